Background: an optimization exercise with open tools, aiming at small area. Do not read the settings as production practice.
RTL that was checked went through simulation tests only; none was proved equivalent to the original.
Order is by start time. A run may have started before the one above it ended, and the first run may already hold edits.
The series may have gaps, and a smaller design here may also do less where the tests do not look.
No functional check of the RTL was part of runs 1 to 4.
No activity file was given, so power comes from the tool's default toggle rates.

==> design/flow/design.v <==
module datc_gain (
    input  wire        clk,
    input  wire        rst,
    input  wire        ctl_valid,
    input  wire        ctl_vol,        
    input  wire [1:0]  ctl_ch,         
    input  wire [15:0] ctl_arg,
    input  wire        blk_valid,
    output wire        blk_ready,
    input  wire [4:0]  blk_cnt,        
    input  wire [2:0]  blk_fmt,        
    input  wire        in_valid,
    output wire        in_ready,
    input  wire [63:0] in_data,        
    output wire        out_valid,
    input  wire        out_ready,
    output wire [31:0] out_data,
    output wire        out_last
);
    reg        mute [0:2];
    reg [15:0] vol  [0:2];
    integer    n;
    always @(posedge clk) begin
        if (rst) begin
            for (n = 0; n < 3; n = n + 1) begin
                mute[n] <= 1'b0;
                vol[n]  <= 16'd0;
            end
        end else if (ctl_valid && ctl_ch != 2'd3) begin
            if (ctl_vol)
                vol[ctl_ch] <= ctl_arg[15] ? ctl_arg : 16'd0;    
            else
                mute[ctl_ch] <= ctl_arg[0];
        end
    end
    wire signed [16:0] att0 = $signed({vol[2][15], vol[2]}) + $signed({vol[0][15], vol[0]});
    wire signed [16:0] att1 = $signed({vol[2][15], vol[2]}) + $signed({vol[1][15], vol[1]});
    wire        sil0 = mute[2] | mute[0] | (att0 <= -17'sd32768);
    wire        sil1 = mute[2] | mute[1] | (att1 <= -17'sd32768);
    wire [16:0] natt0 = -att0;
    wire [16:0] natt1 = -att1;
    localparam S_IDLE = 3'd0, S_DB = 3'd1, S_DT = 3'd2, S_WDIV = 3'd3,
               S_FR = 3'd4, S_PAD = 3'd5, S_END = 3'd6;
    reg [2:0]  state;
    reg        ch;                 
    reg [3:0]  i;                  
    reg [1:0]  j;                  
    reg [29:0] M;                  
    reg [1:0]  sil;                
    reg [4:0]  cnt;
    reg [2:0]  fmt;
    reg [30:0] A;                  
    reg [31:0] P;                  
    reg [24:0] G0, G1;             
    reg [24:0] Q0;                 
    reg [3:0]  R0, R1;             
    reg [3:0]  F0, F1;             
    reg        dneg;
    reg [4:0]  dcnt;               
    reg        outv, lastq, sgnq;
    reg [31:0] rom;
    always @(*) begin
        case (i)
            4'd0:    rom = 32'd4293036180;
            4'd1:    rom = 32'd4291105936;
            4'd2:    rom = 32'd4287248048;
            4'd3:    rom = 32'd4279542672;
            4'd4:    rom = 32'd4264173444;
            4'd5:    rom = 32'd4233600376;
            4'd6:    rom = 32'd4173110276;
            4'd7:    rom = 32'd4054710588;
            4'd8:    rom = 32'd3827893632;
            4'd9:    rom = 32'd3411613792;
            4'd10:   rom = 32'd2709941160;
            4'd11:   rom = 32'd1709857276;
            4'd12:   rom = 32'd680706444;
            4'd13:   rom = 32'd107884700;
            default: rom = 32'd2709940;
        endcase
    end
    wire [7:0] rom_chunk = (j == 2'd0) ? rom[7:0]   :
                           (j == 2'd1) ? rom[15:8]  :
                           (j == 2'd2) ? rom[23:16] : rom[31:24];
    wire [31:0] cont = (ch & fmt[0]) ? in_data[63:32] : in_data[31:0];
    wire [23:0] s24  = !fmt[1] ? {{8{cont[15]}}, cont[15:0]} :
                       fmt[2]  ? cont[31:8] : cont[23:0];
    wire        sgn  = s24[23];
    wire [23:0] u    = s24 ^ {24{sgn}};           
    wire [7:0]  s_chunk = (j == 2'd0) ? u[7:0] : (j == 2'd1) ? u[15:8] : u[23:16];
    wire [1:0]  lastj = fmt[1] ? 2'd2 : 2'd1;
    wire st_db = (state == S_DB);
    wire st_dt = (state == S_DT);
    wire st_fr = (state == S_FR);
    reg  [7:0]  chunk;
    reg  [30:0] X;
    reg  [39:0] Pin;
    always @(*) begin
        chunk = 8'd0;
        X     = A;
        Pin   = 40'd0;
        if (st_db) begin
            chunk = rom_chunk;
            Pin   = (j == 2'd0) ? 40'd0 : {{8{P[31]}}, P};
        end else if (st_dt) begin
            chunk = 8'd4;
            X     = {sil[0] ? 25'd0 : A[30:6], 6'h3F};
            Pin   = ~{7'd0, G0, 8'd0};             
        end else if (st_fr) begin
            chunk = s_chunk;
            X     = {6'd0, G0};
            Pin   = (j == 2'd0) ? (sgn ? {{16{~G0[24]}}, G0[23:0]} : 40'd0)
                                : {{8{P[31]}}, P};
        end
    end
    wire [39:0] S  = Pin + chunk * X;
    wire [31:0] Sh = S[39:8];
    reg bad;
    always @(*) begin
        case (cnt)
            5'd3, 5'd5, 5'd7, 5'd9, 5'd11, 5'd13, 5'd15:
                     bad = (R0 != 4'd0);
            5'd6:    bad = (R0 != 4'd0) && (R0 != 4'd3);
            5'd10:   bad = (R0 != 4'd0) && (R0 != 4'd5);
            5'd12:   bad = (R0 != 4'd0) && (R0 != 4'd3) && (R0 != 4'd6) && (R0 != 4'd9);
            5'd14:   bad = (R0 != 4'd0) && (R0 != 4'd7);
            default: bad = 1'b0;
        endcase
    end
    wire       mb    = ~Q0[24] & bad;
    wire [3:0] cm1   = cnt[3:0] - 4'd1;
    wire [3:0] F_eff = (i == 4'd0) ? (mb ? cm1 : 4'd0) : F0;
    wire [4:0] fsum  = {1'b0, F_eff} + {1'b0, R0};
    wire       nat   = fsum >= cnt;
    wire [4:0] fdif  = fsum - cnt;
    wire [3:0] F_nxt = nat ? fdif[3:0] : fsum[3:0];
    wire       rc    = mb ? ((i == 4'd0) ? 1'b0 : (i == cm1) ? 1'b1 : nat) : nat;
    wire [24:0] G_nxt = G0 + Q0 + {24'd0, rc};
    wire       dfirst = (dcnt == 5'd25);
    wire [4:0] dt     = {dfirst ? 4'd0 : R0, Q0[24]};
    wire       dge    = dt >= cnt;
    wire [4:0] ddif   = dt - cnt;
    wire       dq     = (dfirst & dneg) | dge;
    wire [3:0] dR     = (dfirst & dneg) ? cm1 : dge ? ddif[3:0] : dt[3:0];
    wire go      = ~outv | out_ready;
    wire fr_adv  = st_fr & go & in_valid;
    wire fr_done = fr_adv & (j == lastj);
    assign blk_ready = (state == S_IDLE);
    assign in_ready  = st_fr & go & (j == lastj) & ch;
    assign out_valid = outv;
    assign out_last  = lastq;
    wire [23:0] y    = P[23:0] ^ {24{sgnq}};
    assign out_data  = {y[23:8], fmt[1] ? y[7:0] : 8'd0, 8'd0};
    always @(posedge clk) begin
        if (dcnt != 5'd0) begin
            Q0   <= {Q0[23:0], dq};
            R0   <= dR;
            dcnt <= dcnt - 5'd1;
        end
        if (rst) begin
            state <= S_IDLE;
            G0    <= 25'd16777216;
            G1    <= 25'd16777216;
            dcnt  <= 5'd0;
            outv  <= 1'b0;
        end else begin
            if (outv & out_ready)
                outv <= 1'b0;
            case (state)
            S_IDLE: if (blk_valid) begin
                cnt <= blk_cnt;
                fmt <= blk_fmt;
                M   <= {natt1[14:0], natt0[14:0]};
                sil <= {sil1, sil0};
                A   <= 31'h40000000;
                ch  <= 1'b0;
                i   <= 4'd0;
                j   <= 2'd0;
                state <= (blk_cnt == 5'd0) ? S_PAD : S_DB;
            end
            S_DB: begin
                if (M[0]) begin
                    P <= Sh;
                    j <= j + 2'd1;
                    if (j == 2'd3)
                        A <= Sh[30:0];
                end
                if (!M[0] || j == 2'd3) begin
                    M <= {1'b0, M[29:1]};
                    i <= i + 4'd1;
                    if (i == 4'd14)
                        state <= S_DT;
                end
            end
            S_DT: begin
                if (!ch) begin
                    Q0    <= Sh[24:0];
                    dneg  <= Sh[31];
                    dcnt  <= 5'd25;
                    sil   <= {1'b0, sil[1]};
                    G0    <= G1;
                    G1    <= G0;
                    A     <= 31'h40000000;
                    i     <= 4'd0;
                    j     <= 2'd0;
                    ch    <= 1'b1;
                    state <= S_DB;
                end else if (dcnt == 5'd0) begin
                    A     <= {6'd0, Q0};
                    Q0    <= Sh[24:0];
                    dneg  <= Sh[31];
                    dcnt  <= 5'd25;
                    R1    <= R0;
                    G0    <= G1;
                    G1    <= G0;
                    state <= S_WDIV;
                end
            end
            S_WDIV: if (dcnt == 5'd0) begin
                Q0    <= A[24:0];
                A     <= {6'd0, Q0};
                R0    <= R1;
                R1    <= R0;
                ch    <= 1'b0;
                i     <= 4'd0;
                j     <= 2'd0;
                state <= S_FR;
            end
            S_FR: if (fr_adv) begin
                P <= Sh;
                if (j == lastj) begin
                    outv  <= 1'b1;
                    lastq <= ({i, ch} == 5'd31);
                    sgnq  <= sgn;
                    G1    <= G_nxt;
                    G0    <= G1;
                    Q0    <= A[24:0];
                    A     <= {6'd0, Q0};
                    R0    <= R1;
                    R1    <= R0;
                    F1    <= F_nxt;
                    F0    <= F1;
                    ch    <= ~ch;
                    j     <= 2'd0;
                    if (ch) begin
                        i <= i + 4'd1;
                        if ({1'b0, i} + 5'd1 == cnt)
                            state <= cnt[4] ? S_END : S_PAD;
                    end
                end else begin
                    j <= j + 2'd1;
                end
            end
            S_PAD: if (go) begin
                P     <= 32'd0;
                sgnq  <= 1'b0;
                outv  <= 1'b1;
                lastq <= ({i, ch} == 5'd31);
                {i, ch} <= {i, ch} + 5'd1;
                if ({i, ch} == 5'd31)
                    state <= S_END;
            end
            S_END: if (go)
                state <= S_IDLE;
            default: state <= S_IDLE;
            endcase
        end
    end
endmodule
==> design/flow/run.sh <==
#!/bin/bash
# synth_recipe.tcl (not shown) runs the flow's synth.tcl, then flattens the netlist and writes it again
# the make line also repeats each setting of config.mk as NAME=value (left out here)
make -C /OpenROAD-flow-scripts/flow DESIGN_CONFIG=/design/flow/config.mk WORK_HOME=/design/flow/orfs CLKGATE_MAP_FILE= SYNTH_SCRIPT=/design/flow/synth_recipe.tcl finish
==> design/flow/config.mk <==
export PLATFORM = sky130hd
export DESIGN_NAME = datc_gain
export DESIGN_NICKNAME = datc_gain
export VERILOG_FILES = /design/flow/design.v
export SDC_FILE = /design/flow/constraint.sdc
export NUM_CORES = 4
export LEC_CHECK = 0
export CAP_MARGIN = 20
export CORE_MARGIN = 2
export CORE_UTILIZATION = 40
export SLEW_MARGIN = 20
==> design/flow/constraint.sdc <==
create_clock -name core_clock -period 12.5 [get_ports {clk}]
set_input_delay 2.5000 -clock core_clock [delete_from_list [all_inputs] [get_ports {clk}]]
set_output_delay 2.5000 -clock core_clock [all_outputs]
set_load 0.01 [all_outputs]
==> metrics.yaml, run 1 <==
detailed_routing:
  vias: 23230
  viasPerCell: 5.564
  drcViolationCount: 0
  drtIter0Drc: 1967
  drt-pass1-iter-count: 6
  drt-total-wl_mm: 85.24
  ant_nets: 0
  avgRoutedWirePerCell_um: 20.42
critical_path:
  crit_buf_inv: 3
  reg2reg_from: "fmt[2]"
  worst-setup-path-type: "in2reg"
  reg2reg_slack_ps: 3370
  reg2reg_depth: 23
  r2r-end: "P[23]"
  timing.critical_path.slowest_stage_cell: "mux4_2"
  crit_path_start_kind: "primary input"
  crit_arrival_ps: 10600
  crit_path_frequent_cell: "fa_1"
  crit_start: "in_data[23]"
  critPathCaptureType: "register"
  crit_chain: "clkdlybuf4s50_1 > mux2i_1 > mux4_2 > xnor2_1 > a221oi_1 > a211oi_1 > a21oi_2 > nor2_1 > fa_1 > fa_1 > fa_1 > inv_1 > fa_1 > inv_1 > ha_1 > and3_1 > nand2_1 > nor3_1 > nand2_1 > o21ai_0 > o21ai_0 > a21boi_0 > mux2_2 > a21oi_1"
  worstPathMaxFanout: 19
  max_stage_delay_ps: 810
  cp.required_ps: 12920
  crit_family: "compound AO/OA/AOI/OAI gates"
clocking:
  clk_pin_slew_ps: 60
  cts.sinks: 294
  postCtsSetupRepairBufs: 0
  insertion_delay_ps: 570
  numCtsBuffers: 36
  ctsHoldBuffers: 0
  clock-root-buffer: "clkbuf_16"
  cts_tree: "built"
  htree_levels: 2
  cts_max_path_buffers: 3
  ctsResizeCount: 0
grt:
  antenna_found_initial: 1
  grt_max_degree: 65
  grt-ovfl-total: 0
  grt_pass1_wl_mm: 132.0
  track_usage_pct: 24.00
  grt_pass1_vias: 23110
logic_synthesis:
  yosysSeqAreaShare_pct: 27.62
  synth_ff_type: "edfxtp_1"
  postSynth.asyncResetShare_pct: 0
  yosysUniqueCellTypes: 87
  synth_area_um2: 27690
  synthTopCellsByArea: "edfxtp_1, fa_1, dfxtp_1"
  yosys_warnings: 1
  avgSynthCellArea_um2: 8.738
  yosysTopAreaCellShare_pct: 19.09
  synthTopCellsByCount: "nor2_1, nand2_1, inv_1"
  synthCells: 3169
  synth_most_common_cell: "nor2_1"
  synth_edf_count: 176
  yosys.area.top_type: "edfxtp_1"
  synth-seq-cells: 294
sta:
  fin_crit_sh_pct: 81.51
  tightest_slew_ps: 1105
  post-route-min-period_ps: 10190
  setup_violations: 0
  slew_headroom_pct: 26.31
  hold_viol: 0
  clock_skew_ps: 26.77
  slew_violations: 0
  fmax_mhz: 98.15
  rsz0062_at_grt: "false"
  finalSetupTns_ps: 0
hold_path:
  min_to: "F0[3]"
  hold_depth: 0
  hold_class: "reg2reg"
  worstHoldStart: "F1[3]"
final_layout:
  nets: 3683
  area_growth_pct: 12.57
  drive_gt1_share_pct: 6.381
  antenna_cells: 0
  fill_cells: 6700
  regArea_um2: 7647
  multiInputGateArea_um2: 18330
die:
  core_area_um2: 68590
  die_y_um: 267.1
  initial_core_util_pct: 40.37
  die_w_um: 267.1
  num_io_pins: 133
  num_rows: 96
  dieArea_um2: 71350
run_status:
  status: "finished clean"
placed_design:
  hpwl_mm: 65.37
  port-buffer-count: 124
  gp_congestion: 0.9369
flow_run:
  drv_cap: 0
==> cell families after synthesis <==
family                     share of synthesized area (%)
AOI/OAI and AO/OA                                  18.52
xor gates and xnor gates                           4.650
adders and majority gates                          22.60
buffers and inverters                              6.588
DFF                                                27.62
muxes                                              3.452
other                                            0.01354
and+or+nand+nor                                    16.56
==> sequential cells by signal (all words and copies together) (netlist names), 2 cells and up <==
| register | cells |
|---|---|
| F1 | 4 |
| R1 | 4 |
| G1 | 25 |
| vol | 48 |
| A | 31 |
| i | 4 |
| F0 | 4 |
| M | 30 |
| G0 | 25 |
| Q0 | 25 |
| dcnt | 5 |
| sil | 2 |
| state | 3 |
| R0 | 4 |
| P | 32 |
| rom | 30 |
| cnt | 5 |
| mute | 3 |
| fmt | 3 |
| j | 2 |
==> layout make-up <==
| cell class | count | share of cell area [%] |
|---|---|---|
| Inverter | 294 | 3.540 |
| Tap cell | 931 | 3.737 |
| Clock buffer | 46 | 3.207 |
| Multi-Input combinational cell | 2408 | 58.79 |
| Timing Repair Buffer | 182 | 5.363 |
| Clock inverter | 20 | 0.8269 |
| Sequential cell | 294 | 24.53 |
==> routing by layer <==
metal / track usage [%] / share of wire [%] / vias up
li1: - / - / 10990
met1: 30.06 / 41 / 11200
met2: 40.96 / 48 / 852
met3: 3.384 / 6.3 / 185
met4: 10.96 / 4.7 / 0
met5: 0 / 0 / -
==> how the worst max path moves through the flow <==
| stage | endpoint | slack, ps | cells past startpoint |
|---|---|---|---|
| floorplan | A[23] | 3280 | 28 |
| global placement | A[30] | 2070 | 24 |
| detailed placement | A[23] | 1830 | 24 |
| CTS | A[23] | 2420 | 24 |
| global route | A[23] | 1850 | 24 |
| finish | P[23] | 2310 | 24 |
==> through the flow <==
step                hold slack, ps  setup slack (ps)  util, %  instance area (um2)  instances
finish                       419.6              2311    45.45                31170       4175
CTS                          420.1              2418    45.44                31160       4174
detailed placement           406.4              1829    43.60                29910       4108
global placement             404.3              2074    43.60                29910       4108
global route                 437.4              1853    45.45                31170       4175
floorplan                    400.3              3281        -                27720       3176
==> cell usage in the layout (no fill, tap or decap), types with 11 or more instances in the layout <==
master,count
a211oi_1,20
a21o_1,59
a21oi_1,229
a221oi_1,14
a22o_1,39
a22oi_1,54
a31oi_1,18
and2_1,52
buf_4,57
clkbuf_16,37
clkdlybuf4s50_1,123
dfxtp_1,118
edfxtp_1,176
fa_1,217
ha_1,153
inv_1,292
mux2i_1,37
mux4_2,21
nand2_1,312
nand2b_1,33
nand3_1,54
nor2_1,419
nor2b_1,20
nor3_1,55
o211ai_1,17
o21a_1,11
o21ai_0,145
o21bai_1,13
o22a_1,13
o22ai_1,14
o2bb2ai_1,17
o31ai_1,15
or2_2,22
or3_1,12
xnor2_1,81
xor2_1,66
Power of run 1 is not shown: the default activity estimate is doubtful for this run.
==> inputs of run 2 (changes only) <==
--- a/design/flow/config.mk
+++ b/design/flow/config.mk
@@ -6,4 +6,5 @@
 export NUM_CORES = 4
 export LEC_CHECK = 0
+export ABC_AREA = 1
 export CAP_MARGIN = 20
 export CORE_MARGIN = 2
==> metrics.yaml, run 2 <==
run_status:
  status: "finished clean"
clocking:
  cts.sinks: 294  # unchanged
  ctsResizeCount: 0  # unchanged
  clk_pin_slew_ps: 70  # about the same
  insertion_delay_ps: 540  # -30 ps
  clock-root-buffer: "clkbuf_16"
  cts_tree: "built"
  numCtsBuffers: 34  # -5.6%
  postCtsSetupRepairBufs: 0  # unchanged
  htree_levels: 2  # unchanged
  ctsHoldBuffers: 0  # unchanged
  cts_max_path_buffers: 3  # unchanged
die:
  core_area_um2: 71730  # +4.6%
  die_w_um: 273.5  # +2.4%
  dieArea_um2: 74780  # +4.8%
  initial_core_util_pct: 40.49  # +0.12 points
  die_y_um: 273.5  # +2.4%
  num_io_pins: 133  # unchanged
  num_rows: 98  # +2.1%
detailed_routing:
  ant_nets: 0  # unchanged
  vias: 26370  # +13%
  avgRoutedWirePerCell_um: 18.89  # -7.5%
  drt-total-wl_mm: 92.81  # +8.9%
  drtIter0Drc: 2499  # +27%
  drt-met1-wl_mm: 42.46  # +22%
  wl_met3_mm: 5.164  # -3.9%
  viasPerCell: 5.367  # -3.5%
  drcViolationCount: 0  # unchanged
  wl_met2_mm: 42.41  # +3.6%
  drt-pass1-iter-count: 6  # unchanged
  routed.top_layer: "met4"
logic_synthesis:
  yosysTopAreaCellShare_pct: 18.20  # -0.89 points
  synthCells: 3896  # +23%
  yosys_warnings: 1  # unchanged
  synth-seq-cells: 294  # unchanged
  yosysSeqAreaShare_pct: 26.33  # -1.3 points
  yosysUniqueCellTypes: 74  # -15%
  synth_most_common_cell: "nand2_1"
  synth_edf_count: 176  # unchanged
  synth_area_um2: 29040  # +4.9%
  postSynth.asyncResetShare_pct: 0  # unchanged
  synthTopCellsByArea: "edfxtp_1, fa_1, nand2_1"
  avgSynthCellArea_um2: 7.455  # -15%
  synth_ff_type: "edfxtp_1"
  yosys.area.top_type: "edfxtp_1"
  synthTopCellsByCount: "nand2_1, inv_1, nor2_1"
final_layout:
  drive_gt1_share_pct: 4.467  # -1.9 points
  layout.cells.non_filler: 4912  # +18%
  largest_reg_flops: 48  # unchanged
  final_cell_mix: "nand2_1, inv_1, nor2_1"
  nets: 4403  # +20%
  antenna_cells: 0  # unchanged
  area_growth_pct: 10.80
  regMostFlops: "vol"
  largestRegisters: "vol: 48 flops, P: 32 flops, A: 31 flops"
  layout_commonest_cell: "nand2_1"
placed_design:
  dp.cells: 4850  # +18%
  gp_congestion: 0.9378  # about the same
  port-buffer-count: 124  # unchanged
  hpwl_mm: 73.14  # +12%
sta:
  hold_ws_ps: 417.7  # -1.839 ps
  rsz0062_at_grt: "false"
  clock_skew_ps: 31.35  # +4.579 ps
  finalSetupTns_ps: 0  # unchanged
  slew_violations: 0  # unchanged
  slew_headroom_pct: 21.75  # -4.6 points
  fin_crit_sh_pct: 77.95  # -3.6 points
  tightest_slew_ps: 1174  # +68.35 ps
  setup_violations: 0  # unchanged
  hold_viol: 0  # unchanged
  post-route-min-period_ps: 9744  # -444.6 ps
  fmax_mhz: 102.6  # +4.6%
grt:
  grt_pass1_vias: 25600  # +11%
  grt_pass1_wl_mm: 146.0  # +11%
  track_usage_pct: 24.74  # +0.74 points
  grt-ovfl-total: 0  # unchanged
  antenna_found_initial: 0  # -1
  grt_max_degree: 82  # +26%
critical_path:
  reg2reg_slack_ps: 3870  # +500 ps
  worstSetupEndpoint: "A[30]"
  max_stage_delay_ps: 720  # -90 ps
  cp.required_ps: 12790  # -130 ps
  crit_start: "in_data[55]"
  worstPathMaxFanout: 27  # +8
  r2r-end: "A[30]"
  reg2reg_depth: 33  # +43%
  crit_path_start_kind: "primary input"
  reg2reg_from: "ch"
  crit_path_frequent_cell: "nand2_1"
  worst-setup-path-type: "in2reg"
  crit_arrival_ps: 10040  # -560 ps
  timing.critical_path.slowest_stage_cell: "clkinv_1"
  critPathCaptureType: "register"
hold_path:
  hold_class: "reg2reg"
flow_run:
  drv_cap: 0  # unchanged
[run 2: cell count changes after synthesis, sizes merged, moves of 45 or more]
cell and delta:
nand3 +93, clkbuf -57, o21ai +144, inv +332, nor2 +49, a21o -52
a22oi -49, and2 -51, a21oi +45, nand2 +469
[run 2: cell type report]
class	instances	area [um2]
Multi-Input combinational cell	2824	18400
Tap cell	950	1189
Timing Repair Buffer	154	1466
Fill cell	7411	39550
Clock buffer	40	924.6
Clock inverter	22	195.2
Sequential cell	294	7647
Inverter	628	2360
[run 2: cells by family after synthesis]
kind of cell / count (synthesis) / synth area share [%]
flops: 294 / 26.33
mux: 1 / 0.03446
other cells: 1 / 0.01291
compound gates: 841 / 17.05
xor+xnor: 105 / 3.270
simple gates: 1499 / 21.18
buf+inv: 785 / 10.58
fa+ha+maj: 370 / 21.55
[run 2: how the worst min path moves through the flow]
| stage | from | to | slack (ps) | depth (start not counted) |
|---|---|---|---|---|
| 3_5_place_dp | F1[0] | F0[0] | 410 | 0 |
| 4_1_cts | F1[0] | F0[0] | 420 | 0 |
| 5_1_grt | F1[0] | F0[0] | 420 | 0 |
| 3_3_place_gp | F1[3] | F0[3] | 400 | 0 |
| 2_1_floorplan | F1[0] | F0[0] | 400 | 0 |
| 6_report | F1[3] | F0[3] | 420 | 0 |
[run 2: metal layers]
layer	up-vias	GRT usage, %
met5	-	0
met4	0	7.276
met3	140	2.018
met2	932	40.54
met1	12500	34.83
li1	12790	-
[run 2: stage by stage]
step                setup slack [ps]  cell area [um2]  util [%]
floorplan                       4686            29070         -
global placement                2281            31060     43.30
detailed placement              2172            31060     43.30
CTS                             2713            32180     44.86
global route                    2076            32180     44.86
finish                          2756            32180     44.86
[run 2: critical path, delay by kind of cell]
| kind | cells | cell delay, ps |
|---|---|---|
| AOI/OAI and AO/OA | 7 | 1250 |
| adders and majority gates | 5 | 2330 |
| buffers and inverters | 9 | 1880 |
| and+or+nand+nor | 13 | 2050 |
Power of run 2 is left out: the tool's default activity adds up to more than one toggle a clock period on the data nets, which glitch-free logic cannot reach.
==> inputs of run 3 (changes only) <==
--- a/design/flow/design.v
+++ b/design/flow/design.v
@@ -19,25 +19,24 @@
 );
     reg        mute [0:2];
-    reg [15:0] vol  [0:2];
+    reg [15:0] nv   [0:2];
     integer    n;
+    wire [15:0] nv_wr = ctl_arg[15] ? (~ctl_arg + 16'd1) : 16'd0;    
     always @(posedge clk) begin
         if (rst) begin
             for (n = 0; n < 3; n = n + 1) begin
                 mute[n] <= 1'b0;
-                vol[n]  <= 16'd0;
+                nv[n]   <= 16'd0;
             end
         end else if (ctl_valid && ctl_ch != 2'd3) begin
             if (ctl_vol)
-                vol[ctl_ch] <= ctl_arg[15] ? ctl_arg : 16'd0;    
+                nv[ctl_ch] <= nv_wr;
             else
                 mute[ctl_ch] <= ctl_arg[0];
         end
     end
-    wire signed [16:0] att0 = $signed({vol[2][15], vol[2]}) + $signed({vol[0][15], vol[0]});
-    wire signed [16:0] att1 = $signed({vol[2][15], vol[2]}) + $signed({vol[1][15], vol[1]});
-    wire        sil0 = mute[2] | mute[0] | (att0 <= -17'sd32768);
-    wire        sil1 = mute[2] | mute[1] | (att1 <= -17'sd32768);
-    wire [16:0] natt0 = -att0;
-    wire [16:0] natt1 = -att1;
+    wire [16:0] m0   = {1'b0, nv[2]} + {1'b0, nv[0]};
+    wire [16:0] m1   = {1'b0, nv[2]} + {1'b0, nv[1]};
+    wire        sil0 = mute[2] | mute[0] | m0[16] | m0[15];
+    wire        sil1 = mute[2] | mute[1] | m1[16] | m1[15];
     localparam S_IDLE = 3'd0, S_DB = 3'd1, S_DT = 3'd2, S_WDIV = 3'd3,
                S_FR = 3'd4, S_PAD = 3'd5, S_END = 3'd6;
@@ -59,33 +58,30 @@
     reg [4:0]  dcnt;               
     reg        outv, lastq, sgnq;
-    reg [31:0] rom;
-    always @(*) begin
-        case (i)
-            4'd0:    rom = 32'd4293036180;
-            4'd1:    rom = 32'd4291105936;
-            4'd2:    rom = 32'd4287248048;
-            4'd3:    rom = 32'd4279542672;
-            4'd4:    rom = 32'd4264173444;
-            4'd5:    rom = 32'd4233600376;
-            4'd6:    rom = 32'd4173110276;
-            4'd7:    rom = 32'd4054710588;
-            4'd8:    rom = 32'd3827893632;
-            4'd9:    rom = 32'd3411613792;
-            4'd10:   rom = 32'd2709941160;
-            4'd11:   rom = 32'd1709857276;
-            4'd12:   rom = 32'd680706444;
-            4'd13:   rom = 32'd107884700;
-            default: rom = 32'd2709940;
-        endcase
-    end
+    wire [31:0] rom =
+        (i == 4'd0) ? 32'd4293036180 :
+        (i == 4'd1) ? 32'd4291105936 :
+        (i == 4'd2) ? 32'd4287248048 :
+        (i == 4'd3) ? 32'd4279542672 :
+        (i == 4'd4) ? 32'd4264173444 :
+        (i == 4'd5) ? 32'd4233600376 :
+        (i == 4'd6) ? 32'd4173110276 :
+        (i == 4'd7) ? 32'd4054710588 :
+        (i == 4'd8) ? 32'd3827893632 :
+        (i == 4'd9) ? 32'd3411613792 :
+        (i == 4'd10) ? 32'd2709941160 :
+        (i == 4'd11) ? 32'd1709857276 :
+        (i == 4'd12) ? 32'd680706444 :
+        (i == 4'd13) ? 32'd107884700 :
+                       32'd2709940;
     wire [7:0] rom_chunk = (j == 2'd0) ? rom[7:0]   :
                            (j == 2'd1) ? rom[15:8]  :
                            (j == 2'd2) ? rom[23:16] : rom[31:24];
     wire [31:0] cont = (ch & fmt[0]) ? in_data[63:32] : in_data[31:0];
-    wire [23:0] s24  = !fmt[1] ? {{8{cont[15]}}, cont[15:0]} :
-                       fmt[2]  ? cont[31:8] : cont[23:0];
-    wire        sgn  = s24[23];
-    wire [23:0] u    = s24 ^ {24{sgn}};           
-    wire [7:0]  s_chunk = (j == 2'd0) ? u[7:0] : (j == 2'd1) ? u[15:8] : u[23:16];
+    wire        lj   = fmt[1] & fmt[2];
+    wire [1:0]  sb   = j + {1'b0, lj};
+    wire [7:0]  byte_sel = (sb == 2'd0) ? cont[7:0]   : (sb == 2'd1) ? cont[15:8] :
+                           (sb == 2'd2) ? cont[23:16] : cont[31:24];
+    wire        sgn  = !fmt[1] ? cont[15] : fmt[2] ? cont[31] : cont[23];
+    wire [7:0]  s_chunk = byte_sel ^ {8{sgn}};    
     wire [1:0]  lastj = fmt[1] ? 2'd2 : 2'd1;
     wire st_db = (state == S_DB);
@@ -113,5 +109,18 @@
         end
     end
-    wire [39:0] S  = Pin + chunk * X;
+    reg  [39:0] cs_s, cs_c, cs_p, cs_ns, cs_nc;
+    integer     r;
+    always @(*) begin
+        cs_s = Pin;
+        cs_c = 40'd0;
+        for (r = 0; r < 8; r = r + 1) begin
+            cs_p  = ({9'd0, X} & {40{chunk[r]}}) << r;
+            cs_ns = cs_s ^ cs_c ^ cs_p;
+            cs_nc = ((cs_s & cs_c) | (cs_s & cs_p) | (cs_c & cs_p)) << 1;
+            cs_s  = cs_ns;
+            cs_c  = cs_nc;
+        end
+    end
+    wire [39:0] S  = cs_s + cs_c;
     wire [31:0] Sh = S[39:8];
     reg bad;
@@ -170,5 +179,5 @@
                 cnt <= blk_cnt;
                 fmt <= blk_fmt;
-                M   <= {natt1[14:0], natt0[14:0]};
+                M   <= {m1[14:0], m0[14:0]};
                 sil <= {sil1, sil0};
                 A   <= 31'h40000000;
--- a/design/flow/config.mk
+++ b/design/flow/config.mk
@@ -6,5 +6,4 @@
 export NUM_CORES = 4
 export LEC_CHECK = 0
-export ABC_AREA = 1
 export CAP_MARGIN = 20
 export CORE_MARGIN = 2
==> metrics.yaml, run 3 <==
critical_path:
  reg2reg_depth: 33  # unchanged
  worstPathMaxFanout: 21  # -22%
  critPathCaptureType: "register"
  timing.critical_path.slowest_stage_cell: "fa_1"
  crit_family: "adder cells"
  crit_path_start_kind: "primary input"
  worst-setup-path-type: "in2reg"
  crit_arrival_ps: 11670  # +1630 ps
  cp.required_ps: 12800  # about the same
  max_stage_delay_ps: 510  # -210 ps
  crit_buf_inv: 7  # -2
  cp_num_cells: 34  # unchanged
  crit_path_frequent_cell: "fa_1"
placed_design:
  gp_congestion: 0.9590  # +2.3%
  hpwl_mm: 60.14  # -18%
  port-buffer-count: 124  # unchanged
logic_synthesis:
  yosys.area.top_type: "edfxtp_1"
  postSynth.asyncResetShare_pct: 0  # unchanged
  synth_ff_type: "edfxtp_1"
  yosys_warnings: 1  # unchanged
  synth-seq-cells: 264  # -10%
  synthTopCellsByArea: "edfxtp_1, fa_1, ha_1"
  yosysTopAreaCellShare_pct: 20.44  # +2.2 points
  yosysUniqueCellTypes: 86  # +16%
  synth_most_common_cell: "nand2_1"
  yosysSeqAreaShare_pct: 27.25  # +0.92 points
  avgSynthCellArea_um2: 8.834  # +19%
  synth_area_um2: 25860  # -11%
  synthCells: 2927  # -25%
  synthTopCellsByCount: "nand2_1, nor2_1, inv_1"
  synth_edf_count: 176  # unchanged
hold_path:
  hold_class: "reg2reg"
  hold_depth: 0  # unchanged
clocking:
  cts.sinks: 264  # -10%
  numCtsBuffers: 31  # -8.8%
  clock-root-buffer: "clkbuf_16"
  htree_levels: 1  # -1
  clk_pin_slew_ps: 70  # about the same
  cts_max_path_buffers: 3  # unchanged
  ctsHoldBuffers: 0  # unchanged
  insertion_delay_ps: 620  # +80 ps
  cts_tree: "built"
  ctsResizeCount: 0  # unchanged
  postCtsSetupRepairBufs: 0  # unchanged
grt:
  grt-ovfl-total: 0  # unchanged
  track_usage_pct: 23.58  # -1.2 points
  grt_pass1_wl_mm: 125.2  # -14%
  antenna_found_initial: 0  # unchanged
  grt_max_degree: 84  # +2.4%
  grt_pass1_vias: 22070  # -14%
sta:
  slew_headroom_pct: 28.09  # +6.3 points
  hold_viol: 0  # unchanged
  post-route-min-period_ps: 11370  # +1630 ps
  fin_crit_sh_pct: 90.99  # +13 points
  clock_skew_ps: 43.84  # +12.49 ps
  slew_violations: 0  # unchanged
  rsz0062_at_grt: "false"
  fmax_mhz: 87.92  # -14%
  setup_violations: 0  # unchanged
  finalSetupTns_ps: 0  # unchanged
  tightest_slew_ps: 1067  # -106.4 ps
flow_run:
  drv_cap: 0  # unchanged
final_layout:
  area_growth_pct: 11.88
  largest_reg_flops: 48  # unchanged
  regMostFlops: "nv"
  drive_gt1_share_pct: 5.290  # +0.82 points
  final_cell_mix: "nand2_1, nor2_1, inv_1"
  fill_cells: 6291  # -15%
  largestRegisters: "nv: 48 flops, P: 32 flops, A: 31 flops"
  nets: 3426  # -22%
  layout_commonest_cell: "nand2_1"
  antenna_cells: 0  # unchanged
detailed_routing:
  ant_nets: 0  # unchanged
  viasPerCell: 5.720  # +6.6%
  drt-met1-wl_mm: 35.01  # -18%
  drcViolationCount: 0  # unchanged
  avgRoutedWirePerCell_um: 20.59  # +9.0%
  vias: 21980  # -17%
  wl_met3_mm: 4.963  # -3.9%
  routed.top_layer: "met4"
  drtIter0Drc: 1754  # -30%
  drt-pass1-iter-count: 8  # +2
  wl_met2_mm: 37.19  # -12%
  drt-total-wl_mm: 79.11  # -15%
run_status:
  status: "finished clean"
die:
  num_rows: 93  # -5.1%
  core_area_um2: 64230  # -10%
  num_io_pins: 133  # unchanged
  initial_core_util_pct: 40.26  # -0.23 points
  dieArea_um2: 66700  # -11%
  die_y_um: 258.3  # -5.6%
  die_w_um: 258.3  # -5.6%
## run 3: kinds of logic (layout without fill, tap and decap cells)
kind of cell    Yosys count  count (layout)  share of synthesized area (%)
simple gates            964             964                          16.76
compound gates          742             742                          18.94
buf+inv                 423             476                          6.358
fa+ha+maj               367             367                          24.09
flops                   264             264                          27.25
xor+xnor                128             128                          4.335
mux                      38              38                          2.250
other cells               1               8                        0.01450
## run 3: routing by layer
metal | vias up | global-route usage, %
li1 | 10260 | -
met1 | 10880 | 32.21
met2 | 719 | 39.33
met3 | 118 | 3.541
met4 | 0 | 5.796
met5 | - | 0
## run 3: final timing paths
| check | from | end | slack, ps |
|---|---|---|---|
| max | in_data[55] | A[30] | 1130 |
| max reg2reg | state[1] | A[30] | 1720 |
| min | F1[1] | F0[1] | 420 |
| min reg2reg | F1[1] | F0[1] | 420 |
## run 3: cell type report
class	instances	area [um2]	area share (%)
Sequential cell	264	7047	24.36
Multi-Input combinational cell	2247	17310	59.82
Inverter	245	919.6	3.179
Timing Repair Buffer	173	1604	5.544
Tap cell	855	1070	3.698
Clock buffer	45	899.6	3.109
Clock inverter	13	85.08	0.2941
## run 3: per-stage QoR
step | instance area [um2] | worst slack [ps] | hold slack (ps) | cells | util [%]
floorplan | 25880 | 2166 | 400.3 | 2934 | -
global placement | 27940 | 792.3 | 402.4 | 3784 | 43.50
detailed placement | 27940 | 665.4 | 407.1 | 3784 | 43.50
CTS | 28920 | 1233 | 422.7 | 3842 | 45.03
global route | 28930 | 637.3 | 430.0 | 3842 | 45.04
finish | 28930 | 1126 | 421.3 | 3842 | 45.04
Power of run 3 is not shown: the default activity estimate is doubtful for this run.
==> inputs of run 4 (changes only) <==
--- a/design/flow/config.mk
+++ b/design/flow/config.mk
@@ -6,6 +6,8 @@
 export NUM_CORES = 4
 export LEC_CHECK = 0
-export CAP_MARGIN = 20
+export CAP_MARGIN = 5
 export CORE_MARGIN = 2
 export CORE_UTILIZATION = 40
-export SLEW_MARGIN = 20
+export CTS_BUF_LIST = sky130_fd_sc_hd__clkbuf_4 sky130_fd_sc_hd__clkbuf_8
+export CTS_CLUSTER_SIZE = 40
+export SLEW_MARGIN = 5
==> metrics.yaml, run 4 <==
run_status:
  status: "finished clean"
detailed_routing:
  vias: 22050  # +0.32%
  wl_met2_mm: 36.95  # -0.65%
  drt-met1-wl_mm: 34.60  # -1.2%
  drtIter0Drc: 1731  # -1.3%
  ant_nets: 0  # unchanged
  viasPerCell: 5.695  # -0.43%
  avgRoutedWirePerCell_um: 20.48  # -0.55%
  drcViolationCount: 0  # unchanged
  wl_met3_mm: 5.656  # +14%
  drt-total-wl_mm: 79.27  # +0.20%
  routed.top_layer: "met4"
  drt-pass1-iter-count: 6  # -2
sta:
  slew_headroom_pct: 23.57  # -4.5 points
  clock_skew_ps: 59.43  # +15.58 ps
  post-route-min-period_ps: 11400  # +20.92 ps
  hold_viol: 0  # unchanged
  tightest_slew_ps: 1135  # +67.14 ps
  fmax_mhz: 87.76  # -0.18%
  finalSetupTns_ps: 0  # unchanged
  fin_ws_ps: 1105  # -20.92 ps
  slew_violations: 0  # unchanged
  fin_crit_sh_pct: 91.16  # +0.17 points
  rsz0062_at_grt: "false"
  setup_violations: 0  # unchanged
clocking:
  cts_tree: "built"
  cts.sinks: 264  # unchanged
  cts_max_path_buffers: 3  # unchanged
  ctsResizeCount: 0  # unchanged
  insertion_delay_ps: 660  # +40 ps
  ctsHoldBuffers: 0  # unchanged
  clk_pin_slew_ps: 60  # about the same
  postCtsSetupRepairBufs: 0  # unchanged
  htree_levels: 2  # +1
  clock-root-buffer: "clkbuf_8"
  numCtsBuffers: 47  # +52%
logic_synthesis:
  synth_edf_count: 176  # unchanged
  postSynth.asyncResetShare_pct: 0  # unchanged
  synthTopCellsByArea: "edfxtp_1, fa_1, ha_1"
  synth_comb_area_leader: "adder cells"
  synth_simple_gate_area_share_pct: 16.76  # unchanged
  synthCells: 2927  # unchanged
  yosys_warnings: 1  # unchanged
  synth_xor_area_share_pct: 4.335  # unchanged
  synth_area_um2: 25860  # unchanged
  yosysTopAreaCellShare_pct: 20.44  # unchanged
  yosysSeqAreaShare_pct: 27.25  # unchanged
  synth_compound_area_share_pct: 18.94  # unchanged
  synthMuxAreaShare_pct: 2.250  # unchanged
  avgSynthCellArea_um2: 8.834  # unchanged
  yosysUniqueCellTypes: 86  # unchanged
  yosys.area.top_type: "edfxtp_1"
  synth_adder_area_share_pct: 24.09  # unchanged
  synthTopCellsByCount: "nand2_1, nor2_1, inv_1"
  synth_ff_type: "edfxtp_1"
  synth_most_common_cell: "nand2_1"
  synth-seq-cells: 264  # unchanged
grt:
  antenna_found_initial: 0  # unchanged
  grt_pass1_wl_mm: 125.4  # +0.17%
  grt-ovfl-total: 0  # unchanged
  grt_max_degree: 84  # unchanged
  track_usage_pct: 23.74  # +0.17 points
  grt_pass1_vias: 22150  # +0.38%
final_layout:
  area_growth_pct: 11.86  # about the same
  largest_reg_flops: 48  # unchanged
  layout_commonest_cell: "nand2_1"
  antenna_cells: 0  # unchanged
  regMostFlops: "nv"
  largestRegisters: "nv: 48 flops, P: 32 flops, A: 31 flops"
  drive_gt1_share_pct: 6.200  # +0.91 points
  final_cell_mix: "nand2_1, nor2_1, inv_1"
  nets: 3442  # +0.47%
  layout.cells.non_filler: 3871  # +0.75%
die:
  num_rows: 93  # unchanged
  core_area_um2: 64230  # unchanged
  num_io_pins: 133  # unchanged
  initial_core_util_pct: 40.26  # unchanged
  dieArea_um2: 66700  # unchanged
  die_w_um: 258.3  # unchanged
  die_y_um: 258.3  # unchanged
critical_path:
  cp.required_ps: 12820  # +20 ps
  timing.critical_path.slowest_stage_cell: "fa_1"
  crit_arrival_ps: 11710  # +40 ps
  reg2reg_from: "state[2]"
  crit_path_start_kind: "primary input"
  worst-setup-path-type: "in2reg"
  reg2reg_depth: 33  # unchanged
  crit_path_frequent_cell: "fa_1"
  worstPathMaxFanout: 21  # unchanged
  reg2reg_slack_ps: 1710  # about the same
  r2r-end: "A[30]"
  max_stage_delay_ps: 510  # about the same
  critPathCaptureType: "register"
placed_design:
  port-buffer-count: 124  # unchanged
  hpwl_mm: 60.14  # unchanged
  gp_congestion: 0.9590  # unchanged
  place_ws_ps: 665.4  # unchanged
  dp.cells: 3784  # unchanged
flow_run:
  drv_cap: 0  # unchanged
hold_path:
  hold_class: "reg2reg"
  min_to: "F0[1]"
  hold_depth: 0  # unchanged
  worstHoldStart: "F1[1]"
==> run 4: cell counts after synthesis <==
No cell type changed its count.
==> run 4: worst max path at each step <==
| stage | depth (start not counted) | to | start | slack (ps) |
|---|---|---|---|---|
| 3_5_place_dp | 34 | A[30] | in_data[55] | 670 |
| 4_1_cts | 34 | A[30] | in_data[55] | 1270 |
| 5_1_grt | 34 | A[30] | in_data[55] | 680 |
| 2_1_floorplan | 34 | A[30] | in_data[55] | 2170 |
| 3_3_place_gp | 34 | A[30] | in_data[55] | 790 |
| 6_report | 34 | A[30] | in_data[55] | 1100 |
==> run 4: per-stage QoR <==
| stage | utilization, % | hold slack [ps] | cell area, um2 |
|---|---|---|---|
| floorplan | - | 400.3 | 25880 |
| global route | 45.03 | 436.4 | 28930 |
| CTS | 45.03 | 422.3 | 28930 |
| detailed placement | 43.50 | 407.1 | 27940 |
| finish | 45.03 | 419.3 | 28930 |
| global placement | 43.50 | 402.4 | 27940 |
==> run 4: cells by family (layout without fill, tap and decap cells) <==
group,count (synthesis),count (layout)
AND/OR/NAND/NOR,964,964
AO/OA/AOI/OAI,742,742
buffers and inverters,423,505
adder cells (fa/ha/maj),367,367
flip-flops,264,264
XOR/XNOR,128,128
multiplexers,38,38
other,1,8
==> run 4: cell type report <==
class | instances | area [um2]
fillers | 6284 | 35310
multi-input cells | 2247 | 17300
flip-flops and latches | 264 | 7047
repair buffers | 173 | 1604
well taps | 855 | 1070
inverters | 245 | 919.6
clock buffers | 69 | 862.1
clock inverters | 18 | 126.4
==> run 4: metal layers <==
metal  track usage, %  up-vias
met2            38.99      768
li1                 -    10300
met3            4.245      125
met4            6.567        0
met1            32.24    10850
met5                0        -
==> run 4: worst max-delay path: cells and delay by family <==
family	cells	cell delay, ps
fa+ha+maj	9	3890
compound gates	13	3040
xor+xnor	2	370
buf+inv	7	1480
simple gates	3	430
Power of run 4 is not shown: the default activity estimate is doubtful for this run.
==> inputs of run 5 (changes only) <==
--- a/design/flow/design.v
+++ b/design/flow/design.v
@@ -18,8 +18,23 @@
     output wire        out_last
 );
+    function [25:0] radd25;
+        input [24:0] a, b;
+        input        ci;
+        integer      k;
+        reg          cy;
+        begin
+            cy = ci;
+            for (k = 0; k < 25; k = k + 1) begin
+                radd25[k] = a[k] ^ b[k] ^ cy;
+                cy = (a[k] & b[k]) | (a[k] & cy) | (b[k] & cy);
+            end
+            radd25[25] = cy;
+        end
+    endfunction
     reg        mute [0:2];
     reg [15:0] nv   [0:2];
     integer    n;
-    wire [15:0] nv_wr = ctl_arg[15] ? (~ctl_arg + 16'd1) : 16'd0;    
+    wire [25:0] nv_neg = radd25({9'd0, ~ctl_arg}, 25'd0, 1'b1);
+    wire [15:0] nv_wr = ctl_arg[15] ? nv_neg[15:0] : 16'd0;    
     always @(posedge clk) begin
         if (rst) begin
@@ -35,6 +50,6 @@
         end
     end
-    wire [16:0] m0   = {1'b0, nv[2]} + {1'b0, nv[0]};
-    wire [16:0] m1   = {1'b0, nv[2]} + {1'b0, nv[1]};
+    wire [25:0] m0   = radd25({9'd0, nv[2]}, {9'd0, nv[0]}, 1'b0);
+    wire [25:0] m1   = radd25({9'd0, nv[2]}, {9'd0, nv[1]}, 1'b0);
     wire        sil0 = mute[2] | mute[0] | m0[16] | m0[15];
     wire        sil1 = mute[2] | mute[1] | m1[16] | m1[15];
@@ -138,17 +153,18 @@
     wire       mb    = ~Q0[24] & bad;
     wire [3:0] cm1   = cnt[3:0] - 4'd1;
+    wire       last_fr = ({1'b0, i} + 5'd1 == cnt);
     wire [3:0] F_eff = (i == 4'd0) ? (mb ? cm1 : 4'd0) : F0;
     wire [4:0] fsum  = {1'b0, F_eff} + {1'b0, R0};
-    wire       nat   = fsum >= cnt;
-    wire [4:0] fdif  = fsum - cnt;
-    wire [3:0] F_nxt = nat ? fdif[3:0] : fsum[3:0];
-    wire       rc    = mb ? ((i == 4'd0) ? 1'b0 : (i == cm1) ? 1'b1 : nat) : nat;
-    wire [24:0] G_nxt = G0 + Q0 + {24'd0, rc};
     wire       dfirst = (dcnt == 5'd25);
-    wire [4:0] dt     = {dfirst ? 4'd0 : R0, Q0[24]};
-    wire       dge    = dt >= cnt;
-    wire [4:0] ddif   = dt - cnt;
+    wire [4:0] dt     = st_fr ? fsum : {dfirst ? 4'd0 : R0, Q0[24]};
+    wire [5:0] dsub   = {1'b0, dt} - {1'b0, cnt};
+    wire       dge    = ~dsub[5];
+    wire [3:0] dsel   = dge ? dsub[3:0] : dt[3:0];
+    wire [3:0] F_nxt  = dsel;
+    wire       rc     = mb ? ((i == 4'd0) ? 1'b0 : last_fr ? 1'b1 : dge) : dge;
     wire       dq     = (dfirst & dneg) | dge;
-    wire [3:0] dR     = (dfirst & dneg) ? cm1 : dge ? ddif[3:0] : dt[3:0];
+    wire [3:0] dR     = (dfirst & dneg) ? cm1 : dsel;
+    wire [25:0] G_sum = radd25(G0, Q0, rc);
+    wire [24:0] G_nxt = G_sum[24:0];
     wire go      = ~outv | out_ready;
     wire fr_adv  = st_fr & go & in_valid;
@@ -253,5 +269,5 @@
                     if (ch) begin
                         i <= i + 4'd1;
-                        if ({1'b0, i} + 5'd1 == cnt)
+                        if (last_fr)
                             state <= cnt[4] ? S_END : S_PAD;
                     end
==> design/flow/config.mk (replaced) <==
export PLATFORM = sky130hd
export DESIGN_NAME = datc_gain
export DESIGN_NICKNAME = datc_gain
export VERILOG_FILES = /design/flow/design.v
export SDC_FILE = /design/flow/constraint.sdc
export NUM_CORES = 4
export LEC_CHECK = 0
export CAP_MARGIN = 20
export CORE_MARGIN = 2
export CORE_UTILIZATION = 40
export SLEW_MARGIN = 20
==> metrics.yaml, run 5 <==
detailed_routing:
  ant_nets: 0  # unchanged
  viasPerCell: 5.673  # -0.39%
  drcViolationCount: 0  # unchanged
  drt-pass1-iter-count: 6  # unchanged
  vias: 20040  # -9.1%
  drtIter0Drc: 1473  # -15%
  drt-total-wl_mm: 72.44  # -8.6%
  avgRoutedWirePerCell_um: 20.51  # +0.16%
placed_design:
  port-buffer-count: 124  # unchanged
  gp_congestion: 0.8836  # -7.9%
  dp.cells: 3468  # -8.4%
  hpwl_mm: 53.62  # -11%
sta:
  hold_viol: 0  # unchanged
  fin_ws_ps: -546.0  # -1651 ps
  slew_violations: 0  # unchanged
  rsz0062_at_grt: "true"
  setup_violations: 2  # +2
  post-route-min-period_ps: 13050  # +1651 ps
  tightest_slew_ps: 1073  # -61.94 ps
  fmax_mhz: 76.65  # -13%
  slew_headroom_pct: 28.42  # +4.9 points
  fin_crit_sh_pct: 104.4  # +13 points
  clock_skew_ps: 13.63  # -45.80 ps
logic_synthesis:
  yosys.area.top_type: "fa_1"
  synthTopCellsByArea: "fa_1, edfxtp_1, nand2_1"
  yosysSeqAreaShare_pct: 28.66  # +1.4 points
  synthCells: 2643  # -9.7%
  synthTopCellsByCount: "nand2_1, fa_1, inv_1"
  synth_ff_type: "edfxtp_1"
  synth_area_um2: 24590  # -4.9%
  yosysUniqueCellTypes: 88  # +2.3%
  avgSynthCellArea_um2: 9.302  # +5.3%
  synth_most_common_cell: "nand2_1"
  postSynth.asyncResetShare_pct: 0  # unchanged
  synth_edf_count: 176  # unchanged
  synth-seq-cells: 264  # unchanged
  yosys_warnings: 1  # unchanged
  yosysTopAreaCellShare_pct: 21.74  # +1.3 points
die:
  num_rows: 90  # -3.2%
  num_io_pins: 133  # unchanged
  dieArea_um2: 63460  # -4.8%
  initial_core_util_pct: 40.58  # +0.32 points
  die_y_um: 251.9  # -2.5%
  die_w_um: 251.9  # -2.5%
  core_area_um2: 60580  # -5.7%
critical_path:
  crit_family: "adder cells"
  critPathCaptureType: "register"
  worst-setup-path-type: "reg2reg"
  crit_arrival_ps: 13510  # +1800 ps
  timing.critical_path.slowest_stage_cell: "or4_1"
  worstPathMaxFanout: 3  # -86%
  crit_path_frequent_cell: "fa_2"
  crit_buf_inv: 3  # -4
  max_stage_delay_ps: 510  # about the same
  cp.required_ps: 12960  # +140 ps
  crit_path_start_kind: "register"
clocking:
  ctsHoldBuffers: 0  # unchanged
  insertion_delay_ps: 580  # -80 ps
  clk_pin_slew_ps: 60  # about the same
  cts.sinks: 264  # unchanged
  cts_tree: "built"
  htree_levels: 1  # -1
  clock-root-buffer: "clkbuf_16"
  cts_max_path_buffers: 3  # unchanged
  numCtsBuffers: 31  # -34%
grt:
  grt-ovfl-total: 0  # unchanged
  track_usage_pct: 22.72  # -1.0 points
  grt_pass1_wl_mm: 114.6  # -8.6%
  antenna_found_initial: 0  # unchanged
  grt_max_degree: 81  # -3.6%
  grt_pass1_vias: 20070  # -9.4%
run_status:
  status: "failed layout checks"
  violatedChecks: "negative setup slack"
flow_run:
  drv_cap: 0  # unchanged
final_layout:
  area_growth_pct: 14.29
  antenna_cells: 0  # unchanged
  layout_commonest_cell: "nand2_1"
  final_cell_mix: "nand2_1, fa_1, inv_1"
  drive_gt1_share_pct: 8.945  # +2.7 points
  largest_reg_flops: 48  # unchanged
  regMostFlops: "nv"
  layout.cells.non_filler: 3532  # -8.8%
  nets: 3195  # -7.2%
  largestRegisters: "nv: 48 flops, P: 32 flops, A: 31 flops"
hold_path:
  hold_class: "reg2reg"
-- run 5: repair_timing --
action | 4_1_cts | 5_1_grt
endpoints found under the setup margin | 2 | 4
setup buffers | 4 | 3
resized for setup | 2 | 7
pin swaps | 4 | 6
-- run 5: layout make-up --
type                            count  area (um2)
Multi-Input combinational cell   2000       16290
Timing Repair Buffer              216        1939
Fill cell                        5715       32480
Clock buffer                       49       974.7
Inverter                          213       799.5
Tap cell                          782       978.4
Sequential cell                   264        7047
Clock inverter                      8       73.82
-- run 5: kinds of logic (layout without fill, tap and decap cells) --
| family | count (synthesis) | count (layout) | share of synthesized area, % |
|---|---|---|---|
| and+or+nand+nor | 916 | 916 | 16.33 |
| muxes | 37 | 37 | 2.331 |
| adders and majority gates | 372 | 372 | 27.08 |
| DFF | 264 | 264 | 28.66 |
| AOI/OAI and AO/OA | 590 | 590 | 16.65 |
| buffers and inverters | 386 | 486 | 6.188 |
| other | 1 | 8 | 0.01525 |
| xor gates and xnor gates | 77 | 77 | 2.743 |
-- run 5: final timing paths --
| check | from | to | slack (ps) | depth (start not counted) |
|---|---|---|---|---|
| hold reg to reg | F1[0] | F0[0] | 420 | 0 |
| hold / removal | F1[0] | F0[0] | 420 | 0 |
| setup reg to reg | cnt[1] | G1[24] | -550 | 51 |
| setup / recovery | cnt[1] | G1[24] | -550 | 51 |
-- run 5: worst reg2reg max path: cells and delay by family, from the launching register on --
kind / cells / cell delay, ps
xor+xnor: 2 / 270
simple gates: 7 / 1090
buf+inv: 3 / 220
compound gates: 11 / 1600
fa+ha+maj: 28 / 9380
flops: 1 / 370
-- run 5: metrics by stage --
step	instance area, um2	utilization, %	setup slack [ps]	setup TNS, ps	hold slack [ps]
6_report	28100	46.38	-546.0	-820.5	418.2
5_1_grt	28100	46.38	-1002	-2147	425.6
4_1_cts	28030	46.27	-491.6	-711.9	418.2
3_5_place_dp	26940	44.47	-513.6	-758.5	404.5
3_3_place_gp	26940	44.47	-470.8	-650.2	401.3
2_1_floorplan	24700	-	-386.3	-521.9	400.3
-- run 5: per-layer routing --
metal	part of all wire, %	global-route usage, %	vias to the layer above
met2	48	38.53	668
met5	0	0	-
met4	1.6	4.413	0
met1	44	31.63	10040
met3	6.4	2.445	81
li1	-	-	9248
Power of run 5 is not shown: the default activity estimate is doubtful for this run.
==> inputs of run 6 (changes only) <==
--- a/design/flow/design.v
+++ b/design/flow/design.v
@@ -61,5 +61,5 @@
     reg [1:0]  j;                  
     reg [29:0] M;                  
-    reg [1:0]  sil;                
+    reg        sil1q;              
     reg [4:0]  cnt;
     reg [2:0]  fmt;
@@ -73,23 +73,23 @@
     reg [4:0]  dcnt;               
     reg        outv, lastq, sgnq;
-    wire [31:0] rom =
-        (i == 4'd0) ? 32'd4293036180 :
-        (i == 4'd1) ? 32'd4291105936 :
-        (i == 4'd2) ? 32'd4287248048 :
-        (i == 4'd3) ? 32'd4279542672 :
-        (i == 4'd4) ? 32'd4264173444 :
-        (i == 4'd5) ? 32'd4233600376 :
-        (i == 4'd6) ? 32'd4173110276 :
-        (i == 4'd7) ? 32'd4054710588 :
-        (i == 4'd8) ? 32'd3827893632 :
-        (i == 4'd9) ? 32'd3411613792 :
-        (i == 4'd10) ? 32'd2709941160 :
-        (i == 4'd11) ? 32'd1709857276 :
-        (i == 4'd12) ? 32'd680706444 :
-        (i == 4'd13) ? 32'd107884700 :
-                       32'd2709940;
-    wire [7:0] rom_chunk = (j == 2'd0) ? rom[7:0]   :
-                           (j == 2'd1) ? rom[15:8]  :
-                           (j == 2'd2) ? rom[23:16] : rom[31:24];
+    wire [30:0] rom2c =
+        (i == 4'd0) ? 31'd2146518090 :
+        (i == 4'd1) ? 31'd2145552968 :
+        (i == 4'd2) ? 31'd2143624024 :
+        (i == 4'd3) ? 31'd2139771336 :
+        (i == 4'd4) ? 31'd2132086722 :
+        (i == 4'd5) ? 31'd2116800188 :
+        (i == 4'd6) ? 31'd2086555138 :
+        (i == 4'd7) ? 31'd2027355294 :
+        (i == 4'd8) ? 31'd1913946816 :
+        (i == 4'd9) ? 31'd1705806896 :
+        (i == 4'd10) ? 31'd1354970580 :
+        (i == 4'd11) ? 31'd854928638 :
+        (i == 4'd12) ? 31'd340353222 :
+        (i == 4'd13) ? 31'd53942350 :
+                       31'd1354970;
+    wire [31:0] a2 = {A, 1'b0};
+    wire [7:0]  a_chunk = (j == 2'd0) ? a2[7:0]   : (j == 2'd1) ? a2[15:8] :
+                          (j == 2'd2) ? a2[23:16] : a2[31:24];
     wire [31:0] cont = (ch & fmt[0]) ? in_data[63:32] : in_data[31:0];
     wire        lj   = fmt[1] & fmt[2];
@@ -108,12 +108,12 @@
     always @(*) begin
         chunk = 8'd0;
-        X     = A;
+        X     = rom2c;
         Pin   = 40'd0;
         if (st_db) begin
-            chunk = rom_chunk;
+            chunk = a_chunk;
             Pin   = (j == 2'd0) ? 40'd0 : {{8{P[31]}}, P};
         end else if (st_dt) begin
             chunk = 8'd4;
-            X     = {sil[0] ? 25'd0 : A[30:6], 6'h3F};
+            X     = {A[30:6], 6'h3F};
             Pin   = ~{7'd0, G0, 8'd0};             
         end else if (st_fr) begin
@@ -165,5 +165,7 @@
     wire       dq     = (dfirst & dneg) | dge;
     wire [3:0] dR     = (dfirst & dneg) ? cm1 : dsel;
-    wire [25:0] G_sum = radd25(G0, Q0, rc);
+    reg         rc_q;
+    always @(posedge clk) rc_q <= rc;
+    wire [25:0] G_sum = radd25(G0, Q0, rc_q);
     wire [24:0] G_nxt = G_sum[24:0];
     wire go      = ~outv | out_ready;
@@ -196,6 +198,6 @@
                 fmt <= blk_fmt;
                 M   <= {m1[14:0], m0[14:0]};
-                sil <= {sil1, sil0};
-                A   <= 31'h40000000;
+                sil1q <= sil1;
+                A   <= {~sil0, 30'd0};           
                 ch  <= 1'b0;
                 i   <= 4'd0;
@@ -222,8 +224,7 @@
                     dneg  <= Sh[31];
                     dcnt  <= 5'd25;
-                    sil   <= {1'b0, sil[1]};
                     G0    <= G1;
                     G1    <= G0;
-                    A     <= 31'h40000000;
+                    A     <= {~sil1q, 30'd0};
                     i     <= 4'd0;
                     j     <= 2'd0;
@@ -277,5 +278,5 @@
             end
             S_PAD: if (go) begin
-                P     <= 32'd0;
+                P     <= Sh;                     
                 sgnq  <= 1'b0;
                 outv  <= 1'b1;
==> metrics.yaml, run 6 <==
run_status:
  status: "finished clean"
grt:
  met2_usage_pct: 41.55  # +3.0 points
  grt_pass1_vias: 20750  # +3.4%
  antenna_found_initial: 1  # +1
  grt.met1_usage_pct: 32.44  # +0.81 points
  grt_busiest_layer: "met2"
  grt-ovfl-total: 0  # unchanged
  grt_max_degree: 79  # -2.5%
  met3_usage_pct: 3.673  # +1.2 points
  track_usage_pct: 24.49  # +1.8 points
  grt_pass1_wl_mm: 121.0  # +5.6%
detailed_routing:
  drt-total-wl_mm: 77.72  # +7.3%
  drt-pass1-iter-count: 10  # +4
  vias: 20320  # +1.4%
  drcViolationCount: 0  # unchanged
  drtIter0Drc: 1812  # +23%
  ant_nets: 0  # unchanged
  viasPerCell: 5.818  # +2.6%
  avgRoutedWirePerCell_um: 22.25  # +8.5%
final_layout:
  drive_gt1_share_pct: 6.123  # -2.8 points
  largest_reg_flops: 48  # unchanged
  area_growth_pct: 12.28
  antenna_cells: 0  # unchanged
  nets: 3156  # -1.2%
  final_cell_mix: "nand2_1, fa_1, inv_1"
  layout_commonest_cell: "nand2_1"
  largestRegisters: "nv: 48 flops, P: 32 flops, A: 31 flops"
  regMostFlops: "nv"
die:
  num_rows: 90  # unchanged
  die_w_um: 251.6  # -0.14%
  initial_core_util_pct: 40.54  # about the same
  num_io_pins: 133  # unchanged
  die_y_um: 251.6  # -0.14%
  core_area_um2: 60470  # -0.19%
  dieArea_um2: 63290  # -0.28%
logic_synthesis:
  yosys.area.top_type: "fa_1"
  postSynth.asyncResetShare_pct: 0  # unchanged
  yosysSeqAreaShare_pct: 28.70  # +0.041 points
  synthTopCellsByArea: "fa_1, edfxtp_1, nand2_1"
  synth_area_um2: 24520  # -0.28%
  synthCells: 2635  # -0.30%
  synth_ff_type: "edfxtp_1"
  yosysTopAreaCellShare_pct: 21.80  # +0.062 points
  yosys_warnings: 1  # unchanged
  synth_edf_count: 175  # -0.57%
  synthTopCellsByCount: "nand2_1, fa_1, inv_1"
  yosysUniqueCellTypes: 96  # +9.1%
  synth-seq-cells: 264  # unchanged
  avgSynthCellArea_um2: 9.304  # about the same
  synth_most_common_cell: "nand2_1"
placed_design:
  port-buffer-count: 124  # unchanged
  hpwl_mm: 57.39  # +7.0%
  gp_congestion: 0.9056  # +2.5%
clocking:
  cts.sinks: 264  # unchanged
  cts_tree: "built"
  cts_max_path_buffers: 3  # unchanged
  postCtsSetupRepairBufs: 0  # -4
  clock-root-buffer: "clkbuf_16"
  ctsHoldBuffers: 0  # unchanged
  clk_pin_slew_ps: 70  # about the same
  htree_levels: 1  # unchanged
  ctsResizeCount: 0  # -2
  numCtsBuffers: 30  # -3.2%
  insertion_delay_ps: 590  # about the same
critical_path:
  critPathCaptureType: "register"
  timing.critical_path.slowest_stage_cell: "a21oi_1"
  worstPathMaxFanout: 30  # +27
  crit_arrival_ps: 11290  # -2220 ps
  crit_family: "adder cells"
  worst-setup-path-type: "in2reg"
  crit_buf_inv: 3  # unchanged
  crit_path_start_kind: "primary input"
  crit_path_frequent_cell: "fa_1"
  max_stage_delay_ps: 580  # +70 ps
  cp.required_ps: 12820  # -140 ps
sta:
  tightest_slew_ps: 1223  # +150.2 ps
  slew_headroom_pct: 16.37  # -12 points
  clock_skew_ps: 21.32  # +7.686 ps
  fmax_mhz: 91.19  # +19%
  fin_crit_sh_pct: 87.73  # -17 points
  setup_violations: 0  # -2
  finalSetupTns_ps: 0  # +820.5 ps
  hold_viol: 0  # unchanged
  rsz0062_at_grt: "false"
  post-route-min-period_ps: 10970  # -2080 ps
  slew_violations: 0  # unchanged
hold_path:
  hold_class: "reg2reg"
flow_run:
  drv_cap: 0  # unchanged
run 6: cell type report:
| class | instances | area [um2] |
|---|---|---|
| Clock buffer | 33 | 772.0 |
| Inverter | 234 | 878.3 |
| Multi-Input combinational cell | 1984 | 15980 |
| Clock inverter | 23 | 275.3 |
| Timing Repair Buffer | 173 | 1604 |
| Fill cell | 5789 | 32940 |
| Tap cell | 782 | 978.4 |
| Sequential cell | 264 | 7037 |
run 6: path summary, 6_finish.rpt:
path / start / to / slack [ps] / depth (start not counted)
min reg2reg: F1[1] / F0[1] / 430 / 0
max reg2reg: G0[0] / G1[24] / 1550 / 31
max: in_data[55] / A[30] / 1530 / 31
min: F1[1] / F0[1] / 430 / 0
run 6: per-layer routing:
layer,vias to the layer above,routed length [um]
met5,-,16
met4,2,2609
met3,159,5812
met2,792,37510
met1,10220,31780
li1,9147,-
run 6: cell families after synthesis:
family	count (synthesis)	share of synthesized area (%)
compound gates	556	15.54
simple gates	922	16.42
xor+xnor	69	2.496
other cells	1	0.01530
mux	55	3.129
flops	264	28.70
buf+inv	394	6.456
fa+ha+maj	374	27.24
run 6: metrics by stage:
| stage | instance area, um2 | hold WS [ps] | utilization (%) | instances | worst slack, ps |
|---|---|---|---|---|---|
| global route | 27530 | 439.1 | 45.52 | 3493 | 1005 |
| detailed placement | 26480 | 406.3 | 43.79 | 3437 | 1030 |
| finish | 27530 | 428.0 | 45.52 | 3493 | 1534 |
| floorplan | 24540 | 400.3 | - | 2642 | 2382 |
| CTS | 27530 | 431.9 | 45.52 | 3493 | 1610 |
| global placement | 26480 | 404.7 | 43.79 | 3437 | 1280 |
Power of run 6 is not shown: the default activity estimate is doubtful for this run.
==> inputs of run 7 (changes only) <==
--- a/design/flow/design.v
+++ b/design/flow/design.v
@@ -70,7 +70,6 @@
     reg [3:0]  R0, R1;             
     reg [3:0]  F0, F1;             
-    reg        dneg;
     reg [4:0]  dcnt;               
-    reg        outv, lastq, sgnq;
+    reg        outv, sgnq;
     wire [30:0] rom2c =
         (i == 4'd0) ? 31'd2146518090 :
@@ -156,13 +155,12 @@
     wire [3:0] F_eff = (i == 4'd0) ? (mb ? cm1 : 4'd0) : F0;
     wire [4:0] fsum  = {1'b0, F_eff} + {1'b0, R0};
-    wire       dfirst = (dcnt == 5'd25);
-    wire [4:0] dt     = st_fr ? fsum : {dfirst ? 4'd0 : R0, Q0[24]};
+    wire [4:0] dt     = st_fr ? fsum : {R0, Q0[24]};
     wire [5:0] dsub   = {1'b0, dt} - {1'b0, cnt};
     wire       dge    = ~dsub[5];
     wire [3:0] dsel   = dge ? dsub[3:0] : dt[3:0];
     wire [3:0] F_nxt  = dsel;
-    wire       rc     = mb ? ((i == 4'd0) ? 1'b0 : last_fr ? 1'b1 : dge) : dge;
-    wire       dq     = (dfirst & dneg) | dge;
-    wire [3:0] dR     = (dfirst & dneg) ? cm1 : dsel;
+    wire       rc     = dge ^ (mb & ((i == 4'd0) | last_fr));
+    wire       dq     = dge;
+    wire [3:0] dR     = dsel;
     reg         rc_q;
     always @(posedge clk) rc_q <= rc;
@@ -175,5 +173,5 @@
     assign in_ready  = st_fr & go & (j == lastj) & ch;
     assign out_valid = outv;
-    assign out_last  = lastq;
+    assign out_last  = (state == S_END);    
     wire [23:0] y    = P[23:0] ^ {24{sgnq}};
     assign out_data  = {y[23:8], fmt[1] ? y[7:0] : 8'd0, 8'd0};
@@ -222,5 +220,5 @@
                 if (!ch) begin
                     Q0    <= Sh[24:0];
-                    dneg  <= Sh[31];
+                    R0    <= Sh[31] ? cm1 : 4'd0;    
                     dcnt  <= 5'd25;
                     G0    <= G1;
@@ -234,5 +232,5 @@
                     A     <= {6'd0, Q0};
                     Q0    <= Sh[24:0];
-                    dneg  <= Sh[31];
+                    R0    <= Sh[31] ? cm1 : 4'd0;    
                     dcnt  <= 5'd25;
                     R1    <= R0;
@@ -256,5 +254,4 @@
                 if (j == lastj) begin
                     outv  <= 1'b1;
-                    lastq <= ({i, ch} == 5'd31);
                     sgnq  <= sgn;
                     G1    <= G_nxt;
@@ -281,5 +278,4 @@
                 sgnq  <= 1'b0;
                 outv  <= 1'b1;
-                lastq <= ({i, ch} == 5'd31);
                 {i, ch} <= {i, ch} + 5'd1;
                 if ({i, ch} == 5'd31)
==> design/flow/flow/run.sh (new file) <==
#!/bin/bash
# The standard layout (bash standard.sh, which also runs the standard
# synthesis unchanged), with two placement/CTS choices made here:
#  - port buffers use the smallest buffer cell (every port still gets one);
#  - the clock tree is built from clkbuf_2/clkbuf_4 without dummy loads.
# make's full output goes to standard.log in the work folder; ORFS keeps
# each tool's own log under orfs/logs/.
set -euo pipefail
export BUFFER_PORTS_ARGS="-buffer_cell sky130_fd_sc_hd__buf_1"
export CTS_ARGS="-sink_clustering_enable -repair_clock_nets -dont_use_dummy_load -buf_list {sky130_fd_sc_hd__clkbuf_2 sky130_fd_sc_hd__clkbuf_4} -root_buf sky130_fd_sc_hd__clkbuf_4"
bash standard.sh > standard.log 2>&1
==> design/flow/standard.sh (new file) <==
#!/bin/bash
# synth_recipe.tcl (not shown) runs the flow's synth.tcl, then flattens the netlist and writes it again
# the make line also repeats each setting of config.mk as NAME=value (left out here)
make -C /OpenROAD-flow-scripts/flow DESIGN_CONFIG=/design/flow/config.mk WORK_HOME=/design/flow/orfs CLKGATE_MAP_FILE= SYNTH_SCRIPT=/design/flow/synth_recipe.tcl "${@:-finish}"
removed: design/flow/run.sh
==> metrics.yaml, run 7 <==
logic_synthesis:
  yosysUniqueCellTypes: 84  # -13%
  synthTopCellsByArea: "fa_1, edfxtp_1, nand2_1"
  postSynth.asyncResetShare_pct: 0  # unchanged
  synth-seq-cells: 262  # -0.76%
  synth_most_common_cell: "nand2_1"
  yosys_warnings: 1  # unchanged
  synthMuxAreaShare_pct: 2.529  # -0.60 points
  synth_edf_count: 173  # -1.1%
  synth_simple_gate_area_share_pct: 17.13  # +0.71 points
  synthCells: 2695  # +2.3%
  yosysTopAreaCellShare_pct: 21.91  # +0.11 points
  synth_adder_area_share_pct: 27.33  # +0.084 points
  synth_compound_area_share_pct: 15.30  # -0.24 points
  avgSynthCellArea_um2: 9.052  # -2.7%
  yosys.area.top_type: "fa_1"
  synthTopCellsByCount: "nand2_1, fa_1, nor2_1"
  synth_xor_area_share_pct: 2.872  # +0.38 points
  synth_area_um2: 24390  # -0.50%
  yosysSeqAreaShare_pct: 28.60  # -0.10 points
  synth_comb_area_leader: "adder cells"
  synth_ff_type: "edfxtp_1"
sta:
  hold_viol: 0  # unchanged
  finalSetupTns_ps: 0  # unchanged
  setup_violations: 0  # unchanged
  rsz0062_at_grt: "false"
  clock_skew_ps: 88.86  # +67.54 ps
  tightest_slew_ps: 1154  # -68.83 ps
  slew_headroom_pct: 21.08  # +4.7 points
  fmax_mhz: 92.11  # +1.0%
  slew_violations: 0  # unchanged
  fin_crit_sh_pct: 86.85  # -0.88 points
  post-route-min-period_ps: 10860  # -109.6 ps
grt:
  antenna_found_initial: 3  # +2
  grt_max_degree: 72  # -8.9%
  grt_pass1_wl_mm: 121.3  # +0.24%
  grt-ovfl-total: 0  # unchanged
  grt_pass1_vias: 21230  # +2.3%
  track_usage_pct: 24.83  # +0.34 points
final_layout:
  final_cell_mix: "nand2_1, fa_1, nor2_1"
  area_growth_pct: 7.468
  largestRegisters: "nv: 48 flops, P: 32 flops, A: 31 flops"
  largest_reg_flops: 48  # unchanged
  drive_gt1_share_pct: 6.719  # +0.60 points
  fill_cells: 5959  # +2.9%
  layout.cells.non_filler: 3569  # +2.2%
  layout_commonest_cell: "nand2_1"
  nets: 3253  # +3.1%
  regMostFlops: "nv"
die:
  num_rows: 90  # unchanged
  die_w_um: 251.0  # -0.24%
  num_io_pins: 133  # unchanged
  initial_core_util_pct: 40.42  # -0.13 points
  die_y_um: 251.0  # -0.24%
  core_area_um2: 60360  # -0.19%
  dieArea_um2: 62980  # -0.49%
hold_path:
  worstHoldStart: "F1[3]"
  min_to: "F0[3]"
  hold_class: "reg2reg"
  hold_depth: 0  # unchanged
clocking:
  clock-root-buffer: "clkbuf_4"
  insertion_delay_ps: 820  # +230 ps
  numCtsBuffers: 77  # +160%
  cts_tree: "built"
  cts_max_path_buffers: 3  # unchanged
  htree_levels: 3  # +2
  ctsResizeCount: 0  # unchanged
  ctsHoldBuffers: 0  # unchanged
  postCtsSetupRepairBufs: 0  # unchanged
  clk_pin_slew_ps: 60  # about the same
  cts.sinks: 262  # -0.76%
critical_path:
  reg2reg_slack_ps: 1640  # +90 ps
  crit_arrival_ps: 11560  # +270 ps
  cp.required_ps: 13200  # +380 ps
  max_stage_delay_ps: 440  # -140 ps
  crit_path_frequent_cell: "fa_1"
  worstPathMaxFanout: 6  # -80%
  worst-setup-path-type: "reg2reg"
  reg2reg_from: "G0[0]"
  r2r-end: "G1[24]"
  timing.critical_path.slowest_stage_cell: "fa_1"
  crit_path_start_kind: "register"
  reg2reg_depth: 31  # unchanged
  critPathCaptureType: "register"
placed_design:
  port-buffer-count: 124  # unchanged
  hpwl_mm: 58.40  # +1.8%
  dp.cells: 3487  # +1.5%
  gp_congestion: 0.9336  # +3.1%
detailed_routing:
  drtIter0Drc: 1919  # +5.9%
  avgRoutedWirePerCell_um: 21.80  # -2.0%
  vias: 20670  # +1.7%
  drt-pass1-iter-count: 9  # -1
  viasPerCell: 5.793  # -0.43%
  ant_nets: 0  # unchanged
  drcViolationCount: 0  # unchanged
  drt-total-wl_mm: 77.82  # +0.13%
flow_run:
  drv_cap: 0  # unchanged
run_status:
  status: "finished clean"
==> run 7: changes by cell type after synthesis, sizes merged, moves of 14 or more <==
cell	change
buf	-14
o21a	-17
a21oi	+17
and2	+21
nor2b	-30
nor2	+85
o22ai	-18
clkbuf	+19
==> run 7: cell type report <==
| cell class | instances | area [um2] | area share, % |
|---|---|---|---|
| Antenna cell | 4 | 10.01 | 0.03818 |
| Multi-Input combinational cell | 2052 | 16030 | 61.14 |
| Inverter | 223 | 837.1 | 3.193 |
| Sequential cell | 262 | 6977 | 26.61 |
| Clock buffer | 77 | 578.1 | 2.205 |
| Timing Repair Buffer | 169 | 808.3 | 3.083 |
| Tap cell | 782 | 978.4 | 3.732 |
==> run 7: cell families (layout without fill, tap and decap cells) <==
| group | count (synthesis) | after routing |
|---|---|---|
| other cells | 1 | 12 |
| xor+xnor | 80 | 80 |
| simple gates | 988 | 988 |
| mux | 45 | 45 |
| flops | 262 | 262 |
| compound gates | 558 | 558 |
| buf+inv | 388 | 469 |
| fa+ha+maj | 373 | 373 |
==> run 7: worst max-delay path by stage <==
| stage | endpoint | cells after the start | from |
|---|---|---|---|
| 4_1_cts | G1[24] | 31 | G0[0] |
| 6_report | G1[24] | 31 | G0[0] |
| 2_1_floorplan | G1[24] | 31 | G0[0] |
| 5_1_grt | G1[24] | 31 | G0[0] |
| 3_3_place_gp | A[30] | 27 | in_data[63] |
| 3_5_place_dp | A[30] | 27 | in_data[63] |
==> run 7: worst max-delay path: cells and delay by family (launching register included) <==
kind	cells	cell delay [ps]
AND/OR/NAND/NOR	2	190
buffers and inverters	2	180
adder cells (fa/ha/maj)	24	9470
flip-flops	1	390
XOR/XNOR	2	260
AO/OA/AOI/OAI	1	280
==> run 7: through the flow <==
step	area, um2	util [%]	hold slack, ps	worst slack, ps
finish	26220	43.43	395.6	1643
CTS	26180	43.37	392.2	1702
global route	26220	43.43	394.7	1333
global placement	25600	42.42	402.5	1386
floorplan	24420	-	400.3	2400
detailed placement	25600	42.42	405.2	1200
==> run 7: metal layers <==
| layer | wire [um] | track usage [%] | part of all wire, % | up-vias |
|---|---|---|---|---|
| li1 | - | - | - | 9336 |
| met1 | 31790 | 31.48 | 41 | 10310 |
| met2 | 37470 | 41.58 | 48 | 841 |
| met3 | 5634 | 4.825 | 7.2 | 184 |
| met4 | 2929 | 10.39 | 3.8 | 0 |
| met5 | 0 | 0 | 0 | - |
Power of run 7 is not shown: the default activity estimate is doubtful for this run.
==> inputs of run 8 (changes only) <==
--- a/design/flow/config.mk
+++ b/design/flow/config.mk
@@ -8,4 +8,5 @@
 export CAP_MARGIN = 20
 export CORE_MARGIN = 2
-export CORE_UTILIZATION = 40
+export CORE_UTILIZATION = 60
+export GPL_TIMING_DRIVEN = 0
 export SLEW_MARGIN = 20
==> metrics.yaml, run 8 <==
grt:
  grt_max_degree: 32  # -56%
  grt_pass1_wl_mm: 128.4  # +5.8%
  grt-ovfl-total: 0  # unchanged
  track_usage_pct: 40.93  # +16 points
  grt_pass1_vias: 21800  # +2.7%
  antenna_found_initial: 1  # -2
logic_synthesis:
  synth_compound_area_share_pct: 15.30  # unchanged
  synthMuxAreaShare_pct: 2.529  # unchanged
  synth_simple_gate_area_share_pct: 17.13  # unchanged
  synth_edf_count: 173  # unchanged
  yosysSeqAreaShare_pct: 28.60  # unchanged
  synth_most_common_cell: "nand2_1"
  postSynth.asyncResetShare_pct: 0  # unchanged
  avgSynthCellArea_um2: 9.052  # unchanged
  synth_xor_area_share_pct: 2.872  # unchanged
  yosysUniqueCellTypes: 84  # unchanged
  synth_ff_type: "edfxtp_1"
  yosys_warnings: 1  # unchanged
  synth_adder_area_share_pct: 27.33  # unchanged
  synth_comb_area_leader: "adder cells"
  yosys.area.top_type: "fa_1"
  synth-seq-cells: 262  # unchanged
  yosysTopAreaCellShare_pct: 21.91  # unchanged
  synth_area_um2: 24390  # unchanged
  synthTopCellsByCount: "nand2_1, fa_1, nor2_1"
  synthCells: 2695  # unchanged
  synthTopCellsByArea: "fa_1, edfxtp_1, nand2_1"
final_layout:
  drive_gt1_share_pct: 5.048  # -1.7 points
  regMostFlops: "nv"
  fill_cells: 3301  # -45%
  nets: 3362  # +3.4%
  final_cell_mix: "nand2_1, fa_1, nor2_1"
  largest_reg_flops: 48  # unchanged
  area_growth_pct: 6.873
  layout.cells.non_filler: 3419  # -4.2%
  layout_commonest_cell: "nand2_1"
  largestRegisters: "nv: 48 flops, P: 32 flops, A: 31 flops"
  post-route-util_pct: 65.32  # +22 points
hold_path:
  hold_class: "reg2reg"
die:
  initial_core_util_pct: 61.12  # +21 points
  num_rows: 73  # -19%
  core_area_um2: 39910  # -34%
  die_y_um: 205.6  # -18%
  num_io_pins: 133  # unchanged
  dieArea_um2: 42290  # -33%
  die_w_um: 205.6  # -18%
placed_design:
  hpwl_mm: 68.73  # +18%
  dp.cells: 3358  # -3.7%
  port-buffer-count: 123  # -0.81%
  gp_congestion: 1.022  # +9.4%
clocking:
  postCtsSetupRepairBufs: 0  # unchanged
  cts_max_path_buffers: 3  # unchanged
  clock-root-buffer: "clkbuf_4"
  cts.sinks: 262  # unchanged
  clk_pin_slew_ps: 60  # about the same
  cts_tree: "built"
  ctsHoldBuffers: 0  # unchanged
  insertion_delay_ps: 740  # -80 ps
  htree_levels: 2  # -1
  ctsResizeCount: 0  # unchanged
  numCtsBuffers: 59  # -23%
sta:
  hold_viol: 0  # unchanged
  clock_skew_ps: 82.71  # -6.143 ps
  slew_headroom_pct: 29.33  # +8.2 points
  post-route-min-period_ps: 11090  # +232.2 ps
  fin_crit_sh_pct: 88.71  # +1.9 points
  hold_ws_ps: 388.7  # -6.912 ps
  slew_violations: 0  # unchanged
  fmax_mhz: 90.18  # -2.1%
  finalSetupTns_ps: 0  # unchanged
  setup_violations: 0  # unchanged
  rsz0062_at_grt: "false"
  tightest_slew_ps: 1049  # -105.0 ps
flow_run:
  drv_cap: 0  # unchanged
detailed_routing:
  wl_met3_mm: 9.213  # +64%
  ant_nets: 0  # unchanged
  drt-pass1-iter-count: 8  # -1
  drcViolationCount: 0  # unchanged
  drt-met1-wl_mm: 33.44  # +5.2%
  drtIter0Drc: 3274  # +71%
  viasPerCell: 6.473  # +12%
  routed.top_layer: "met4"
  vias: 22130  # +7.0%
  drt-total-wl_mm: 85.04  # +9.3%
  wl_met2_mm: 38.31  # +2.3%
  avgRoutedWirePerCell_um: 24.87  # +14%
critical_path:
  crit_buf_inv: 5  # +3
  crit_path_frequent_cell: "fa_1"
  crit_family: "adder cells"
  worst-setup-path-type: "in2reg"
  critPathCaptureType: "register"
  crit_arrival_ps: 11530  # -30 ps
  max_stage_delay_ps: 620  # +180 ps
  cp.required_ps: 12940  # -260 ps
  timing.critical_path.slowest_stage_cell: "xor2_1"
  worstPathMaxFanout: 10  # +4
  crit_path_start_kind: "primary input"
run_status:
  status: "finished clean"
==> run 8: cell count changes in the layout (fill, tap and decap cells not counted), moves of 3 or more <==
cell,delta
buf_1,+12
buf_4,-34
buf_2,+24
nor2_1,+3
clkbuf_4,-18
clkbuf_1,+125
==> run 8: cell type report <==
class | instances | area [um2] | area share (%)
Antenna cell | 2 | 5.005 | 0.01920
Buffer | 165 | 680.7 | 2.611
Clock buffer | 59 | 442.9 | 1.699
Inverter | 223 | 837.1 | 3.211
Multi-Input combinational cell | 2052 | 15950 | 61.18
Sequential cell | 262 | 6977 | 26.76
Tap cell | 525 | 656.9 | 2.520
Timing Repair Buffer | 131 | 521.8 | 2.001
==> run 8: per-stage QoR <==
stage	area [um2]	setup WS (ps)
2_1_floorplan	24420	2400
3_3_place_gp	25540	541.7
3_5_place_dp	25620	811.7
4_1_cts	26060	1560
5_1_grt	26070	1167
6_report	26070	1411
==> run 8: cells by family after synthesis <==
logic type / after synthesis
simple gates: 988
mux: 45
buf+inv: 388
flops: 262
fa+ha+maj: 373
xor+xnor: 80
other cells: 1
compound gates: 558
==> run 8: layer usage <==
layer  track usage, %  vias up
li1                 -     9575
met1            55.29    10850
met2            63.76     1442
met3            8.806      266
met4            17.93        0
met5                0        -
==> run 8: worst register-to-register path: cells and delay by family, from the launching register on <==
kind / cells / cell delay [ps]
AOI/OAI and AO/OA: 1 / 280
buffers and inverters: 2 / 200
DFF: 1 / 460
xor gates and xnor gates: 2 / 370
adders and majority gates: 24 / 9350
and+or+nand+nor: 2 / 150
==> run 8: worst paths after layout <==
| kind | end | depth (start not counted) | startpoint | slack [ps] |
|---|---|---|---|---|
| worst max-delay path | A[22] | 29 | in_data[63] | 1410 |
| worst min-delay path | G0[12] | 2 | G1[12] | 390 |
| worst max register to register | G1[24] | 31 | G0[0] | 1600 |
| worst min register to register | G0[12] | 2 | G1[12] | 390 |
Power of run 8 is not shown: the default activity estimate is doubtful for this run.
==> inputs of run 9 (changes only) <==
==> design/flow/flow/run.sh (replaced) <==
#!/bin/bash
# The standard layout (bash standard.sh, which also runs the standard
# synthesis unchanged), with two placement/CTS choices made here:
#  - port buffers use the smallest buffer cell (every port still gets one);
#  - the clock tree is built from clkbuf_4/clkbuf_8 in clusters of up to 20
#    flip-flops, without dummy loads.
# make's full output goes to standard.log in the work folder; ORFS keeps
# each tool's own log under orfs/logs/.
set -euo pipefail
export BUFFER_PORTS_ARGS="-buffer_cell sky130_fd_sc_hd__buf_1"
export CTS_ARGS="-sink_clustering_enable -repair_clock_nets -dont_use_dummy_load -buf_list {sky130_fd_sc_hd__clkbuf_4 sky130_fd_sc_hd__clkbuf_8} -root_buf sky130_fd_sc_hd__clkbuf_4 -sink_clustering_size 20 -sink_clustering_max_diameter 50"
bash standard.sh > standard.log 2>&1
--- a/design/flow/config.mk
+++ b/design/flow/config.mk
@@ -8,5 +8,4 @@
 export CAP_MARGIN = 20
 export CORE_MARGIN = 2
-export CORE_UTILIZATION = 60
-export GPL_TIMING_DRIVEN = 0
+export CORE_UTILIZATION = 40
 export SLEW_MARGIN = 20
==> metrics.yaml, run 9 <==
detailed_routing:
  drcViolationCount: 0  # unchanged
  avgRoutedWirePerCell_um: 21.95  # -12%
  drtIter0Drc: 2122  # -35%
  viasPerCell: 5.844  # -9.7%
  vias: 20590  # -6.9%
  drt-total-wl_mm: 77.35  # -9.0%
  drt-pass1-iter-count: 8  # unchanged
  ant_nets: 0  # unchanged
logic_synthesis:
  synthTopCellsByCount: "nand2_1, fa_1, nor2_1"
  synth_area_um2: 24390  # unchanged
  synth_edf_count: 173  # unchanged
  yosysSeqAreaShare_pct: 28.60  # unchanged
  yosys_warnings: 1  # unchanged
  postSynth.asyncResetShare_pct: 0  # unchanged
  synthCells: 2695  # unchanged
  yosysUniqueCellTypes: 84  # unchanged
  yosys.area.top_type: "fa_1"
  synth-seq-cells: 262  # unchanged
  synthTopCellsByArea: "fa_1, edfxtp_1, nand2_1"
  avgSynthCellArea_um2: 9.052  # unchanged
  yosysTopAreaCellShare_pct: 21.91  # unchanged
  synth_most_common_cell: "nand2_1"
  synth_ff_type: "edfxtp_1"
placed_design:
  gp_congestion: 0.9336  # -8.6%
  port-buffer-count: 124  # +0.81%
  hpwl_mm: 58.40  # -15%
critical_path:
  worst-setup-path-type: "reg2reg"
  reg2reg_depth: 31  # unchanged
  r2r-end: "G1[24]"
  critPathCaptureType: "register"
  cp.required_ps: 13130  # +190 ps
  reg2reg_slack_ps: 1610  # about the same
  crit_family: "adder cells"
  crit_buf_inv: 2  # -3
  reg2reg_from: "G0[0]"
  max_stage_delay_ps: 440  # -180 ps
  crit_path_frequent_cell: "fa_1"
  timing.critical_path.slowest_stage_cell: "fa_1"
  crit_arrival_ps: 11520  # about the same
  worstPathMaxFanout: 6  # -4
  crit_path_start_kind: "register"
sta:
  fmax_mhz: 91.84  # +1.8%
  post-route-min-period_ps: 10890  # -200.8 ps
  fin_crit_sh_pct: 87.11  # -1.6 points
  clock_skew_ps: 82.56  # -0.1488 ps
  rsz0062_at_grt: "false"
  tightest_slew_ps: 1230  # +181.3 ps
  slew_headroom_pct: 15.86  # -13 points
  finalSetupTns_ps: 0  # unchanged
  slew_violations: 0  # unchanged
  hold_viol: 0  # unchanged
  setup_violations: 0  # unchanged
hold_path:
  hold_depth: 0  # -2
  hold_class: "reg2reg"
  worstHoldStart: "F1[3]"
  min_to: "F0[3]"
clocking:
  cts_tree: "built"
  cts.sinks: 262  # unchanged
  htree_levels: 2  # unchanged
  ctsResizeCount: 0  # unchanged
  cts_max_path_buffers: 3  # unchanged
  insertion_delay_ps: 780  # +40 ps
  numCtsBuffers: 35  # -41%
  ctsHoldBuffers: 0  # unchanged
  clk_pin_slew_ps: 80  # +20 ps
  postCtsSetupRepairBufs: 0  # unchanged
  clock-root-buffer: "clkbuf_4"
final_layout:
  largest_reg_flops: 48  # unchanged
  drive_gt1_share_pct: 5.290  # +0.24 points
  area_growth_pct: 6.914  # about the same
  final_cell_mix: "nand2_1, fa_1, nor2_1"
  layout_commonest_cell: "nand2_1"
  largestRegisters: "nv: 48 flops, P: 32 flops, A: 31 flops"
  regMostFlops: "nv"
  fill_cells: 5943  # +80%
  nets: 3211  # -4.5%
grt:
  track_usage_pct: 24.54  # -16 points
  antenna_found_initial: 2  # +1
  grt_pass1_wl_mm: 120.2  # -6.4%
  grt_pass1_vias: 20940  # -4.0%
  grt-ovfl-total: 0  # unchanged
  grt_max_degree: 72  # +130%
die:
  dieArea_um2: 62980  # +49%
  core_area_um2: 60360  # +51%
  num_io_pins: 133  # unchanged
  initial_core_util_pct: 40.42  # -21 points
  num_rows: 90  # +23%
  die_w_um: 251.0  # +22%
  die_y_um: 251.0  # +22%
flow_run:
  drv_cap: 0  # unchanged
run_status:
  status: "finished clean"
==> run 9: kinds of logic (layout without fill, tap and decap cells) <==
group,after synthesis,in the layout,synth area share (%)
multiplexers,45,45,2.529
other,1,9,0.01537
AND/OR/NAND/NOR,988,988,17.13
flip-flops,262,262,28.60
XOR/XNOR,80,80,2.872
adder cells (fa/ha/maj),373,373,27.33
buffers and inverters,388,427,6.221
AO/OA/AOI/OAI,558,558,15.31
==> run 9: stage by stage <==
step | utilization, % | std cells | instance area, um2 | hold slack [ps] | worst slack [ps]
2_1_floorplan | - | 2702 | 24420 | 400.3 | 2400
4_1_cts | 43.16 | 3522 | 26050 | 378.3 | 1692
3_3_place_gp | 42.42 | 3487 | 25600 | 402.5 | 1386
5_1_grt | 43.21 | 3524 | 26080 | 395.7 | 1299
3_5_place_dp | 42.42 | 3487 | 25600 | 405.2 | 1200
6_report | 43.21 | 3524 | 26080 | 392.9 | 1612
==> run 9: layout make-up <==
cell class / instances / area, um2 / share of cell area, %
Antenna cell: 1 / 2.502 / 0.009595
Clock buffer: 35 / 450.4 / 1.727
Multi-Input combinational cell: 2052 / 16030 / 61.45
Inverter: 223 / 837.1 / 3.209
Tap cell: 782 / 978.4 / 3.751
Sequential cell: 262 / 6977 / 26.75
Timing Repair Buffer: 169 / 808.3 / 3.099
==> run 9: metal layers <==
metal  up-vias  routed length (um)  GRT usage, %
met4         0                3046         9.966
met2       853               37320         41.57
met1     10320               31680         31.54
met3       195                5308         3.665
met5         -                   0             0
li1       9228                   -             -
==> run 9: worst max path at each step <==
stage                     start  slack, ps  cells after the start     end
floorplan                 G0[0]       2400                     31  G1[24]
global placement    in_data[63]       1390                     27   A[30]
detailed placement  in_data[63]       1200                     27   A[30]
CTS                       G0[0]       1690                     31  G1[24]
global route              G0[0]       1300                     31  G1[24]
finish                    G0[0]       1610                     31  G1[24]
==> run 9: worst register-to-register path: cells and delay by family (launching register included) <==
kind / cells / cell delay [ps]
AO/OA/AOI/OAI: 1 / 290
XOR/XNOR: 2 / 270
adder cells (fa/ha/maj): 24 / 9470
buffers and inverters: 2 / 180
flip-flops: 1 / 390
AND/OR/NAND/NOR: 2 / 190
Power of run 9 is not shown: the default activity estimate is doubtful for this run.
==> inputs of run 10 (changes only) <==
--- a/design/flow/config.mk
+++ b/design/flow/config.mk
@@ -6,6 +6,6 @@
 export NUM_CORES = 4
 export LEC_CHECK = 0
-export CAP_MARGIN = 20
+export CAP_MARGIN = 10
 export CORE_MARGIN = 2
 export CORE_UTILIZATION = 40
-export SLEW_MARGIN = 20
+export SLEW_MARGIN = 10
==> metrics.yaml, run 10 <==
clocking:
  ctsResizeCount: 0  # unchanged
  clock-root-buffer: "clkbuf_4"
  numCtsBuffers: 35  # unchanged
  cts.sinks: 262  # unchanged
  insertion_delay_ps: 770  # about the same
  cts_tree: "built"
  ctsHoldBuffers: 0  # unchanged
  htree_levels: 2  # unchanged
  cts_max_path_buffers: 3  # unchanged
  postCtsSetupRepairBufs: 0  # unchanged
  clk_pin_slew_ps: 80  # about the same
placed_design:
  gp_congestion: 0.9336  # unchanged
  placed_area_um2: 25600  # unchanged
  port-buffer-count: 124  # unchanged
  hpwl_mm: 58.40  # unchanged
critical_path:
  worstPathMaxFanout: 6  # unchanged
  crit_family: "adder cells"
  crit_path_start_kind: "register"
  reg2reg_depth: 31  # unchanged
  cp.required_ps: 13120  # about the same
  crit_arrival_ps: 11480  # -40 ps
  max_stage_delay_ps: 430  # about the same
  cp_num_cells: 31  # unchanged
  critPathCaptureType: "register"
  crit_path_frequent_cell: "fa_1"
  timing.critical_path.slowest_stage_cell: "fa_1"
  crit_buf_inv: 2  # unchanged
  worst-setup-path-type: "reg2reg"
logic_synthesis:
  synth_edf_count: 173  # unchanged
  synth_ff_type: "edfxtp_1"
  yosysTopAreaCellShare_pct: 21.91  # unchanged
  synthCells: 2695  # unchanged
  yosysUniqueCellTypes: 84  # unchanged
  synth_most_common_cell: "nand2_1"
  synthTopCellsByArea: "fa_1, edfxtp_1, nand2_1"
  synth_area_um2: 24390  # unchanged
  synth-seq-cells: 262  # unchanged
  yosys_warnings: 1  # unchanged
  avgSynthCellArea_um2: 9.052  # unchanged
  synthTopCellsByCount: "nand2_1, fa_1, nor2_1"
  yosysSeqAreaShare_pct: 28.60  # unchanged
  yosys.area.top_type: "fa_1"
  postSynth.asyncResetShare_pct: 0  # unchanged
die:
  num_rows: 90  # unchanged
  die_w_um: 251.0  # unchanged
  initial_core_util_pct: 40.42  # unchanged
  die_y_um: 251.0  # unchanged
  core_area_um2: 60360  # unchanged
  num_io_pins: 133  # unchanged
  dieArea_um2: 62980  # unchanged
final_layout:
  drive_gt1_share_pct: 5.182  # -0.11 points
  layout_commonest_cell: "nand2_1"
  post-route-util_pct: 43.17  # -0.044 points
  final_design_area_no_fill_um2: 26060  # -0.10%
  final_cell_mix: "nand2_1, fa_1, nor2_1"
  largest_reg_flops: 48  # unchanged
  nets: 3210  # -0.031%
  regMostFlops: "nv"
  area_growth_pct: 6.806
  largestRegisters: "nv: 48 flops, P: 32 flops, A: 31 flops"
detailed_routing:
  avgRoutedWirePerCell_um: 21.93  # about the same
  drt-pass1-iter-count: 9  # +1
  ant_nets: 0  # unchanged
  drt-total-wl_mm: 77.28  # about the same
  viasPerCell: 5.834  # -0.17%
  drcViolationCount: 0  # unchanged
  vias: 20550  # -0.19%
  drtIter0Drc: 2079  # -2.0%
sta:
  fin_crit_sh_pct: 86.84  # -0.26 points
  fmax_mhz: 92.12  # +0.30%
  clock_skew_ps: 79.98  # -2.585 ps
  hold_viol: 0  # unchanged
  rsz0062_at_grt: "false"
  finalSetupTns_ps: 0  # unchanged
  slew_violations: 0  # unchanged
  slew_headroom_pct: 16.23  # +0.37 points
  tightest_slew_ps: 1225  # -5.381 ps
  post-route-min-period_ps: 10860  # -32.98 ps
  setup_violations: 0  # unchanged
flow_run:
  drv_cap: 0  # unchanged
grt:
  grt_max_degree: 72  # unchanged
  grt-ovfl-total: 0  # unchanged
  antenna_found_initial: 2  # unchanged
  grt_pass1_wl_mm: 120.2  # unchanged
  grt_pass1_vias: 20940  # unchanged
  track_usage_pct: 24.54  # unchanged
run_status:
  status: "finished clean"
hold_path:
  hold_class: "reg2reg"
  hold_depth: 0  # unchanged
[run 10: final cells by class]
type	count	area, um2
fillers	5945	34300
clock buffers	35	450.4
repair buffers	168	797.0
inverters	223	837.1
well taps	782	978.4
multi-input cells	2052	16010
flip-flops and latches	262	6977
diodes	1	2.502
[run 10: kinds of logic after synthesis]
logic type | after synthesis | share of synthesized area (%)
simple gates | 988 | 17.13
flops | 262 | 28.60
other cells | 1 | 0.01537
xor+xnor | 80 | 2.872
mux | 45 | 2.529
compound gates | 558 | 15.31
fa+ha+maj | 373 | 27.33
buf+inv | 388 | 6.221
[run 10: routing by layer]
layer	global-route usage (%)	vias up	wire [um]
met5	0	-	0
met2	41.57	893	37220
li1	-	9228	-
met1	31.54	10240	31420
met3	3.665	191	5627
met4	9.966	0	3009
[run 10: through the flow]
stage	worst slack [ps]	std cells	hold slack, ps
4_1_cts	1692	3522	378.3
5_1_grt	1299	3523	395.7
3_3_place_gp	1386	3487	402.5
3_5_place_dp	1200	3487	405.2
2_1_floorplan	2400	2702	400.3
6_report	1645	3523	392.3
[run 10: final timing paths]
path,from,end,slack [ps]
max,G0[0],G1[24],1640
min,F1[3],F0[3],390
max reg2reg,G0[0],G1[24],1640
min reg2reg,F1[3],F0[3],390
Power of run 10 is not shown: the default activity estimate is doubtful for this run.
==> inputs of run 11 (changes only) <==
--- a/design/flow/design.v
+++ b/design/flow/design.v
@@ -33,25 +33,23 @@
     endfunction
     reg        mute [0:2];
-    reg [15:0] nv   [0:2];
+    reg [15:0] vol  [0:2];
     integer    n;
-    wire [25:0] nv_neg = radd25({9'd0, ~ctl_arg}, 25'd0, 1'b1);
-    wire [15:0] nv_wr = ctl_arg[15] ? nv_neg[15:0] : 16'd0;    
     always @(posedge clk) begin
         if (rst) begin
             for (n = 0; n < 3; n = n + 1) begin
                 mute[n] <= 1'b0;
-                nv[n]   <= 16'd0;
+                vol[n]  <= 16'd0;
             end
         end else if (ctl_valid && ctl_ch != 2'd3) begin
             if (ctl_vol)
-                nv[ctl_ch] <= nv_wr;
+                vol[ctl_ch] <= ctl_arg[15] ? ctl_arg : 16'd0;    
             else
                 mute[ctl_ch] <= ctl_arg[0];
         end
     end
-    wire [25:0] m0   = radd25({9'd0, nv[2]}, {9'd0, nv[0]}, 1'b0);
-    wire [25:0] m1   = radd25({9'd0, nv[2]}, {9'd0, nv[1]}, 1'b0);
-    wire        sil0 = mute[2] | mute[0] | m0[16] | m0[15];
-    wire        sil1 = mute[2] | mute[1] | m1[16] | m1[15];
+    wire [25:0] att0 = radd25({{9{vol[2][15]}}, vol[2]}, {{9{vol[0][15]}}, vol[0]}, 1'b0);
+    wire [25:0] att1 = radd25({{9{vol[2][15]}}, vol[2]}, {{9{vol[1][15]}}, vol[1]}, 1'b0);
+    wire        sil0 = mute[2] | mute[0] | (att0[16] & (~att0[15] | ~|att0[14:0]));
+    wire        sil1 = mute[2] | mute[1] | (att1[16] & (~att1[15] | ~|att1[14:0]));
     localparam S_IDLE = 3'd0, S_DB = 3'd1, S_DT = 3'd2, S_WDIV = 3'd3,
                S_FR = 3'd4, S_PAD = 3'd5, S_END = 3'd6;
@@ -61,9 +59,10 @@
     reg [1:0]  j;                  
     reg [29:0] M;                  
+    reg        mcy;                
     reg        sil1q;              
     reg [4:0]  cnt;
     reg [2:0]  fmt;
     reg [30:0] A;                  
-    reg [31:0] P;                  
+    reg [30:0] P;                  
     reg [24:0] G0, G1;             
     reg [24:0] Q0;                 
@@ -100,4 +99,5 @@
     wire [1:0]  lastj = fmt[1] ? 2'd2 : 2'd1;
     wire st_db = (state == S_DB);
+    wire mbit  = M[0] ^ mcy;         
     wire st_dt = (state == S_DT);
     wire st_fr = (state == S_FR);
@@ -111,5 +111,5 @@
         if (st_db) begin
             chunk = a_chunk;
-            Pin   = (j == 2'd0) ? 40'd0 : {{8{P[31]}}, P};
+            Pin   = (j == 2'd0) ? 40'd0 : {9'd0, P};
         end else if (st_dt) begin
             chunk = 8'd4;
@@ -120,5 +120,5 @@
             X     = {6'd0, G0};
             Pin   = (j == 2'd0) ? (sgn ? {{16{~G0[24]}}, G0[23:0]} : 40'd0)
-                                : {{8{P[31]}}, P};
+                                : {{9{P[30]}}, P};
         end
     end
@@ -195,5 +195,6 @@
                 cnt <= blk_cnt;
                 fmt <= blk_fmt;
-                M   <= {m1[14:0], m0[14:0]};
+                M   <= {~att1[14:0], ~att0[14:0]};
+                mcy <= 1'b1;
                 sil1q <= sil1;
                 A   <= {~sil0, 30'd0};           
@@ -204,12 +205,13 @@
             end
             S_DB: begin
-                if (M[0]) begin
-                    P <= Sh;
+                if (mbit) begin
+                    P <= Sh[30:0];
                     j <= j + 2'd1;
                     if (j == 2'd3)
                         A <= Sh[30:0];
                 end
-                if (!M[0] || j == 2'd3) begin
-                    M <= {1'b0, M[29:1]};
+                if (!mbit || j == 2'd3) begin
+                    M   <= {1'b0, M[29:1]};
+                    mcy <= mcy & M[0];
                     i <= i + 4'd1;
                     if (i == 4'd14)
@@ -225,4 +227,5 @@
                     G1    <= G0;
                     A     <= {~sil1q, 30'd0};
+                    mcy   <= 1'b1;
                     i     <= 4'd0;
                     j     <= 2'd0;
@@ -251,5 +254,5 @@
             end
             S_FR: if (fr_adv) begin
-                P <= Sh;
+                P <= Sh[30:0];
                 if (j == lastj) begin
                     outv  <= 1'b1;
@@ -275,5 +278,5 @@
             end
             S_PAD: if (go) begin
-                P     <= Sh;                     
+                P     <= Sh[30:0];                   
                 sgnq  <= 1'b0;
                 outv  <= 1'b1;
==> metrics.yaml, run 11 <==
sta:
  fin_crit_sh_pct: 87.54  # +0.70 points
  clock_skew_ps: 96.42  # +16.44 ps
  post-route-min-period_ps: 10940  # +87.62 ps
  tightest_slew_ps: 1036  # -189.3 ps
  finalSetupTns_ps: 0  # unchanged
  slew_violations: 0  # unchanged
  slew_headroom_pct: 30.58  # +14 points
  setup_violations: 0  # unchanged
  rsz0062_at_grt: "false"
  hold_viol: 0  # unchanged
  fmax_mhz: 91.38  # -0.80%
logic_synthesis:
  yosysTopAreaCellShare_pct: 22.27  # +0.36 points
  yosys.area.top_type: "fa_1"
  synthTopCellsByCount: "nand2_1, fa_1, inv_1"
  synth_edf_count: 173  # unchanged
  synth_ff_type: "edfxtp_1"
  postSynth.asyncResetShare_pct: 0  # unchanged
  synthTopCellsByArea: "fa_1, edfxtp_1, nand2_1"
  synth-seq-cells: 262  # unchanged
  synthCells: 2633  # -2.3%
  yosysUniqueCellTypes: 85  # +1.2%
  avgSynthCellArea_um2: 9.184  # +1.5%
  yosys_warnings: 1  # unchanged
  synth_most_common_cell: "nand2_1"
  yosysSeqAreaShare_pct: 28.85  # +0.25 points
  synth_area_um2: 24180  # -0.88%
final_layout:
  layout_commonest_cell: "nand2_1"
  regMostFlops: "vol"
  fill_cells: 5883  # -1.0%
  layout.cells.non_filler: 3469  # -1.5%
  largest_reg_flops: 48  # unchanged
  largestRegisters: "vol: 48 flops, A: 31 flops, P: 31 flops"
  nets: 3144  # -2.1%
  area_growth_pct: 7.187
  drive_gt1_share_pct: 5.512  # +0.33 points
  final_cell_mix: "nand2_1, fa_1, inv_1"
power:
  combPwrFrac_pct: 65.6
  seq_power_share_pct: 24.9
  p_clk_share_pct: 9.5
  total_power_mw: 5.634
  powerDensity_nw_per_um2: 217.4
  p_sw_share_pct: 50.68
  p_int_mw: 2.778
  peakVddDrop_v: 0.0001119
  leakagePower_nw: 9.442
  p_sw_mw: 2.855
grt:
  grt_max_degree: 74  # +2.8%
  antenna_found_initial: 1  # -1
  grt_pass1_wl_mm: 117.0  # -2.6%
  track_usage_pct: 23.80  # -0.75 points
  grt-ovfl-total: 0  # unchanged
  grt_pass1_vias: 20340  # -2.9%
detailed_routing:
  vias: 19820  # -3.6%
  drt-pass1-iter-count: 8  # -1
  ant_nets: 0  # unchanged
  drcViolationCount: 0  # unchanged
  drt-total-wl_mm: 73.59  # -4.8%
  drtIter0Drc: 1733  # -17%
  viasPerCell: 5.713  # -2.1%
  avgRoutedWirePerCell_um: 21.21  # -3.3%
critical_path:
  crit_arrival_ps: 11380  # -100 ps
  crit_path_start_kind: "primary input"
  worst-setup-path-type: "in2reg"
  timing.critical_path.slowest_stage_cell: "nor3_2"
  cp.required_ps: 12930  # -190 ps
  worstPathMaxFanout: 20  # +14
  max_stage_delay_ps: 740  # +310 ps
  critPathCaptureType: "register"
  crit_path_frequent_cell: "fa_1"
clocking:
  postCtsSetupRepairBufs: 0  # unchanged
  ctsResizeCount: 0  # unchanged
  ctsHoldBuffers: 0  # unchanged
  cts_max_path_buffers: 3  # unchanged
  insertion_delay_ps: 770  # about the same
  clk_pin_slew_ps: 70  # about the same
  clock-root-buffer: "clkbuf_4"
  numCtsBuffers: 34  # -2.9%
  cts_tree: "built"
  cts.sinks: 262  # unchanged
  htree_levels: 2  # unchanged
die:
  initial_core_util_pct: 40.29  # -0.13 points
  core_area_um2: 60020  # -0.56%
  num_rows: 90  # unchanged
  die_w_um: 249.9  # -0.43%
  num_io_pins: 133  # unchanged
  die_y_um: 249.9  # -0.43%
  dieArea_um2: 62440  # -0.86%
flow_run:
  drv_cap: 0  # unchanged
placed_design:
  hpwl_mm: 54.93  # -5.9%
  gp_congestion: 0.9101  # -2.5%
  dp.cells: 3433  # -1.5%
  port-buffer-count: 124  # unchanged
hold_path:
  hold_class: "reg2reg"
run_status:
  status: "finished clean"
[run 11: cell types whose count changed after synthesis, sizes merged, moves of 14 or more]
cell   before  now
nor2b      26   42
nor2      261  208
nand2     529  512
o21ai      93   70
a21oi     167  181
a31oi      33   16
buf        40   26
[run 11: path summary, 6_finish.rpt]
| kind | startpoint | to | slack, ps | cells after the start |
|---|---|---|---|---|
| max | in_data[55] | A[29] | 1560 | 29 |
| min | G1[6] | G0[6] | 420 | 2 |
| max reg2reg | G0[0] | G1[24] | 1760 | 31 |
| min reg2reg | G1[6] | G0[6] | 420 | 2 |
[run 11: cell type report]
class                   count  area [um2]  share of cell area, %
diodes                      2       5.005                0.01931
clock buffers              34       436.7                  1.685
flip-flops and latches    262        6977                  26.92
repair buffers            171       819.5                  3.162
well taps                 782       978.4                  3.775
multi-input cells        1982       15820                  61.02
inverters                 236       885.9                  3.418
[run 11: metrics by stage]
stage	util [%]	area (um2)	setup WS (ps)	hold WS, ps
after floorplan	-	24210	2231	400.3
after global placement	42.44	25470	1111	403.4
after detailed placement	42.44	25470	854.7	420.8
after CTS	43.17	25910	1651	421.8
after global routing	43.18	25920	1124	427.9
final	43.18	25920	1557	420.5
[run 11: routing by layer]
metal,up-vias,wire length [um],GRT usage (%)
met5,-,0,0
met3,154,4327,2.941
met2,696,35910,40.72
met1,9917,30980,31.12
met4,0,2372,8.176
li1,9050,-,-
[run 11: cell families after synthesis]
| kind of cell | synth area share (%) |
|---|---|
| AND/OR/NAND/NOR | 16.90 |
| XOR/XNOR | 2.711 |
| AO/OA/AOI/OAI | 15.12 |
| buffers and inverters | 6.344 |
| other | 0.01551 |
| flip-flops | 28.85 |
| multiplexers | 2.991 |
| adder cells (fa/ha/maj) | 27.07 |
[run 11: power groups by stage]
stage                     clock network (mW)  logic, mW  registers (mW)
final                                  0.536       3.69            1.40
after global routing                   0.576       4.12            1.43
after CTS                              0.545       3.69            1.40
after detailed placement                   0       3.66            1.42
after global placement                     0       3.58            1.41
after floorplan                            0       2.59            1.35
[run 11: critical path: cells and delay by family]
kind | cells | cell delay (ps)
xor+xnor | 1 | 210
fa+ha+maj | 9 | 3940
simple gates | 5 | 1400
buf+inv | 4 | 600
mux | 1 | 260
compound gates | 9 | 2450

-- afterwards: timing with drivers on the ports --
No port has a modelled driver above. Below, the same layouts with a new extraction and two added sets of constraints.
Step 1, drivers: a clkbuf_16 drives clk and a buf_2 each remaining input, both assumed.
Step 2, shift: input delay + t, output delay - t, t = (earliest + latest rising clock arrival at the registers) / 2. This alone moves slack from input paths to output paths.
Slacks: ideal ports / drivers / drivers and shift; pairs: ideal ports / drivers.
run | shift t [ns] | slack for setup (ns) | hold slack, ns | latest minus earliest clock arrival (ns)
run 1 | 0.617 | 2.311 / 2.281 / 1.664 | 0.420 / 0.420 / 0.420 | 0.027 / 0.027
run 2 | 0.578 | 2.756 / 2.784 / 2.206 | 0.418 / 0.418 / 0.418 | 0.035 / 0.036
run 3 | 0.655 | 1.126 / 1.156 / 0.501 | 0.421 / 0.421 / 0.421 | 0.046 / 0.046
run 4 | 0.681 | 1.105 / 1.136 / 0.455 | 0.419 / 0.419 / 0.419 | 0.059 / 0.060
run 5 | 0.623 | -0.546 / -0.546 / -0.546 | 0.418 / 0.418 / 0.418 | 0.014 / 0.014
run 6 | 0.637 | 1.534 / 1.551 / 0.918 | 0.428 / 0.428 / 0.428 | 0.021 / 0.021
run 7 | 0.827 | 1.643 / 1.643 / 1.228 | 0.396 / 0.396 / 0.396 | 0.089 / 0.089
run 8 | 0.748 | 1.411 / 1.434 / 0.686 | 0.389 / 0.389 / 0.389 | 0.082 / 0.082
run 9 | 0.785 | 1.612 / 1.612 / 1.238 | 0.393 / 0.393 / 0.393 | 0.084 / 0.084
run 10 | 0.776 | 1.645 / 1.645 / 1.174 | 0.392 / 0.392 / 0.392 | 0.081 / 0.082
run 11 | 0.772 | 1.557 / 1.576 / 0.804 | 0.420 / 0.420 / 0.420 | 0.097 / 0.098
The setup slack of run 11, which loses most, moves by +0.019 ns with the drivers and by -0.753 ns with both steps.
